This design comes from an exercise in tuning for small area, a short achievable clock period and few clock cycles per item on the open sky130 flow, not from production work.
In this exercise RTL edits were held to simulation tests only and were not proved equivalent to the original.
Runs are listed by start time; runs that overlapped did not see each other's results, and the first one shown may already differ from the original design.
The series may have gaps, and a smaller design here may also do less where the tests do not look.
Power and IR drop assume default switching activity.

**design.v**
```verilog
module pxc_morph #(
    parameter integer MAX_W = 64
) (
    input  wire       clk,
    input  wire       rst,           
    input  wire       cfg_valid,
    output wire       cfg_ready,
    input  wire       cfg_op,        
    input  wire [7:0] cfg_tgt,       
    input  wire [7:0] cfg_def,       
    input  wire [6:0] cfg_width,     
    input  wire [7:0] cfg_height,    
    input  wire       in_valid,
    output wire       in_ready,
    input  wire [7:0] in_mask,
    output reg        out_valid,
    input  wire       out_ready,
    output reg  [7:0] out_mask
);
    localparam [7:0] SENTINEL = 8'hFF;
    reg       active;
    reg       op;
    reg [7:0] tgt, def;
    reg [6:0] width;
    reg [7:0] height;
    reg [6:0] x;         
    reg [8:0] y;         
    reg [7:0] lb1 [0:MAX_W-1];
    reg [7:0] lb2 [0:MAX_W-1];
    reg [7:0] w00, w01, w02;
    reg [7:0] w10, w11, w12;
    reg [7:0] w20, w21, w22;
    wire need_in  = (x < width) && (y < {1'b0, height});
    wire emits    = (x != 7'd0) && (y != 9'd0);
    wire out_free = !out_valid || out_ready;
    wire step     = active && out_free && (!need_in || in_valid);
    wire last     = (x == width) && (y == {1'b0, height});
    assign cfg_ready = !active;
    assign in_ready  = active && need_in && out_free;
    wire [5:0] xi     = x[5:0];
    wire [7:0] col_t  = lb2[xi];
    wire [7:0] col_m  = lb1[xi];
    wire [7:0] col_b  = in_mask;
    wire [7:0] n00 = w01, n01 = w02, n02 = col_t;
    wire [7:0] n10 = w11, n11 = w12, n12 = col_m;
    wire [7:0] n20 = w21, n21 = w22, n22 = col_b;
    wire interior = (x >= 7'd2) && (x <= width - 7'd1) &&
                    (y >= 9'd2) && (y <= {1'b0, height} - 9'd1);
    wire all_ts = ((n00 == tgt) || (n00 == SENTINEL)) && ((n01 == tgt) || (n01 == SENTINEL)) &&
                  ((n02 == tgt) || (n02 == SENTINEL)) && ((n10 == tgt) || (n10 == SENTINEL)) &&
                  ((n11 == tgt) || (n11 == SENTINEL)) && ((n12 == tgt) || (n12 == SENTINEL)) &&
                  ((n20 == tgt) || (n20 == SENTINEL)) && ((n21 == tgt) || (n21 == SENTINEL)) &&
                  ((n22 == tgt) || (n22 == SENTINEL));
    wire [7:0] erode_in = ((n11 == tgt) && all_ts) ? tgt : def;
    wire any_t = (n00 == tgt) || (n01 == tgt) || (n02 == tgt) ||
                 (n10 == tgt) ||                 (n12 == tgt) ||
                 (n20 == tgt) || (n21 == tgt) || (n22 == tgt);
    wire [7:0] dilate_in = ((n11 == tgt) || (n11 == SENTINEL) || any_t) ? tgt : n11;
    wire [7:0] edge_val = (n11 == SENTINEL) ? (op ? tgt : def) : n11;
    wire [7:0] result = !interior ? edge_val : (op ? dilate_in : erode_in);
    always @(posedge clk) begin
        if (rst) begin
            active    <= 1'b0;
            out_valid <= 1'b0;
        end else begin
            if (out_valid && out_ready)
                out_valid <= 1'b0;
            if (!active) begin
                if (cfg_valid) begin
                    active <= 1'b1;
                    op     <= cfg_op;
                    tgt    <= cfg_tgt;
                    def    <= cfg_def;
                    width  <= cfg_width;
                    height <= cfg_height;
                    x      <= 7'd0;
                    y      <= 9'd0;
                end
            end else if (step) begin
                if (emits) begin
                    out_valid <= 1'b1;
                    out_mask  <= result;
                end
                if (last) begin
                    active <= 1'b0;
                end else if (x == width) begin
                    x <= 7'd0;
                    y <= y + 9'd1;
                end else begin
                    x <= x + 7'd1;
                end
            end
        end
    end
    always @(posedge clk) begin
        if (step) begin
            w00 <= n00; w01 <= n01; w02 <= n02;
            w10 <= n10; w11 <= n11; w12 <= n12;
            w20 <= n20; w21 <= n21; w22 <= n22;
            if (need_in) begin
                lb2[xi] <= col_m;
                lb1[xi] <= col_b;
            end
        end
    end
endmodule
```
**run.sh**
```bash
#!/bin/bash
# synth_recipe.tcl (not shown) runs the flow's synth.tcl, then flattens the netlist and writes it again
# the make line also repeats each setting of config.mk as NAME=value (left out here)
make -C /OpenROAD-flow-scripts/flow DESIGN_CONFIG=/design/flow/config.mk WORK_HOME=/design/flow/orfs CLKGATE_MAP_FILE= SYNTH_SCRIPT=/design/flow/synth_recipe.tcl finish
```
**config.mk**
```make
export PLATFORM = sky130hd
export DESIGN_NAME = pxc_morph
export DESIGN_NICKNAME = pxc_morph
export VERILOG_FILES = /design/flow/design.v
export SDC_FILE = /design/flow/constraint.sdc
export NUM_CORES = 4
export LEC_CHECK = 0
export CAP_MARGIN = 20
export CORE_MARGIN = 2
export CORE_UTILIZATION = 40
export SLEW_MARGIN = 20
```
**constraint.sdc**
```tcl
create_clock -name core_clock -period 12.0 [get_ports {clk}]
set_input_delay 2.4000 -clock core_clock [delete_from_list [all_inputs] [get_ports {clk}]]
set_output_delay 2.4000 -clock core_clock [all_outputs]
set_load 0.01 [all_outputs]
```
==> reports/results.ini, run 1 <==
[synth]
ys_types = 84
synth_nets = 2605
yosysWarnings = 1
synth-edff-count = 1128
syn_avg_cell_area_um2 = 18.6
async_reset_ff_share_pct = 0
ys_seq_area_share_pct = 72.4
synth_top_area_share_pct = 72.1
synth_common_cells = edfxtp_1 (1128), mux2i_1 (219), mux4_2 (133)
yosysTopAreaCell = edfxtp_1
synth_most_common_cell = edfxtp_1
syn_inst = 2521
synth_top_flop_cell = edfxtp_1
synth_seq_cells = 1136
synthTopCellsByArea = edfxtp_1 (72%), mux4_2 (6.4%), mux2i_1 (4.7%), mux4_1 (1.7%), a22oi_1 (1.4%)
syn-cell-area_um2 = 47000

[global_routing]
grt_start_max_net_pins = 103
first_global_vias = 24400
track_usage_pct = 20.7
antenna_found_initial = 3
overflow = 0
grt_pass1_wl_mm = 179

[sta]
finClkSkew_ns = 0.0485
finalHoldViolCount = 0
hold_ws_ns = 0.495
tns_ns = 0
setup_viol = 0
relSlewSlack_pct = 22.5
worst_pin_slew_ns = 1.16
fin_crit_sh_pct = 54.2
drv_slew = 0
period_needed_ns = 6.51
rsz0062_at_grt = false
finalWorstSetupSlack_ns = 5.49
clock.fmax_ghz = 0.154

[floorplan]
io_pins = 56
die_x_um = 347
chipHeight_um = 347
coreArea_um2 = 116000
row_count = 125
initial_utilization_pct = 40.4
dieArea_um2 = 120000

[setup_path]
cp_max_fo = 5
cp_slowest_cell = clkdlybuf4s50_1
cpMostUsedCell = clkdlybuf4s50_1
worstPathArrival_ns = 4.11
cp_cell_sequence = clkdlybuf4s50_1 -> nand2b_1 -> nand2_1 -> nor3_1 -> clkdlybuf4s50_1
required_ns = 9.60
startpoint_type = input pin
worst-setup-path-type = input pin to output pin
worst-path-buf-inv = 2
worst_setup_path_end_kind = output pin
crit_family = buffers and inverters
cp_slowest_stage_delay_ns = 0.60

[final_layout]
fin_util_pct = 45.4
nNetsFinal = 2746
seq_area_um2 = 34000
multi_input_area_um2 = 11800
fillers = 9824
n_antenna_cell = 0
area_growth_pct = 12.5
drive_gt1_share_pct = 17.4

[clock_tree]
cts.clk_slew.worst_paths_ns = 0.06
clk_latency_ns = 0.71
cts-hold-fix-buffers = 0
cts.sinks = 1136
clock-root-buffer = clkbuf_16
h-tree-depth = 3
tritoncts = done
clockBufferDepth = 3
cts_buffers = 113
cts_setup_buffers = 0
post_cts_resized = 0

[place]
dp_hpwl_mm = 76.9
port-buffer-count = 55
dpl_worst_slack_ns = 5.49
place_congestion = 0.915

[detailed_routing]
drt_iter0_drc = 3265
wl_per_cell_um = 29.5
wl_met2_mm = 58.2
routed.top_layer = met4
route.vias.total = 25000
post-route-drc-count = 0
wl_met3_mm = 11.4
firstDrtPassIters = 6
ant_nets = 0
routed_wirelength_mm = 126
via_per_inst = 5.82
wl_met1_mm = 52.9

[run_status]
status = finished clean

[flow_run]
drv_cap = 0

[pwr]
powerDensity_nw_per_um2 = 171
power_mw = 9.04
p_leak_nw = 17.1
peakVddDrop_mv = 0.118

[hold_path]
hold_class = flop to flop

## flip-flops by register name, indices dropped and copies added, names as in the netlist, 7 cells and up, named ones only
register and cells:
out_mask 8, w12 8, height 8, width 7
x 7, w02 8, def 8, w01 8
y 9, lb2 512, tgt 8, w22 8
lb1 512, w11 8, w21 8
## metrics by stage
step                std cells  area [µm²]
floorplan                2521       47000
global placement         4071       49100
detailed placement       4071       49100
CTS                      4285       52800
global route             4285       52800
finish                   4285       52800
## routing by layer
layer	GRT usage (%)	vias up
met1	29.6	13000
met2	31.9	1189
met5	0	-
met4	6.76	0
li1	-	10500
met3	3.92	187
## path summary, 6_finish.rpt
check | endpoint | slack, ns | startpoint | cells after the start
setup reg to reg | out_mask[3] | 6.08 | flop | 12
hold / removal | w21[4] | 0.50 | w22[4] | 0
hold reg to reg | w21[4] | 0.50 | w22[4] | 0
setup / recovery | in_ready | 5.49 | out_ready | 5
## power breakdown
group / total [mW] / switching [mW] / internal [mW]
Combinational: 0.943 / 0.647 / 0.296
Sequential: 4.58 / 0.0550 / 4.53
Clock: 3.52 / 1.52 / 2.00
## placed cells by master (no fill, tap or decap), drive strengths merged, types with 10 or more instances in the layout
cell	count
nand2	72
buf	106
bufinv	11
ha	39
xor2	61
clkbuf	138
nor2	122
nor4	22
nand4	29
or3	11
mux2i	220
and3	11
nand3	52
inv	38
clkinv	57
a22oi	89
a21oi	37
mux4	164
a211oi	11
mux2	19
edfxtp	1128
o21ai	32
a221oi	10
clkdlybuf4s50	47
xnor2	26
o21a	13
o22ai	12
nand2b	11
nor3	17
nor2b	23
## area by class of cell
type,count,share of cell area (%)
Sequential cell,1136,64.4
Multi-Input combinational cell,1222,22.3
Clock buffer,138,5.61
Tap cell,1524,3.61
Timing Repair Buffer,153,2.43
Clock inverter,76,1.41
Inverter,36,0.256
## logic make-up (layout without fill, tap and decap cells)
family / after synthesis / in the layout / synth area share [%]
flops: 1136 / 1136 / 72.4
simple gates: 415 / 415 / 4.56
mux: 403 / 403 / 13.3
compound gates: 278 / 278 / 4.31
buf+inv: 163 / 403 / 2.75
xor+xnor: 87 / 87 / 1.65
fa+ha+maj: 39 / 39 / 1.04
Testbench counts, summed over its fixed seeds: cycles 67,566, items 62,259.
==> run 2, diff against run 1 <==
==> design.v (replaced) <==
module pxc_morph #(
    parameter integer MAX_W = 64
) (
    input  wire       clk,
    input  wire       rst,           
    input  wire       cfg_valid,
    output wire       cfg_ready,
    input  wire       cfg_op,        
    input  wire [7:0] cfg_tgt,       
    input  wire [7:0] cfg_def,       
    input  wire [6:0] cfg_width,     
    input  wire [7:0] cfg_height,    
    input  wire       in_valid,
    output wire       in_ready,
    input  wire [7:0] in_mask,
    output reg        out_valid,
    input  wire       out_ready,
    output reg  [7:0] out_mask
);
    localparam [7:0] SENTINEL = 8'hFF;
    reg       active;
    reg       cfg_rdy;
    reg       op;
    reg [7:0] tgt, def;
    reg [6:0] width;
    reg [7:0] height;
    wire [7:0] repl = op ? tgt : def;    
    reg       rdy;
    reg       pv;
    reg [7:0] pm;
    reg [5:0] x;
    reg [7:0] y;
    wire [6:0] x1    = {1'b0, x} + 7'd1;
    wire [7:0] y1    = y + 8'd1;
    wire       xlast = (x1 == width);
    wire       ylast = (y1 == height);
    wire       y0    = (y == 8'd0);
    wire       yge2  = (y[7:1] != 7'd0);
    reg       flushing;
    reg [5:0] f;
    reg [6:0] fw;
    wire [6:0] f1 = {1'b0, f} + 7'd1;
    reg       go;        
    reg       step_ok;   
    reg       sv;
    reg [7:0] sm;
    reg [7:0] lbm [0:MAX_W-1];
    reg       lba [0:MAX_W-1];
    reg       cv, late0;
    reg [7:0] cval;
    reg       a1, a2;
    wire [5:0] ra   = flushing ? f : x;
    wire [7:0] mup  = lbm[ra];
    wire       aup  = lba[ra];
    wire c_new = (pm  == tgt) || (!op && (pm  == SENTINEL));
    wire c_up  = (mup == tgt) || (!op && (mup == SENTINEL));
    wire v3    = op ? (aup | c_new) : (aup & c_new);
    wire agg   = op ? (a2 | a1 | v3) : (a2 & a1 & v3);
    wire interior = !flushing && (x != 6'd0) && !xlast && yge2;
    wire m_ff     = (mup == SENTINEL);
    wire [7:0] nv = (m_ff || (interior && !op)) ? repl : mup;
    wire       nl = interior && (op || (mup == tgt));
    wire load_norm = go && !y0;
    wire flush_op  = flushing && step_ok;
    wire idle_emit = !flushing && !load_norm && cv && !late0 && step_ok;
    wire emit      = ((load_norm || flush_op) && cv) || idle_emit;
    wire [7:0] res = (late0 && agg) ? tgt : cval;
    wire take = out_valid && out_ready;
    reg  ov_n, sv_n;
    always @(*) begin
        ov_n = out_valid && !out_ready;
        sv_n = sv;
        if (!ov_n) begin
            ov_n = sv || emit;
            sv_n = sv && emit;
        end else if (emit) begin
            sv_n = 1'b1;
        end
    end
    wire step_ok_n = !(ov_n && sv_n);
    wire last_px   = go && xlast && ylast;
    wire start_fl  = last_px;
    wire flushing_n = start_fl ? 1'b1 : (flush_op && (f1 == fw)) ? 1'b0 : flushing;
    wire [5:0] f_n  = start_fl ? 6'd0 : flush_op ? f1[5:0] : f;
    wire active_n  = active ? !last_px : (cfg_valid && cfg_rdy);
    wire [5:0] x_n = !active ? 6'd0 : go ? (xlast ? 6'd0 : x1[5:0]) : x;
    wire [7:0] y_n = !active ? 8'd0 : (go && xlast) ? y1 : y;
    wire pv_n      = (pv && !go) || (in_valid && rdy);
    wire h1_n      = !active ? (cfg_height == 8'd1) : (height == 8'd1);
    wire allow_n = (y_n == 8'd0) ? (!flushing_n || (!h1_n && (x_n < f_n)))
                                 : (!flushing_n && step_ok_n);
    always @(posedge clk) begin
        if (rst) begin
            active   <= 1'b0;
            cfg_rdy  <= 1'b0;
            rdy      <= 1'b0;
            pv       <= 1'b0;
            go       <= 1'b0;
            flushing <= 1'b0;
            cv       <= 1'b0;
            out_valid <= 1'b0;
            sv       <= 1'b0;
            step_ok  <= 1'b1;
        end else begin
            active   <= active_n;
            cfg_rdy  <= !active_n;
            pv       <= pv_n;
            rdy      <= !pv_n || allow_n;
            go       <= pv_n && allow_n;
            flushing <= flushing_n;
            out_valid <= ov_n;
            sv       <= sv_n;
            step_ok  <= step_ok_n;
            if (load_norm || flush_op)
                cv <= 1'b1;
            else if (idle_emit)
                cv <= 1'b0;
        end
    end
    always @(posedge clk) begin
        if (cfg_rdy) begin
            op     <= cfg_op;
            tgt    <= cfg_tgt;
            def    <= cfg_def;
            width  <= cfg_width;
            height <= cfg_height;
        end
        if (rdy)
            pm <= in_mask;
        x <= x_n;
        y <= y_n;
        f <= f_n;
        if (start_fl)
            fw <= width;
        if (!out_valid || out_ready)
            out_mask <= sv ? sm : res;
        if (emit && (sv || (out_valid && !out_ready)))
            sm <= res;
        if (load_norm || flush_op) begin
            cval  <= nv;
            late0 <= nl;
        end
        if (go) begin
            a1 <= v3;
            a2 <= a1;
            lbm[x] <= (ylast && (pm == SENTINEL)) ? repl : pm;
            lba[x] <= op ? (c_up | c_new) : (c_up & c_new);
        end
    end
    assign cfg_ready = cfg_rdy;
    assign in_ready  = rdy;
endmodule
==> reports/results.ini, run 2 <==
[run_status]
status = finished clean

[clock_tree]
clock-root-buffer = clkbuf_16
cts_buffers = 74
cts.sinks = 680
h-tree-depth = 3
cts-hold-fix-buffers = 0
clockBufferDepth = 3
clk_latency_ns = 0.62
tritoncts = done
cts.clk_slew.worst_paths_ns = 0.06
cts_setup_buffers = 0
post_cts_resized = 0

[global_routing]
grt_pass1_wl_mm = 123
overflow = 0
grt_start_max_net_pins = 77
antenna_found_initial = 2
first_global_vias = 18600
track_usage_pct = 22.2

[sta]
drv_slew = 0
finClkSkew_ns = 0.0315
clock.fmax_ghz = 0.173
period_needed_ns = 5.79
setup_viol = 0
rsz0062_at_grt = false
finalHoldViolCount = 0
tns_ns = 0
worst_pin_slew_ns = 1.19
fin_crit_sh_pct = 48.2
relSlewSlack_pct = 20.5

[detailed_routing]
routed_wirelength_mm = 85.2
wl_per_cell_um = 26.4
post-route-drc-count = 0
ant_nets = 0
firstDrtPassIters = 5
drt_iter0_drc = 2315
route.vias.total = 19400
via_per_inst = 6.00

[setup_path]
cp_max_fo = 76
worst_setup_path_end_kind = flop
worstPathArrival_ns = 6.11
worst-setup-path-type = flop to flop
required_ns = 12.32
reg2reg_slack_ns = 6.21
reg2regPathDepth = 10
reg2reg_from = flushing
reg2reg_to = lba[25]
startpoint_type = flop

[synth]
yosysTopAreaCell = edfxtp_1
synth_most_common_cell = edfxtp_1
synth_seq_cells = 680
syn_inst = 2174
synth_top_flop_cell = edfxtp_1
syn-cell-area_um2 = 29400
syn_avg_cell_area_um2 = 13.5
yosysWarnings = 1
ys_seq_area_share_pct = 68.3
synth_common_cells = edfxtp_1 (650), nand2_1 (293), nor2_1 (199)
synth_nets = 2229
synthTopCellsByArea = edfxtp_1 (66%), nand2_1 (3.7%), mux2i_1 (3.1%), nor2_1 (2.5%), dfxtp_1 (2.0%)
synth_top_area_share_pct = 66.3
ys_types = 86
synth-edff-count = 650
async_reset_ff_share_pct = 0

[floorplan]
coreArea_um2 = 73000
initial_utilization_pct = 40.3
die_x_um = 275
row_count = 99
dieArea_um2 = 75800
io_pins = 56
chipHeight_um = 275

[final_layout]
fillers = 6399
area_growth_pct = 13.6
largest_reg_flops = 512
nNetsFinal = 2277
largest_register = lbm
reg_top3 = lbm (512), lba (64)
layout_commonest_cell = edfxtp_1
fin_util_pct = 45.8
final_cell_mix = edfxtp_1 (650), nand2_1 (293), nor2_1 (191)
fin_cells = 3233
drive_gt1_share_pct = 11.0

[place]
dp_hpwl_mm = 53.2
dp_cells = 3104
place_congestion = 0.943
port-buffer-count = 55

[flow_run]
drv_cap = 0

[hold_path]
hold_end = cv
hold_depth = 2
hold_class = flop to flop
hold_start = cv

[pwr]
powerDensity_nw_per_um2 = 150
p_leak_nw = 10.8
peakVddDrop_mv = 0.0937

-- run 2: changes by cell type after synthesis, moves of 28 or more --
| cell | delta |
|---|---|
| mux4_2 | -117 |
| mux2i_1 | -127 |
| a22oi_1 | -35 |
| xor2_1 | -38 |
| nor2_1 | +78 |
| o22ai_1 | +30 |
| o211ai_1 | +28 |
| a21oi_1 | +35 |
| clkbuf_1 | +36 |
| mux4_1 | -31 |
| edfxtp_1 | -478 |
| ha_1 | -29 |
| nand2_1 | +222 |
-- run 2: cells by family after synthesis --
logic type / count (synthesis) / synth area share [%]
AND/OR/NAND/NOR: 696 / 10.5
flip-flops: 680 / 68.3
AO/OA/AOI/OAI: 438 / 10.8
buffers and inverters: 151 / 2.37
multiplexers: 141 / 5.78
XOR/XNOR: 57 / 1.75
adder cells (fa/ha/maj): 11 / 0.459
-- run 2: critical path: stages, from the launching register on --
cell and delay [ns]:
dfxtp_4 0.98, mux2i_4 0.86, buf_4 0.71, nand2_1 0.12
a221o_1 0.37, o211ai_1 0.11, o22ai_1 0.20, nor3_1 0.48
nand4_1 0.23, nor4_4 0.57, o311a_4 0.68
-- run 2: where the power goes --
group / internal [mW] / switching (mW) / total (mW)
Clock: 1.27 / 0.915 / 2.19
Sequential: 2.62 / 0.0200 / 2.64
Combinational: 0.0673 / 0.135 / 0.202
-- run 2: layout make-up --
cell class	instances	area [µm²]	share of cell area, %
clock buffers	93	2020	6.04
multi-input cells	1343	8820	26.4
diodes	1	2.50	0.00749
well taps	959	1200	3.59
inverters	22	82.6	0.247
repair buffers	101	900	2.69
clock inverters	34	273	0.816
flip-flops and latches	680	20100	60.2
-- run 2: layer usage --
| metal | global-route usage, % | wire length (µm) |
|---|---|---|
| met3 | 4.44 | 7940 |
| met1 | 30.9 | 35300 |
| met2 | 34.3 | 38700 |
| met4 | 8.48 | 3280 |
| met5 | 0 | 0 |
-- run 2: worst max path at each step --
stage,startpoint,to,slack [ns]
6_report,flushing,lba[25],6.21
5_1_grt,flushing,lba[28],5.93
4_1_cts,f[0],lba[28],5.96
3_5_place_dp,f[0],lba[30],5.99
3_3_place_gp,f[0],lba[28],6.11
2_1_floorplan,y[2],lbm[0][6],6.91
-- run 2: per-stage QoR --
stage                     instance area, µm²  setup slack (ns)  power (mW)  hold WS, ns
after floorplan                        29400              6.91        2.80        0.443
after global placement                 31100              6.11        2.88        0.462
after detailed placement               31100              5.99        2.89        0.474
after CTS                              33400              5.96        5.05        0.485
after global routing                   33400              5.93        5.16        0.500
final                                  33400              6.21        5.03        0.483
Testbench counts for the RTL of run 2, summed over its fixed seeds: cycles 63,623, items 62,259.
==> run 3, diff against run 2 <==
==> design.v (replaced) <==
module pxc_morph #(
    parameter integer MAX_W = 64
) (
    input  wire       clk,
    input  wire       rst,           
    input  wire       cfg_valid,
    output wire       cfg_ready,
    input  wire       cfg_op,        
    input  wire [7:0] cfg_tgt,       
    input  wire [7:0] cfg_def,       
    input  wire [6:0] cfg_width,     
    input  wire [7:0] cfg_height,    
    input  wire       in_valid,
    output wire       in_ready,
    input  wire [7:0] in_mask,
    output reg        out_valid,
    input  wire       out_ready,
    output reg  [7:0] out_mask
);
    localparam [7:0] SENTINEL = 8'hFF;
    reg       active;
    reg       cfg_rdy;
    reg       op;
    reg [7:0] tgt;
    reg [7:0] repl;      
    reg [5:0] width;     
    reg       rdy;
    reg       pv;
    reg [7:0] pm;
    reg [5:0] x;
    reg [7:0] hrem;      
    reg       y0, y1;    
    wire [5:0] xp1   = x + 6'd1;
    wire       xlast = (xp1 == width);
    reg        ylast_r;
    wire       ylast = ylast_r;
    reg [5:0] ra;
    reg       flushing;
    reg       fl_last;   
    reg [5:0] fw;        
    reg       go;        
    reg       step_ok;   
    reg       sv;
    reg [7:0] sm;
    reg [7:0] lbm [0:MAX_W-1];
    reg       lba [0:MAX_W-1];
    reg [7:0] pf_m;
    reg       pf_a;
    reg       cv, late0;
    reg [7:0] cval;
    reg       a1, a2;
    wire c_new = (pm   == tgt) || (!op && (pm   == SENTINEL));
    wire c_up  = (pf_m == tgt) || (!op && (pf_m == SENTINEL));
    wire v3    = op ? (pf_a | c_new) : (pf_a & c_new);
    wire agg   = op ? (a2 | a1 | v3) : (a2 & a1 & v3);
    wire interior = !flushing && (x != 6'd0) && !xlast && !y0 && !y1;
    wire [7:0] nv = ((pf_m == SENTINEL) || (interior && !op)) ? repl : pf_m;
    wire       nl = interior && (op || (pf_m == tgt));
    wire [7:0] wm = (ylast && (pm == SENTINEL)) ? repl : pm;
    wire       wa = op ? (c_up | c_new) : (c_up & c_new);
    wire load_norm = go && !y0;
    wire flush_op  = flushing && step_ok;
    wire idle_emit = !flushing && !load_norm && cv && !late0 && step_ok;
    wire emit      = ((load_norm || flush_op) && cv) || idle_emit;
    wire [7:0] res = (late0 && agg) ? tgt : cval;
    reg  ov_n, sv_n;
    always @(*) begin
        ov_n = out_valid && !out_ready;
        sv_n = sv;
        if (!ov_n) begin
            ov_n = sv || emit;
            sv_n = sv && emit;
        end else if (emit) begin
            sv_n = 1'b1;
        end
    end
    wire step_ok_n = !(ov_n && sv_n);
    wire row_end    = go && xlast;
    wire last_px    = row_end && ylast;
    wire flushing_n = last_px || (flushing && !(flush_op && fl_last));
    wire [5:0] fw_n = last_px ? width : fw;
    wire active_n   = active ? !last_px : (cfg_valid && cfg_rdy);
    wire [5:0] x_n  = !active ? 6'd0 : go ? (xlast ? 6'd0 : xp1) : x;
    wire y0_n       = !active ? 1'b1 : row_end ? 1'b0 : y0;
    wire y1_n       = !active ? 1'b0 : row_end ? y0 : y1;
    wire [7:0] hrem_n = !active ? cfg_height : row_end ? hrem - 8'd1 : hrem;
    wire hlast_n    = (hrem_n == 8'd1);
    wire pv_n       = (pv && !go) || (in_valid && rdy);
    wire rop_f   = flushing_n && step_ok_n;
    wire [6:0] ra_u = rop_f ? {1'b0, ra} + 7'd1 : {1'b0, ra};
    wire allow_n = y0_n ? (!flushing_n || (!hlast_n && ({1'b0, x_n} < ra_u)))
                        : (!flushing_n && step_ok_n);
    wire go_n    = pv_n && allow_n;
    wire rop_n       = (go_n && !y0_n) || rop_f;
    wire [5:0] rap1  = ra + 6'd1;
    wire [5:0] ra_n;
    assign ra_n = !rop_n ? ra : (rap1 == (flushing_n ? fw_n : width)) ? 6'd0 : rap1;
    always @(posedge clk) begin
        if (rst) begin
            active    <= 1'b0;
            cfg_rdy   <= 1'b0;
            rdy       <= 1'b0;
            pv        <= 1'b0;
            go        <= 1'b0;
            flushing  <= 1'b0;
            ra        <= 6'd0;
            cv        <= 1'b0;
            out_valid <= 1'b0;
            sv        <= 1'b0;
            step_ok   <= 1'b1;
        end else begin
            active    <= active_n;
            cfg_rdy   <= !active_n;
            pv        <= pv_n;
            rdy       <= !pv_n || allow_n;
            go        <= go_n;
            flushing  <= flushing_n;
            ra        <= ra_n;
            out_valid <= ov_n;
            sv        <= sv_n;
            step_ok   <= step_ok_n;
            if (load_norm || flush_op)
                cv <= 1'b1;
            else if (idle_emit)
                cv <= 1'b0;
        end
    end
    always @(posedge clk) begin
        if (cfg_rdy) begin
            op    <= cfg_op;
            tgt   <= cfg_tgt;
            repl  <= cfg_op ? cfg_tgt : cfg_def;
            width <= cfg_width[5:0];
        end
        if (rdy)
            pm <= in_mask;
        x       <= x_n;
        y0      <= y0_n;
        y1      <= y1_n;
        hrem    <= hrem_n;
        fw      <= fw_n;
        fl_last <= (rap1 == fw_n);
        ylast_r <= hlast_n;
        if (!out_valid || out_ready)
            out_mask <= sv ? sm : res;
        if (emit && (sv || (out_valid && !out_ready)))
            sm <= res;
        if (load_norm || flush_op) begin
            cval  <= nv;
            late0 <= nl;
        end
        if (go) begin
            a1 <= v3;
            a2 <= a1;
            lbm[x] <= wm;
            lba[x] <= wa;
        end
        if (go && (x == ra)) begin
            pf_m <= wm;
            pf_a <= wa;
        end else begin
            pf_m <= lbm[ra];
            pf_a <= lba[ra];
        end
    end
    assign cfg_ready = cfg_rdy;
    assign in_ready  = rdy;
endmodule
==> reports/results.ini, run 3 <==
[global_routing]
grt_start_max_net_pins = 123
overflow = 0
track_usage_pct = 18.3
first_global_vias = 14800
antenna_found_initial = 1
grt_pass1_wl_mm = 95.4

[sta]
finalHoldViolCount = 0
relSlewSlack_pct = 23.0
tns_ns = 0
setup_viol = 0
rsz0062_at_grt = false
finalWorstSetupSlack_ns = 6.78
worst_pin_slew_ns = 1.15
fin_crit_sh_pct = 43.5
period_needed_ns = 5.22
finClkSkew_ns = 0.0220
clock.fmax_ghz = 0.192
drv_slew = 0

[detailed_routing]
wl_per_cell_um = 25.2
ant_nets = 0
post-route-drc-count = 0
routed_wirelength_mm = 63.9
route.vias.total = 14300
firstDrtPassIters = 5
via_per_inst = 5.65
drt_iter0_drc = 1413

[hold_path]
hold_depth = 0
hold_class = flop to flop

[pwr]
p_sw_mw = 1.01
peakVddDrop_mv = 0.0816
p_leak_nw = 9.76
intPower_mw = 3.98
netSwitchingFraction_pct = 20.2
power.share.sequential_pct = 53.0
pwr-share-comb_pct = 2.5
pwr-share-clk_pct = 44.5
powerDensity_nw_per_um2 = 159

[setup_path]
worstPathArrival_ns = 5.73
reg2regPathDepth = 10
worst-path-buf-inv = 1
reg2reg_slack_ns = 7.12
worst-setup-path-type = input pin to flop
cp_slowest_cell = nor2_1
startpoint_type = input pin
crit_family = compound AO/OA/AOI/OAI gates
cp_max_fo = 7
required_ns = 12.51
worst_setup_path_end_kind = flop
cp_slowest_stage_delay_ns = 0.47
cp.depth = 13
cp_cell_sequence = clkdlybuf4s50_1 -> nor2b_1 -> a31oi_1 -> nor2_1 -> a21oi_1 -> nand2_1 -> xor2_1 -> ha_1 -> and3_1 -> a221o_1 -> o31ai_1 -> nand3_1 -> o221ai_1

[final_layout]
layout_commonest_cell = edfxtp_1
multi_input_area_um2 = 7190
fin_cells = 2531
largest_register = lbm
reg_top3 = lbm (512), lba (64)
final_cell_mix = edfxtp_1 (634), mux4_2 (120), nor2_1 (102)
seq_area_um2 = 20000
fin_area_um2 = 31500
largest_reg_flops = 512
drive_gt1_share_pct = 20.0
nNetsFinal = 1648
n_antenna_cell = 0
fin_util_pct = 45.9
fillers = 5762
area_growth_pct = 13.8

[floorplan]
initial_utilization_pct = 40.4
io_pins = 56
coreArea_um2 = 68500
chipHeight_um = 267
row_count = 96
die_x_um = 267
dieArea_um2 = 71200

[clock_tree]
cts-hold-fix-buffers = 0
post_cts_resized = 0
clockBufferDepth = 3
clock-root-buffer = clkbuf_16
cts.clk_slew.worst_paths_ns = 0.06
tritoncts = done
cts.sinks = 680
cts_setup_buffers = 0
cts_buffers = 70
clk_latency_ns = 0.61
h-tree-depth = 3

[place]
dp_hpwl_mm = 39.2
place_congestion = 0.804
dp_cells = 2402
dpl_worst_slack_ns = 6.26
port-buffer-count = 54
dpl-instance-area_um2 = 29000

[synth]
synth_seq_cells = 680
synthTopCellsByArea = edfxtp_1 (69%), mux4_2 (9.8%), dfxtp_1 (3.3%), mux2i_1 (2.0%), mux2_2 (1.7%)
yosysTopAreaCell = edfxtp_1
syn_avg_cell_area_um2 = 18.3
synth_top_area_share_pct = 68.9
syn-cell-area_um2 = 27600
async_reset_ff_share_pct = 0
yosysWarnings = 1
synth_nets = 1566
syn_inst = 1512
synth_common_cells = edfxtp_1 (634), mux4_2 (120), nor2_1 (115)
ys_types = 75
synth-edff-count = 634
ys_seq_area_share_pct = 72.2
synth_most_common_cell = edfxtp_1
synth_top_flop_cell = edfxtp_1

[run_status]
status = finished clean

[flow_run]
drv_cap = 0

[run 3: cell count changes in the layout (fill, tap and decap cells not counted), sizes merged, moves of 18 or more]
cell and change:
o21bai -18, a21boi -25, buf -23, nor2 -85, a21oi -46, nand3 -31
o22ai -35, o211ai -31, a22oi -26, mux2i -37, o221ai -20, mux4 +119
nand2 -221
[run 3: final timing paths]
kind                  start  endpoint
setup reg to reg       flop   lba[48]
hold / removal        ra[1]      flop
hold reg to reg       ra[1]      flop
setup / recovery  out_ready       rdy
[run 3: worst reg2reg max path: stages, from the launching register on]
cell and delay, ns:
dfxtp_2 0.57, buf_4 0.69, mux4_1 0.75, mux4_2 0.52
o22ai_1 0.27, a211oi_1 0.17, nor3_2 0.46, xor2_1 0.19
nand4_1 0.12, o22ai_1 0.21, o31a_4 0.57
[run 3: area by class of cell]
cell class | count | share of cell area, %
Timing Repair Buffer | 77 | 2.35
Tap cell | 882 | 3.51
Inverter | 25 | 0.298
Sequential cell | 680 | 63.5
Clock buffer | 87 | 6.11
Multi-Input combinational cell | 740 | 22.9
Clock inverter | 40 | 1.38
[run 3: through the flow]
step                total power [mW]  hold slack (ns)
finish                          4.99            0.397
global route                    5.13            0.408
CTS                             5.03            0.396
detailed placement              2.82            0.395
global placement                2.81            0.399
floorplan                       2.75            0.379
[run 3: cell families (layout without fill, tap and decap cells)]
group | Yosys count | in the layout | synth area share [%]
buffers and inverters | 92 | 229 | 1.97
DFF | 680 | 680 | 72.2
and+or+nand+nor | 310 | 310 | 5.36
adders and majority gates | 9 | 9 | 0.408
muxes | 234 | 234 | 15.0
xor gates and xnor gates | 43 | 43 | 1.36
AOI/OAI and AO/OA | 144 | 144 | 3.65
[run 3: metal layers]
layer  track usage [%]  routed length (µm)
met5                 0                   0
met4              6.30                1710
met3              3.01                3740
met2              30.0               31300
met1              24.7               27200
[run 3: power groups by stage]
stage | registers, mW | clock network (mW) | logic [mW]
after floorplan | 2.69 | 0 | 0.0664
after global placement | 2.69 | 0 | 0.120
after detailed placement | 2.69 | 0 | 0.125
after CTS | 2.64 | 2.26 | 0.126
after global routing | 2.64 | 2.35 | 0.136
final | 2.64 | 2.22 | 0.124
Testbench counts for the RTL of run 3, summed over its fixed seeds: cycles 63,623, items 62,259.
==> run 4, diff against run 3 <==
--- a/design.v
+++ b/design.v
@@ -41,8 +41,6 @@
     reg       go;        
     reg       step_ok;   
-    reg       sv;
-    reg [7:0] sm;
-    reg [7:0] lbm [0:MAX_W-1];
-    reg       lba [0:MAX_W-1];
+    reg       v1, v2;    
+    reg [7:0] e1, e2;
     reg [7:0] pf_m;
     reg       pf_a;
@@ -64,16 +62,6 @@
     wire emit      = ((load_norm || flush_op) && cv) || idle_emit;
     wire [7:0] res = (late0 && agg) ? tgt : cval;
-    reg  ov_n, sv_n;
-    always @(*) begin
-        ov_n = out_valid && !out_ready;
-        sv_n = sv;
-        if (!ov_n) begin
-            ov_n = sv || emit;
-            sv_n = sv && emit;
-        end else if (emit) begin
-            sv_n = 1'b1;
-        end
-    end
-    wire step_ok_n = !(ov_n && sv_n);
+    wire take      = out_valid && out_ready;
+    wire step_ok_n = !v2 && !(v1 && emit);
     wire row_end    = go && xlast;
     wire last_px    = row_end && ylast;
@@ -86,8 +74,9 @@
     wire [7:0] hrem_n = !active ? cfg_height : row_end ? hrem - 8'd1 : hrem;
     wire hlast_n    = (hrem_n == 8'd1);
+    wire hlast_a    = row_end ? (hrem == 8'd2) : ylast_r;
     wire pv_n       = (pv && !go) || (in_valid && rdy);
     wire rop_f   = flushing_n && step_ok_n;
     wire [6:0] ra_u = rop_f ? {1'b0, ra} + 7'd1 : {1'b0, ra};
-    wire allow_n = y0_n ? (!flushing_n || (!hlast_n && ({1'b0, x_n} < ra_u)))
+    wire allow_n = y0_n ? (!flushing_n || (!hlast_a && ({1'b0, x_n} < ra_u)))
                         : (!flushing_n && step_ok_n);
     wire go_n    = pv_n && allow_n;
@@ -107,5 +96,6 @@
             cv        <= 1'b0;
             out_valid <= 1'b0;
-            sv        <= 1'b0;
+            v1        <= 1'b0;
+            v2        <= 1'b0;
             step_ok   <= 1'b1;
         end else begin
@@ -117,6 +107,15 @@
             flushing  <= flushing_n;
             ra        <= ra_n;
-            out_valid <= ov_n;
-            sv        <= sv_n;
+            if (take) begin
+                out_valid <= v1 || emit;
+                v1        <= v2 || (v1 && emit);
+                v2        <= v2 && emit;
+            end else if (!out_valid) begin
+                out_valid <= emit;
+            end else if (!v1) begin
+                v1        <= emit;
+            end else begin
+                v2        <= v2 || emit;
+            end
             step_ok   <= step_ok_n;
             if (load_norm || flush_op)
@@ -142,8 +141,12 @@
         fl_last <= (rap1 == fw_n);
         ylast_r <= hlast_n;
-        if (!out_valid || out_ready)
-            out_mask <= sv ? sm : res;
-        if (emit && (sv || (out_valid && !out_ready)))
-            sm <= res;
+        if (take || !out_valid)
+            out_mask <= v1 ? e1 : res;
+        if (take)
+            e1 <= v2 ? e2 : res;
+        else if (!v1)
+            e1 <= res;
+        if (take || !v2)
+            e2 <= res;
         if (load_norm || flush_op) begin
             cval  <= nv;
@@ -153,6 +156,4 @@
             a1 <= v3;
             a2 <= a1;
-            lbm[x] <= wm;
-            lba[x] <= wa;
         end
         if (go && (x == ra)) begin
@@ -160,8 +161,30 @@
             pf_a <= wa;
         end else begin
-            pf_m <= lbm[ra];
-            pf_a <= lba[ra];
+            {pf_a, pf_m} <= rd;
         end
     end
+    wire [9*MAX_W-1:0] lb;
+    genvar i;
+    generate
+        for (i = 0; i < MAX_W; i = i + 1) begin : col
+            reg [8:0] e;
+            always @(posedge clk)
+                if (go && (x == i))
+                    e <= {wa, wm};
+            assign lb[9*i +: 9] = e;
+        end
+    endgenerate
+    wire [9*16-1:0] rd1;
+    wire [9*4-1:0]  rd2;
+    wire [8:0]      rd;
+    generate
+        for (i = 0; i < 16; i = i + 1) begin : rm1
+            assign rd1[9*i +: 9] = lb[9*(4*i + ra[1:0]) +: 9];
+        end
+        for (i = 0; i < 4; i = i + 1) begin : rm2
+            assign rd2[9*i +: 9] = rd1[9*(4*i + ra[3:2]) +: 9];
+        end
+    endgenerate
+    assign rd = rd2[9*ra[5:4] +: 9];
     assign cfg_ready = cfg_rdy;
     assign in_ready  = rdy;
==> reports/results.ini, run 4 <==
[run_status]
status = finished clean

[setup_path]
worst-setup-path-type = flop to flop
required_ns = 12.54
worstPathArrival_ns = 4.95
reg2regPathDepth = 15
cp_slowest_stage_delay_ns = 0.58
cp_max_fo = 11
worst_setup_path_end_kind = flop
startpoint_type = flop
cp_cell_sequence = ha_1 -> nand2b_1 -> o211a_1 -> o32ai_2 -> nand3_1 -> nand2_1 -> nor2_1 -> ha_1 -> a21oi_1 -> nor2b_1 -> o21ai_0 -> nand2b_1 -> a211oi_1 -> a21o_1 -> o21ba_2
cp_slowest_cell = o32ai_2

[final_layout]
area_growth_pct = 13.9
layout_commonest_cell = edfxtp_1
fin_cells = 2482
drive_gt1_share_pct = 24.6
nNetsFinal = 1551
fin_util_pct = 46.1
largest_register = col.e
largest_reg_flops = 576
fin_area_um2 = 31700
final_cell_mix = edfxtp_1 (634), mux4_2 (189), nor2_1 (114)

[global_routing]
antenna_found_initial = 2
grt_pass1_wl_mm = 88.8
grt_start_max_net_pins = 99
grt.met3_usage_pct = 2.69
track_usage_pct = 16.9
first_global_vias = 13400
grt.busiest_layer = met2
overflow = 0
use_met1_pct = 24.2
grt_use_met2_pct = 27.0

[synth]
syn_inst = 1420
synth_seq_cells = 692
synth_top_flop_cell = edfxtp_1
synth_most_common_cell = edfxtp_1
ys_types = 64
synth_nets = 1477
syn_avg_cell_area_um2 = 19.6
syn-cell-area_um2 = 27900
synth-edff-count = 634
async_reset_ff_share_pct = 0
synthTopCellsByArea = edfxtp_1 (68%), mux4_2 (15%), dfxtp_1 (4.2%), mux2_2 (1.9%), nor2_1 (1.6%)
synth_top_area_share_pct = 68.4
ys_seq_area_share_pct = 72.5
synth_common_cells = edfxtp_1 (634), mux4_2 (189), nor2_1 (118)
yosysWarnings = 1
yosysTopAreaCell = edfxtp_1

[flow_run]
drv_cap = 0

[pwr]
powerDensity_nw_per_um2 = 156
peakVddDrop_mv = 0.107
power_mw = 4.94
p_leak_nw = 9.46

[floorplan]
initial_utilization_pct = 40.5
row_count = 96
chipHeight_um = 268
coreArea_um2 = 68800
dieArea_um2 = 71800
die_x_um = 268
io_pins = 56

[detailed_routing]
drt_iter0_drc = 1323
post-route-drc-count = 0
routed_wirelength_mm = 60.4
firstDrtPassIters = 6
wl_per_cell_um = 24.3
ant_nets = 0
via_per_inst = 5.44
route.vias.total = 13500

[clock_tree]
clk_latency_ns = 0.61
h-tree-depth = 3
cts.sinks = 692
tritoncts = done
cts-hold-fix-buffers = 0
cts.clk_slew.worst_paths_ns = 0.06
cts_buffers = 71
post_cts_resized = 0
clock-root-buffer = clkbuf_16
cts_setup_buffers = 0
clockBufferDepth = 3

[hold_path]
hold_depth = 2
hold_class = flop to flop

[sta]
drv_slew = 0
rsz0062_at_grt = false
period_needed_ns = 4.40
finClkSkew_ns = 0.0230
clock.fmax_ghz = 0.227
setup_viol = 0
worst_pin_slew_ns = 1.09
finalHoldViolCount = 0
fin_crit_sh_pct = 36.7
tns_ns = 0
relSlewSlack_pct = 26.8

[place]
place_congestion = 0.787
dpl-instance-area_um2 = 29400
dp_hpwl_mm = 37.0
port-buffer-count = 54
dp_cells = 2352

## run 4: cell count changes after synthesis, moves of 13 or more
cell      before  now
a22oi_1       27    1
clkbuf_1      16   47
mux4_2       120  189
buf_4         14    0
mux4_1        15    0
and3_1        15    2
mux2i_1       56    5
nand3_1       27   12
nand2_1       73   47
## run 4: cell families after synthesis
| family | Yosys count | synth area share (%) |
|---|---|---|
| flip-flops | 692 | 72.5 |
| AND/OR/NAND/NOR | 244 | 4.07 |
| multiplexers | 242 | 17.4 |
| AO/OA/AOI/OAI | 92 | 2.36 |
| buffers and inverters | 82 | 1.31 |
| XOR/XNOR | 56 | 1.79 |
| adder cells (fa/ha/maj) | 12 | 0.539 |
## run 4: routing by layer
layer | wire length, µm | up-vias
li1 | - | 5903
met4 | 1130 | 0
met3 | 3430 | 67
met5 | 0 | -
met2 | 29400 | 384
met1 | 26400 | 7145
## run 4: where the power goes
part           switching [mW]  total [mW]  internal (mW)  leakage, nW
combinational          0.0680       0.116         0.0478         2.21
sequential             0.0196        2.67           2.65         6.12
clock                   0.897        2.16           1.26         1.12
## run 4: critical path, delay by kind of cell, from the launching register on
kind / cells / cell delay [ns]
flip-flops: 1 / 0.52
AO/OA/AOI/OAI: 7 / 1.79
AND/OR/NAND/NOR: 6 / 1.25
adder cells (fa/ha/maj): 2 / 0.78
## run 4: per-stage QoR
stage	worst slack, ns	hold WS (ns)
final	7.60	0.460
after global routing	7.29	0.502
after CTS	7.54	0.458
after detailed placement	7.57	0.450
after global placement	7.57	0.444
after floorplan	7.81	0.426
## run 4: path summary, 6_finish.rpt
check	to	startpoint	slack [ns]
worst max-delay path	rdy	x[0]	7.60
worst min-delay path	fw[1]	fw[1]	0.46
worst max register to register	rdy	x[0]	7.60
worst min register to register	fw[1]	fw[1]	0.46
## run 4: layout make-up
type | instances | area [µm²]
Clock inverter | 33 | 241
Antenna cell | 1 | 2.50
Timing Repair Buffer | 72 | 688
Inverter | 11 | 41.3
Clock buffer | 96 | 2050
Tap cell | 931 | 1160
Sequential cell | 692 | 20200
Fill cell | 5716 | 37100
Multi-Input combinational cell | 646 | 7320
Testbench counts for the RTL of run 4, summed over its fixed seeds: cycles 63,623, items 62,259.
==> run 5, diff against run 4 <==
--- a/design.v
+++ b/design.v
@@ -28,12 +28,11 @@
     reg       pv;
     reg [7:0] pm;
+    wire      free = !pv || go;      
     reg [5:0] x;
-    reg [7:0] hrem;      
-    reg       y0, y1;    
-    wire [5:0] xp1   = x + 6'd1;
-    wire       xlast = (xp1 == width);
-    reg        ylast_r;
-    wire       ylast = ylast_r;
+    reg       x0, xlast;             
+    reg [7:0] hrem;                  
+    reg       y0, y1, ylast;         
     reg [5:0] ra;
+    reg [7:0] rlo, rhi;
     reg       flushing;
     reg       fl_last;   
@@ -52,5 +51,5 @@
     wire v3    = op ? (pf_a | c_new) : (pf_a & c_new);
     wire agg   = op ? (a2 | a1 | v3) : (a2 & a1 & v3);
-    wire interior = !flushing && (x != 6'd0) && !xlast && !y0 && !y1;
+    wire interior = !flushing && !x0 && !xlast && !y0 && !y1;
     wire [7:0] nv = ((pf_m == SENTINEL) || (interior && !op)) ? repl : pf_m;
     wire       nl = interior && (op || (pf_m == tgt));
@@ -69,20 +68,30 @@
     wire [5:0] fw_n = last_px ? width : fw;
     wire active_n   = active ? !last_px : (cfg_valid && cfg_rdy);
+    wire [5:0] xp1  = x + 6'd1;
     wire [5:0] x_n  = !active ? 6'd0 : go ? (xlast ? 6'd0 : xp1) : x;
+    wire x0_n       = !active ? 1'b1 : go ? xlast : x0;
+    wire xlast_n    = !active ? (cfg_width == 7'd1)
+                    : go ? (xlast ? (width == 6'd1) : (x + 6'd2 == width)) : xlast;
     wire y0_n       = !active ? 1'b1 : row_end ? 1'b0 : y0;
     wire y1_n       = !active ? 1'b0 : row_end ? y0 : y1;
     wire [7:0] hrem_n = !active ? cfg_height : row_end ? hrem - 8'd1 : hrem;
-    wire hlast_n    = (hrem_n == 8'd1);
-    wire hlast_a    = row_end ? (hrem == 8'd2) : ylast_r;
-    wire pv_n       = (pv && !go) || (in_valid && rdy);
-    wire rop_f   = flushing_n && step_ok_n;
-    wire [6:0] ra_u = rop_f ? {1'b0, ra} + 7'd1 : {1'b0, ra};
-    wire allow_n = y0_n ? (!flushing_n || (!hlast_a && ({1'b0, x_n} < ra_u)))
+    wire ylast_n    = !active ? (cfg_height == 8'd1) : row_end ? (hrem == 8'd2) : ylast;
+    wire pv_n       = (pv && !go) || (in_valid && free);
+    wire lt_x  = (x < ra);
+    wire lt_x1 = (xp1 < ra) && !(&x);
+    wire nz_ra = (ra != 6'd0);
+    wire x_lt  = go ? (xlast ? nz_ra : lt_x1) : lt_x;
+    wire hl_a  = row_end ? (hrem == 8'd2) : ylast;
+    wire allow_n = y0_n ? (!flushing_n || (!hl_a && x_lt))
                         : (!flushing_n && step_ok_n);
     wire go_n    = pv_n && allow_n;
-    wire rop_n       = (go_n && !y0_n) || rop_f;
-    wire [5:0] rap1  = ra + 6'd1;
-    wire [5:0] ra_n;
-    assign ra_n = !rop_n ? ra : (rap1 == (flushing_n ? fw_n : width)) ? 6'd0 : rap1;
+    wire rop_n  = (go_n && !y0_n) || (flushing_n && step_ok_n);
+    wire [5:0] rap1 = ra + 6'd1;
+    wire wrapf  = (rap1 == fw);
+    wire wrapw  = (rap1 == width);
+    wire wrap   = (flushing_n && !last_px) ? wrapf : wrapw;
+    wire [5:0] ra_n  = !rop_n ? ra : wrap ? 6'd0 : rap1;
+    wire [7:0] rlo_n = !rop_n ? rlo : wrap ? 8'd1 : {rlo[6:0], rlo[7]};
+    wire [7:0] rhi_n = !rop_n ? rhi : wrap ? 8'd1 : rlo[7] ? {rhi[6:0], rhi[7]} : rhi;
     always @(posedge clk) begin
         if (rst) begin
@@ -94,4 +103,6 @@
             flushing  <= 1'b0;
             ra        <= 6'd0;
+            rlo       <= 8'd1;
+            rhi       <= 8'd1;
             cv        <= 1'b0;
             out_valid <= 1'b0;
@@ -107,4 +118,6 @@
             flushing  <= flushing_n;
             ra        <= ra_n;
+            rlo       <= rlo_n;
+            rhi       <= rhi_n;
             if (take) begin
                 out_valid <= v1 || emit;
@@ -126,5 +139,5 @@
     end
     always @(posedge clk) begin
-        if (cfg_rdy) begin
+        if (!active) begin
             op    <= cfg_op;
             tgt   <= cfg_tgt;
@@ -132,13 +145,15 @@
             width <= cfg_width[5:0];
         end
-        if (rdy)
+        if (free)
             pm <= in_mask;
         x       <= x_n;
+        x0      <= x0_n;
+        xlast   <= xlast_n;
         y0      <= y0_n;
         y1      <= y1_n;
         hrem    <= hrem_n;
+        ylast   <= ylast_n;
         fw      <= fw_n;
         fl_last <= (rap1 == fw_n);
-        ylast_r <= hlast_n;
         if (take || !out_valid)
             out_mask <= v1 ? e1 : res;
@@ -157,10 +172,8 @@
             a2 <= a1;
         end
-        if (go && (x == ra)) begin
-            pf_m <= wm;
-            pf_a <= wa;
-        end else begin
+        if (go && (x == ra))
+            {pf_a, pf_m} <= {wa, wm};
+        else
             {pf_a, pf_m} <= rd;
-        end
     end
     wire [9*MAX_W-1:0] lb;
@@ -175,16 +188,17 @@
         end
     endgenerate
-    wire [9*16-1:0] rd1;
-    wire [9*4-1:0]  rd2;
-    wire [8:0]      rd;
+    wire [9*MAX_W-1:0] rterm;
     generate
-        for (i = 0; i < 16; i = i + 1) begin : rm1
-            assign rd1[9*i +: 9] = lb[9*(4*i + ra[1:0]) +: 9];
-        end
-        for (i = 0; i < 4; i = i + 1) begin : rm2
-            assign rd2[9*i +: 9] = rd1[9*(4*i + ra[3:2]) +: 9];
+        for (i = 0; i < MAX_W; i = i + 1) begin : rm
+            assign rterm[9*i +: 9] = lb[9*i +: 9] & {9{rhi[i / 8] && rlo[i % 8]}};
         end
     endgenerate
-    assign rd = rd2[9*ra[5:4] +: 9];
+    reg [8:0] rd;
+    integer k;
+    always @(*) begin
+        rd = 9'd0;
+        for (k = 0; k < MAX_W; k = k + 1)
+            rd = rd | rterm[9*k +: 9];
+    end
     assign cfg_ready = cfg_rdy;
     assign in_ready  = rdy;
==> reports/results.ini, run 5 <==
[clock_tree]
h-tree-depth = 3
clk_latency_ns = 0.64
clockBufferDepth = 3
cts-hold-fix-buffers = 0
cts.sinks = 710
tritoncts = done
cts_buffers = 74
cts_setup_buffers = 0
clock-root-buffer = clkbuf_16
cts.clk_slew.worst_paths_ns = 0.06
post_cts_resized = 0

[pwr]
pwr-share-comb_pct = 2.9
peakVddDrop_mv = 0.102
pwr-share-clk_pct = 44.8
powerDensity_nw_per_um2 = 162
p_sw_mw = 1.11
intPower_mw = 4.17
power.share.sequential_pct = 52.3
p_leak_nw = 10.5
netSwitchingFraction_pct = 21.0

[place]
dp_hpwl_mm = 53.7
place_congestion = 0.914
port-buffer-count = 55
dpl-instance-area_um2 = 30100

[setup_path]
worst_setup_path_end_kind = flop
worst-setup-path-type = input pin to flop
worstPathArrival_ns = 4.84
startpoint_type = input pin
required_ns = 12.44
cp_max_fo = 36

[detailed_routing]
route.vias.total = 18700
routed_wirelength_mm = 91.5
drt_iter0_drc = 3304
via_per_inst = 6.24
wl_per_cell_um = 30.6
post-route-drc-count = 0
firstDrtPassIters = 6
ant_nets = 0

[final_layout]
largest_register = col.e
fillers = 6087
n_antenna_cell = 0
largest_reg_flops = 576
area_growth_pct = 15.2
nNetsFinal = 2058
fin_util_pct = 46.6
final_cell_mix = edfxtp_1 (643), nand3_1 (149), a22oi_1 (137)
layout_commonest_cell = edfxtp_1
drive_gt1_share_pct = 13.8
fin_area_um2 = 32600

[floorplan]
initial_utilization_pct = 40.5
io_pins = 56
die_x_um = 270
chipHeight_um = 270
dieArea_um2 = 73000
coreArea_um2 = 70000
row_count = 97

[synth]
synth_common_cells = edfxtp_1 (643), nand3_1 (149), a22oi_1 (137)
synth_most_common_cell = edfxtp_1
async_reset_ff_share_pct = 0
synth_seq_cells = 710
synth-edff-count = 643
yosysWarnings = 1
syn_avg_cell_area_um2 = 14.6
synth_top_flop_cell = edfxtp_1
synthTopCellsByArea = edfxtp_1 (68%), dfxtp_1 (4.7%), a22oi_1 (3.6%), nand3_1 (2.6%), a22o_1 (1.8%)
synth_top_area_share_pct = 68.2
syn_inst = 1935
yosysTopAreaCell = edfxtp_1
synth_nets = 2001
ys_seq_area_share_pct = 72.9
syn-cell-area_um2 = 28300
ys_types = 64

[global_routing]
grt_use_met2_pct = 38.2
track_usage_pct = 24.7
first_global_vias = 17900
antenna_found_initial = 0
use_met1_pct = 33.5
grt_start_max_net_pins = 66
grt.busiest_layer = met2
grt.met3_usage_pct = 5.65
grt_pass1_wl_mm = 130
overflow = 0

[sta]
relSlewSlack_pct = 17.7
drv_slew = 0
clock.fmax_ghz = 0.227
finClkSkew_ns = 0.0373
tns_ns = 0
setup_viol = 0
rsz0062_at_grt = false
worst_pin_slew_ns = 1.23
period_needed_ns = 4.40
finalHoldViolCount = 0
fin_crit_sh_pct = 36.7

[flow_run]
drv_cap = 0

[run_status]
status = finished clean

[hold_path]
hold_class = flop to flop

==> run 5: cell count changes after synthesis, sizes merged, moves of 22 or more <==
cell and delta:
a22o +57, nand3 +137, clkbuf +48, nand2 +24, a22oi +137, a222oi +29, nor3 +23, nor4 +23
mux4 -189, inv +26, a21oi +53, o22ai +22
==> run 5: layout make-up <==
cell class | count | area [µm²] | area share, %
Clock buffer | 92 | 1950 | 5.98
Multi-Input combinational cell | 1048 | 7100 | 21.8
Clock inverter | 45 | 556 | 1.70
Inverter | 40 | 151 | 0.464
Timing Repair Buffer | 118 | 1030 | 3.15
Tap cell | 940 | 1180 | 3.61
Sequential cell | 710 | 20700 | 63.4
==> run 5: final timing paths <==
kind                  from       to  slack (ns)  cells after the start
setup reg to reg    rlo[1]  pf_m[2]        8.48                      8
setup / recovery  in_valid   rhi[1]        7.60                      7
hold / removal          x0       x0        0.46                      1
hold reg to reg         x0       x0        0.46                      1
==> run 5: power groups by stage <==
stage | clock (mW) | sequential, mW | combinational [mW]
5_1_grt | 2.49 | 2.76 | 0.165
3_3_place_gp | 0 | 2.81 | 0.148
6_report | 2.37 | 2.76 | 0.154
4_1_cts | 2.39 | 2.76 | 0.153
3_5_place_dp | 0 | 2.81 | 0.152
2_1_floorplan | 0 | 2.80 | 0.0867
==> run 5: logic make-up (layout without fill, tap and decap cells) <==
group / count (synthesis) / count (layout) / synth area share [%]
DFF: 710 / 710 / 72.9
and+or+nand+nor: 495 / 495 / 8.69
AOI/OAI and AO/OA: 420 / 420 / 11.0
buffers and inverters: 177 / 295 / 2.46
muxes: 65 / 65 / 2.55
xor gates and xnor gates: 47 / 47 / 1.45
adders and majority gates: 21 / 21 / 0.927
==> run 5: per-stage QoR <==
stage	std cells	power, mW	hold WS [ns]	worst slack (ns)
2_1_floorplan	1935	2.89	0.422	8.24
3_3_place_gp	2855	2.96	0.440	7.03
3_5_place_dp	2855	2.97	0.442	7.02
4_1_cts	2992	5.30	0.459	7.64
5_1_grt	2993	5.42	0.478	7.40
6_report	2993	5.28	0.458	7.60
==> run 5: critical path: stages <==
cell and delay, ns:
clkdlybuf4s50_1 0.53, a21oi_1 0.11, o21a_1 0.21, o21ai_0 0.23, nand2_2 0.51, nor4_4 0.70, nor4_1 0.12
==> run 5: layer usage <==
layer  wire length [µm]  part of all wire (%)
met1              34300                    37
met2              41100                    45
met3              11600                    13
met4               4520                   4.9
met5                  0                     0
Testbench counts for the RTL of run 5, summed over its fixed seeds: cycles 63,623, items 62,259.
==> run 6, diff against run 5 <==
--- a/design.v
+++ b/design.v
@@ -26,7 +26,8 @@
     reg [5:0] width;     
     reg       rdy;
-    reg       pv;
-    reg [7:0] pm;
-    wire      free = !pv || go;      
+    reg       pv, qv;
+    reg [7:0] pin, pm;
+    wire      adv  = pv && (!qv || go);      
+    wire      free = !pv || adv;             
     reg [5:0] x;
     reg       x0, xlast;             
@@ -77,5 +78,6 @@
     wire [7:0] hrem_n = !active ? cfg_height : row_end ? hrem - 8'd1 : hrem;
     wire ylast_n    = !active ? (cfg_height == 8'd1) : row_end ? (hrem == 8'd2) : ylast;
-    wire pv_n       = (pv && !go) || (in_valid && free);
+    wire qv_n       = (qv && !go) || pv;
+    wire pv_n       = (pv && !adv) || (in_valid && free);
     wire lt_x  = (x < ra);
     wire lt_x1 = (xp1 < ra) && !(&x);
@@ -85,5 +87,5 @@
     wire allow_n = y0_n ? (!flushing_n || (!hl_a && x_lt))
                         : (!flushing_n && step_ok_n);
-    wire go_n    = pv_n && allow_n;
+    wire go_n    = qv_n && allow_n;
     wire rop_n  = (go_n && !y0_n) || (flushing_n && step_ok_n);
     wire [5:0] rap1 = ra + 6'd1;
@@ -100,4 +102,5 @@
             rdy       <= 1'b0;
             pv        <= 1'b0;
+            qv        <= 1'b0;
             go        <= 1'b0;
             flushing  <= 1'b0;
@@ -114,5 +117,6 @@
             cfg_rdy   <= !active_n;
             pv        <= pv_n;
-            rdy       <= !pv_n || allow_n;
+            qv        <= qv_n;
+            rdy       <= !pv_n || !qv_n || go_n;
             go        <= go_n;
             flushing  <= flushing_n;
@@ -146,5 +150,7 @@
         end
         if (free)
-            pm <= in_mask;
+            pin <= in_mask;
+        if (adv)
+            pm <= pin;
         x       <= x_n;
         x0      <= x0_n;
==> flow/run.sh (new file) <==
#!/bin/bash
# Own layout flow: the standard flow (standard synthesis, same SDC and
# clock period), with two changes to how the layout is made:
#  - the port buffers are buf_4 cells instead of the delay buffers that
#    buffer_ports picks by default;
#  - repair_timing (floorplan, CTS and global-route stages) aims for a setup
#    slack of SETUP_SLACK_MARGIN ns, so that it shortens the paths that set
#    the period the design reaches.
# Each step's output goes to its own log in this folder; ORFS's own per-step
# logs are under orfs/logs.
set -euo pipefail
MARGIN=${MARGIN:-8.6}
KNOBS=(
  "BUFFER_PORTS_ARGS=-buffer_cell sky130_fd_sc_hd__buf_4"
  "SETUP_SLACK_MARGIN=$MARGIN"
)
for step in synth floorplan place cts route finish; do
  bash standard.sh "${KNOBS[@]}" "$step" > "flow_${step}.log" 2>&1
done
==> standard.sh (new file) <==
#!/bin/bash
# synth_recipe.tcl (not shown) runs the flow's synth.tcl, then flattens the netlist and writes it again
# the make line also repeats each setting of config.mk as NAME=value (left out here)
make -C /OpenROAD-flow-scripts/flow DESIGN_CONFIG=/design/flow/config.mk WORK_HOME=/design/flow/orfs CLKGATE_MAP_FILE= SYNTH_SCRIPT=/design/flow/synth_recipe.tcl "${@:-finish}"
removed: run.sh
==> reports/results.ini, run 6 <==
[run_status]
status = finished clean

[final_layout]
fin_area_um2 = 32700
layout_commonest_cell = edfxtp_1
fillers = 6125
nNetsFinal = 2065
largest_register = col.e
multi_input_area_um2 = 6910
drive_gt1_share_pct = 16.5
final_cell_mix = edfxtp_1 (651), a22oi_1 (154), buf_4 (120)
largest_reg_flops = 576
seq_area_um2 = 20900
area_growth_pct = 15.0

[floorplan]
dieArea_um2 = 73100
chipHeight_um = 270
initial_utilization_pct = 40.5
die_x_um = 270
row_count = 97
io_pins = 56
coreArea_um2 = 70100

[setup_path]
cp_slowest_cell = edfxtp_1
reg2reg_slack_ns = 8.64
cp_max_fo = 1
worst_setup_path_end_kind = output pin
required_ns = 9.60
cp_cell_sequence = buf_4
cp_slowest_stage_delay_ns = 0.38
crit_family = flip-flops
cp.depth = 1
worstPathArrival_ns = 1.16
worst-path-buf-inv = 1
startpoint_type = flop
reg2regPathDepth = 8
worst-setup-path-type = flop to output pin

[pwr]
powerDensity_nw_per_um2 = 161
power_mw = 5.27
p_leak_nw = 10.3
peakVddDrop_mv = 0.0895

[clock_tree]
tritoncts = done
cts.sinks = 719
cts-hold-fix-buffers = 0
clk_latency_ns = 0.65
clockBufferDepth = 3
clock-root-buffer = clkbuf_16
h-tree-depth = 3
cts_buffers = 76
cts.clk_slew.worst_paths_ns = 0.06

[synth]
syn_avg_cell_area_um2 = 14.7
yosysWarnings = 1
synth_nets = 1991
syn-cell-area_um2 = 28400
ys_seq_area_share_pct = 73.7
synthTopCellsByArea = edfxtp_1 (69%), dfxtp_1 (4.8%), a22oi_1 (4.1%), nand3_1 (2.1%), nor2_1 (1.6%)
yosysTopAreaCell = edfxtp_1
async_reset_ff_share_pct = 0
synth-edff-count = 651
synth_most_common_cell = edfxtp_1
synth_top_flop_cell = edfxtp_1
synth_top_area_share_pct = 68.9
syn_inst = 1925
ys_types = 71
synth_common_cells = edfxtp_1 (651), a22oi_1 (154), nor2_1 (123)
synth_seq_cells = 719

[global_routing]
grt_start_max_net_pins = 66
track_usage_pct = 25.2
overflow = 0
grt_pass1_wl_mm = 132
first_global_vias = 18000
antenna_found_initial = 2

[place]
dp_hpwl_mm = 56.1
dpl_worst_slack_ns = 8.39
place_congestion = 0.931
port-buffer-count = 55
dpl-instance-area_um2 = 30100

[sta]
finClkSkew_ns = 0.0424
rsz0062_at_grt = true
finalHoldViolCount = 0
period_needed_ns = 3.56
worst_pin_slew_ns = 1.20
relSlewSlack_pct = 19.6
setup_viol = 0
finalWorstSetupSlack_ns = 8.44
tns_ns = 0
fin_crit_sh_pct = 29.7
hold_ws_ns = 0.428
drv_slew = 0
clock.fmax_ghz = 0.281

[flow_run]
drv_cap = 0

[detailed_routing]
post-route-drc-count = 0
route.vias.total = 18800
wl_per_cell_um = 31.0
ant_nets = 0
drt_iter0_drc = 2884
firstDrtPassIters = 6
via_per_inst = 6.24
routed_wirelength_mm = 93.2

[hold_path]
hold_depth = 0
hold_class = flop to flop

run 6: where the power goes:
part	total, mW	internal, mW	switching, mW
combinational	0.125	0.0447	0.0801
sequential	2.78	2.75	0.0264
clock	2.37	1.37	0.996
total	5.27	4.17	1.10
run 6: layout make-up:
type                    count  share of cell area (%)
inverters                  41                   0.483
well taps                 940                    3.60
flip-flops and latches    719                    64.1
repair buffers            126                    2.97
diodes                      1                 0.00766
clock buffers             100                    6.29
multi-input cells        1035                    21.1
clock inverters            41                    1.38
run 6: worst paths after layout:
| path | to | startpoint |
|---|---|---|
| max reg2reg | pf_m[0] | rlo[7] |
| max | out_mask[0] | out_mask[0] |
| min reg2reg | pm[3] | pin[3] |
| min | pm[3] | pin[3] |
run 6: per-stage QoR:
step,cells,utilization [%]
3_5_place_dp,2860,42.9
3_3_place_gp,2860,42.9
5_1_grt,3002,46.5
4_1_cts,3001,46.5
2_1_floorplan,1925,-
6_report,3003,46.5
run 6: what timing repair did:
item                                    in CTS  in global routing
gates resized for setup                      7                  5
gates cloned                                 0                  0
pin swaps                                    0                  1
endpoints found under the setup margin      22                 76
setup buffers                                0                  1
run 6: kinds of logic after synthesis:
family	count (synthesis)	share of synthesized area [%]
AOI/OAI and AO/OA	467	11.9
xor gates and xnor gates	47	1.45
DFF	719	73.7
buffers and inverters	171	2.37
and+or+nand+nor	448	7.66
muxes	51	1.96
adders and majority gates	22	0.961
run 6: layer usage:
layer / up-vias / wire (µm) / track usage, % / share of wire, %
met1: 9354 / 34500 / 32.9 / 37
met2: 1323 / 42600 / 39.0 / 46
met3: 275 / 11100 / 6.86 / 12
met5: - / 26 / 0 / 0.028
met4: 4 / 5030 / 12.1 / 5.4
li1: 7795 / - / - / -
run 6: worst register-to-register path, cell delays in order (launching register included):
cell and delay, ns:
dfxtp_2 0.52, buf_4 0.47, and2_1 0.44, a32oi_1 0.31, nand3_1 0.14, a221oi_1 0.31
o2111ai_1 0.40, or3_1 0.52, o41a_1 0.15
Testbench counts for the RTL of run 6, summed over its fixed seeds: cycles 63,679, items 62,259.
==> run 7, diff against run 6 <==
--- a/design.v
+++ b/design.v
@@ -26,8 +26,7 @@
     reg [5:0] width;     
     reg       rdy;
-    reg       pv, qv;
-    reg [7:0] pin, pm;
-    wire      adv  = pv && (!qv || go);      
-    wire      free = !pv || adv;             
+    reg       pv;
+    reg [7:0] pm;
+    wire      free = !pv || go;      
     reg [5:0] x;
     reg       x0, xlast;             
@@ -41,6 +40,6 @@
     reg       go;        
     reg       step_ok;   
-    reg       v1, v2;    
-    reg [7:0] e1, e2;
+    reg       sv;        
+    reg [7:0] sm;
     reg [7:0] pf_m;
     reg       pf_a;
@@ -62,6 +61,17 @@
     wire emit      = ((load_norm || flush_op) && cv) || idle_emit;
     wire [7:0] res = (late0 && agg) ? tgt : cval;
-    wire take      = out_valid && out_ready;
-    wire step_ok_n = !v2 && !(v1 && emit);
+    wire take = out_valid && out_ready;
+    reg  ov_n, sv_n;
+    always @(*) begin
+        ov_n = out_valid && !out_ready;
+        sv_n = sv;
+        if (!ov_n) begin
+            ov_n = sv || emit;
+            sv_n = sv && emit;
+        end else if (emit) begin
+            sv_n = 1'b1;
+        end
+    end
+    wire step_ok_n = !(ov_n && sv_n);
     wire row_end    = go && xlast;
     wire last_px    = row_end && ylast;
@@ -78,6 +88,5 @@
     wire [7:0] hrem_n = !active ? cfg_height : row_end ? hrem - 8'd1 : hrem;
     wire ylast_n    = !active ? (cfg_height == 8'd1) : row_end ? (hrem == 8'd2) : ylast;
-    wire qv_n       = (qv && !go) || pv;
-    wire pv_n       = (pv && !adv) || (in_valid && free);
+    wire pv_n       = (pv && !go) || (in_valid && free);
     wire lt_x  = (x < ra);
     wire lt_x1 = (xp1 < ra) && !(&x);
@@ -87,5 +96,5 @@
     wire allow_n = y0_n ? (!flushing_n || (!hl_a && x_lt))
                         : (!flushing_n && step_ok_n);
-    wire go_n    = qv_n && allow_n;
+    wire go_n    = pv_n && allow_n;
     wire rop_n  = (go_n && !y0_n) || (flushing_n && step_ok_n);
     wire [5:0] rap1 = ra + 6'd1;
@@ -102,5 +111,4 @@
             rdy       <= 1'b0;
             pv        <= 1'b0;
-            qv        <= 1'b0;
             go        <= 1'b0;
             flushing  <= 1'b0;
@@ -110,6 +118,5 @@
             cv        <= 1'b0;
             out_valid <= 1'b0;
-            v1        <= 1'b0;
-            v2        <= 1'b0;
+            sv        <= 1'b0;
             step_ok   <= 1'b1;
         end else begin
@@ -117,6 +124,5 @@
             cfg_rdy   <= !active_n;
             pv        <= pv_n;
-            qv        <= qv_n;
-            rdy       <= !pv_n || !qv_n || go_n;
+            rdy       <= !pv_n || allow_n;
             go        <= go_n;
             flushing  <= flushing_n;
@@ -124,15 +130,6 @@
             rlo       <= rlo_n;
             rhi       <= rhi_n;
-            if (take) begin
-                out_valid <= v1 || emit;
-                v1        <= v2 || (v1 && emit);
-                v2        <= v2 && emit;
-            end else if (!out_valid) begin
-                out_valid <= emit;
-            end else if (!v1) begin
-                v1        <= emit;
-            end else begin
-                v2        <= v2 || emit;
-            end
+            out_valid <= ov_n;
+            sv        <= sv_n;
             step_ok   <= step_ok_n;
             if (load_norm || flush_op)
@@ -150,7 +147,5 @@
         end
         if (free)
-            pin <= in_mask;
-        if (adv)
-            pm <= pin;
+            pm <= in_mask;
         x       <= x_n;
         x0      <= x0_n;
@@ -163,11 +158,7 @@
         fl_last <= (rap1 == fw_n);
         if (take || !out_valid)
-            out_mask <= v1 ? e1 : res;
-        if (take)
-            e1 <= v2 ? e2 : res;
-        else if (!v1)
-            e1 <= res;
-        if (take || !v2)
-            e2 <= res;
+            out_mask <= sv ? sm : res;
+        if (emit && (sv || (out_valid && !out_ready)))
+            sm <= res;
         if (load_norm || flush_op) begin
             cval  <= nv;
==> flow/run.sh (replaced) <==
#!/bin/bash
# Own layout flow: the standard flow (standard synthesis, same SDC and
# clock period), with these changes to how the layout is made:
#  - the port buffers are buf_4 cells instead of the delay buffers that
#    buffer_ports picks by default;
#  - repair_timing (floorplan, CTS and global-route stages) aims for a setup
#    slack of SETUP_SLACK_MARGIN ns, so that it shortens the paths that set
#    the period the design reaches;
#  - CTS builds fewer, larger sink clusters, and the core is filled to 55%.
# Each step's output goes to its own log in this folder; ORFS's own per-step
# logs are under orfs/logs.
set -euo pipefail
KNOBS=(
  "BUFFER_PORTS_ARGS=-buffer_cell sky130_fd_sc_hd__buf_4"
  "SETUP_SLACK_MARGIN=8.6"
  "CTS_BUF_LIST=sky130_fd_sc_hd__clkbuf_16"
  "CTS_CLUSTER_SIZE=24"
  "CTS_CLUSTER_DIAMETER=80"
  "CORE_UTILIZATION=55"
)
for step in synth floorplan place cts route finish; do
  bash standard.sh "${KNOBS[@]}" "$step" > "flow_${step}.log" 2>&1
done
==> reports/results.ini, run 7 <==
[setup_path]
crit_family = flip-flops
worstPathArrival_ns = 1.12
cp_cell_sequence = buf_6
cp.depth = 1
cp_max_fo = 1
worst-path-buf-inv = 1
reg2reg_slack_ns = 8.63
worst_setup_path_end_kind = output pin
reg2reg_to = pf_m[5]
cp_slowest_stage_delay_ns = 0.40
required_ns = 9.60
worstSetupStartpoint = out_mask[5]
endpoint = out_mask[5]
startpoint_type = flop
reg2regPathDepth = 7
reg2reg_from = rlo[4]
worst-setup-path-type = flop to output pin
cp_slowest_cell = edfxtp_1

[global_routing]
grt_start_max_net_pins = 66
overflow = 0
grt_pass1_wl_mm = 126
first_global_vias = 16900
track_usage_pct = 34.2
antenna_found_initial = 1

[sta]
fin_crit_sh_pct = 29.3
worst_pin_slew_ns = 1.21
tns_ns = 0
finalHoldViolCount = 0
clock.fmax_ghz = 0.284
finClkSkew_ns = 0.0266
period_needed_ns = 3.52
setup_viol = 0
relSlewSlack_pct = 19.3
rsz0062_at_grt = true
drv_slew = 0
hold_ws_ns = 0.454

[detailed_routing]
routed.top_layer = met5
via_per_inst = 6.88
wl_per_cell_um = 34.2
firstDrtPassIters = 8
post-route-drc-count = 0
drt_iter0_drc = 2751
route.vias.total = 18000
wl_met3_mm = 10.7
wl_met1_mm = 33.3
routed_wirelength_mm = 89.3
ant_nets = 0
wl_met2_mm = 40.7

[final_layout]
largest_register = col.e
fillers = 3851
nNetsFinal = 1990
largest_reg_flops = 576
fin_util_pct = 60.8
multi_input_area_um2 = 6780
seq_area_um2 = 20500
drive_gt1_share_pct = 14.2
fin_area_um2 = 30400
final_cell_mix = edfxtp_1 (643), a22oi_1 (166), buf_4 (116)
layout_commonest_cell = edfxtp_1
n_antenna_cell = 0
area_growth_pct = 9.60

[synth]
ys_seq_area_share_pct = 73.9
synth_common_cells = edfxtp_1 (643), a22oi_1 (166), nor2_1 (119)
synth_seq_cells = 701
syn_inst = 1881
synthTopCellsByArea = edfxtp_1 (70%), a22oi_1 (4.5%), dfxtp_1 (4.2%), a22o_1 (2.1%), nor2_1 (1.6%)
yosysWarnings = 1
synth_top_area_share_pct = 69.7
yosysTopAreaCell = edfxtp_1
synth_most_common_cell = edfxtp_1
synth-edff-count = 643
syn_avg_cell_area_um2 = 14.7
synth_nets = 1947
synth_top_flop_cell = edfxtp_1
syn-cell-area_um2 = 27700
async_reset_ff_share_pct = 0
ys_types = 64

[pwr]
powerDensity_nw_per_um2 = 142
pwr-share-comb_pct = 3.8
p_sw_mw = 0.928
power_mw = 4.32
intPower_mw = 3.39
peakVddDrop_mv = 0.108
power.share.sequential_pct = 63.3
netSwitchingFraction_pct = 21.5
p_leak_nw = 9.64
pwr-share-clk_pct = 32.9

[floorplan]
coreArea_um2 = 50000
dieArea_um2 = 52200
initial_utilization_pct = 55.5
io_pins = 56
row_count = 82
die_x_um = 228
chipHeight_um = 228

[clock_tree]
h-tree-depth = 2
cts.sinks = 701
cts_buffers = 38
clockBufferDepth = 3
tritoncts = done
clk_latency_ns = 0.60
cts-hold-fix-buffers = 0
clock-root-buffer = clkbuf_16
cts.clk_slew.worst_paths_ns = 0.09

[place]
port-buffer-count = 55
dpl-instance-area_um2 = 29100
place_congestion = 0.942
dp_hpwl_mm = 54.3

[run_status]
status = finished clean

[flow_run]
drv_cap = 0

[hold_path]
hold_class = flop to flop

==> run 7: changes by cell type in the layout (fill, tap and decap cells not counted), moves of 12 or more <==
cell       change
nand3_1       -42
clkbuf_16     -38
nand2_1       +32
a22o_1        +25
clkbuf_1      -19
clkinv_2      -18
and3_1        +15
a22oi_1       +12
==> run 7: area by class of cell <==
cell class	count	area share, %
sequential	701	67.5
clock inverter	21	0.573
inverter	36	0.461
timing repair buffer	125	3.18
tap	672	2.77
clock buffer	39	3.21
multi-input combinational	1022	22.3
==> run 7: timing repair <==
| item | CTS | global route |
|---|---|---|
| cloned | 0 | 0 |
| endpoints found under the setup margin | 24 | 23 |
| pin swaps | 0 | 1 |
| resized for setup | 11 | 4 |
| setup buffers | 0 | 1 |
==> run 7: kinds of logic (layout without fill, tap and decap cells) <==
kind of cell | count (synthesis) | after routing | synth area share (%)
AND/OR/NAND/NOR | 439 | 439 | 7.58
XOR/XNOR | 42 | 42 | 1.33
buffers and inverters | 158 | 221 | 2.22
flip-flops | 701 | 701 | 73.9
AO/OA/AOI/OAI | 484 | 484 | 12.6
multiplexers | 36 | 36 | 1.44
adder cells (fa/ha/maj) | 21 | 21 | 0.948
==> run 7: how the worst min path moves through the flow <==
stage / from / endpoint / depth (start not counted)
4_1_cts: y1 / y1 / 2
6_report: y1 / y1 / 2
3_5_place_dp: y1 / y1 / 2
3_3_place_gp: y1 / y1 / 2
2_1_floorplan: x0 / x0 / 1
5_1_grt: x0 / x0 / 1
==> run 7: routing by layer <==
layer | global-route usage [%] | vias to the layer above
met5 | 0 | -
met4 | 16.4 | 2
met3 | 8.05 | 224
met2 | 52.6 | 1249
met1 | 46.4 | 9041
li1 | - | 7482
==> run 7: worst min-delay path, stage by stage, from the launching register on <==
cell     delay [ns]
dfxtp_1        0.31
nand2_1        0.05
a21oi_1        0.05
==> run 7: power by group through the flow <==
stage / combinational [mW] / clock, mW / sequential [mW]
floorplan: 0.0883 / 0 / 2.78
CTS: 0.161 / 1.43 / 2.73
finish: 0.162 / 1.42 / 2.73
global route: 0.175 / 1.51 / 2.74
global placement: 0.157 / 0 / 2.79
detailed placement: 0.160 / 0 / 2.79
==> run 7: per-stage QoR <==
stage	cells	worst slack [ns]
after floorplan	1881	8.35
after global placement	2553	7.76
after detailed placement	2554	7.73
after CTS	2614	8.46
after global routing	2616	8.43
final	2616	8.48
Testbench counts for the RTL of run 7, summed over its fixed seeds: cycles 63,623, items 62,259.
==> run 8, diff against run 7 <==
--- a/design.v
+++ b/design.v
@@ -88,5 +88,5 @@
     wire [7:0] hrem_n = !active ? cfg_height : row_end ? hrem - 8'd1 : hrem;
     wire ylast_n    = !active ? (cfg_height == 8'd1) : row_end ? (hrem == 8'd2) : ylast;
-    wire pv_n       = (pv && !go) || (in_valid && free);
+    wire pv_n       = (pv && !go) || (in_valid && free && active);
     wire lt_x  = (x < ra);
     wire lt_x1 = (xp1 < ra) && !(&x);
@@ -124,5 +124,5 @@
             cfg_rdy   <= !active_n;
             pv        <= pv_n;
-            rdy       <= !pv_n || allow_n;
+            rdy       <= (!pv_n || allow_n) && active_n;
             go        <= go_n;
             flushing  <= flushing_n;
--- a/flow/run.sh
+++ b/flow/run.sh
@@ -2,6 +2,6 @@
 # Own layout flow: the standard flow (standard synthesis, same SDC and
 # clock period), with these changes to how the layout is made:
-#  - the port buffers are buf_4 cells instead of the delay buffers that
-#    buffer_ports picks by default;
+#  - the port buffers are buf_2 cells instead of the delay buffers that
+#    buffer_ports picks by default (repair_timing upsizes them where needed);
 #  - repair_timing (floorplan, CTS and global-route stages) aims for a setup
 #    slack of SETUP_SLACK_MARGIN ns, so that it shortens the paths that set
@@ -12,6 +12,6 @@
 set -euo pipefail
 KNOBS=(
-  "BUFFER_PORTS_ARGS=-buffer_cell sky130_fd_sc_hd__buf_4"
-  "SETUP_SLACK_MARGIN=8.6"
+  "BUFFER_PORTS_ARGS=-buffer_cell sky130_fd_sc_hd__buf_2"
+  "SETUP_SLACK_MARGIN=8.5"
   "CTS_BUF_LIST=sky130_fd_sc_hd__clkbuf_16"
   "CTS_CLUSTER_SIZE=24"
==> reports/results.ini, run 8 <==
[sta]
finalHoldViolCount = 0
relSlewSlack_pct = 21.1
worst_pin_slew_ns = 1.18
clock.fmax_ghz = 0.284
hold_ws_ns = 0.454
rsz0062_at_grt = true
setup_viol = 0
fin_crit_sh_pct = 29.3
tns_ns = 0
period_needed_ns = 3.52
drv_slew = 0
finClkSkew_ns = 0.0235

[pwr]
p_leak_nw = 9.75
peakVddDrop_mv = 0.110
power_mw = 4.26
powerDensity_nw_per_um2 = 141

[floorplan]
die_x_um = 229
initial_utilization_pct = 55.6
io_pins = 56
row_count = 82
chipHeight_um = 229
dieArea_um2 = 52500
coreArea_um2 = 50100

[synth]
ys_seq_area_share_pct = 73.5
yosysTopAreaCell = edfxtp_1
synth_top_flop_cell = edfxtp_1
synth_top_area_share_pct = 69.3
yosysWarnings = 1
synth_common_cells = edfxtp_1 (643), nand3_1 (127), nand2_1 (123)
syn_avg_cell_area_um2 = 14.6
synth_most_common_cell = edfxtp_1
synth_nets = 1968
synth_seq_cells = 701
syn-cell-area_um2 = 27800
synth-edff-count = 643
ys_types = 59
syn_inst = 1902
synthTopCellsByArea = edfxtp_1 (69%), dfxtp_1 (4.2%), a22o_1 (3.6%), a22oi_1 (3.3%), nand3_1 (2.3%)
async_reset_ff_share_pct = 0

[place]
dp_hpwl_mm = 51.4
place_congestion = 0.902
port-buffer-count = 55

[global_routing]
antenna_found_initial = 2
grt_pass1_wl_mm = 124
first_global_vias = 17000
grt_start_max_net_pins = 66
track_usage_pct = 33.1
overflow = 0

[final_layout]
final_cell_mix = edfxtp_1 (643), nand3_1 (127), a22oi_1 (121)
largest_reg_flops = 576
fin_util_pct = 60.5
area_growth_pct = 8.72
nNetsFinal = 2002
largest_register = col.e
drive_gt1_share_pct = 13.7
layout_commonest_cell = edfxtp_1
fillers = 3901

[clock_tree]
cts.clk_slew.worst_paths_ns = 0.09
post_cts_resized = 1
cts_setup_buffers = 0
clock-root-buffer = clkbuf_16
clockBufferDepth = 3
cts-hold-fix-buffers = 0
clk_latency_ns = 0.60
cts.sinks = 701
tritoncts = done
h-tree-depth = 2
cts_buffers = 37

[detailed_routing]
route.vias.total = 17800
drt_iter0_drc = 2632
ant_nets = 0
wl_per_cell_um = 32.9
routed_wirelength_mm = 86.3
post-route-drc-count = 0
firstDrtPassIters = 8
via_per_inst = 6.78

[setup_path]
cp_slowest_cell = edfxtp_1
crit_family = flip-flops
worstPathArrival_ns = 1.12
startpoint_type = flop
worst-path-buf-inv = 1
cp_slowest_stage_delay_ns = 0.38
worst-setup-path-type = flop to output pin
worst_setup_path_end_kind = output pin
required_ns = 9.60
cp_max_fo = 1
cp_cell_sequence = buf_2

[run_status]
status = finished clean

[hold_path]
hold_class = flop to flop

[flow_run]
drv_cap = 0

## run 8: cell types whose count changed after synthesis, sizes merged, moves of 5 or more
| cell | delta |
|---|---|
| nand3 | +50 |
| a22o | +46 |
| a22oi | -45 |
| o22ai | -27 |
| a21oi | -18 |
| nand4 | +18 |
| a221oi | +15 |
| nand2 | +11 |
| nor2 | -9 |
| nor4 | -7 |
| nor2b | +6 |
| a31oi | -5 |
| nand2b | +5 |
## run 8: worst min-delay path, delay by kind of cell, from the launching register on
kind	cells	cell delay, ns
flops	1	0.31
simple gates	1	0.05
compound gates	1	0.05
## run 8: logic make-up after synthesis
kind of cell / Yosys count / share of synthesized area, %
flops: 701 / 73.5
simple gates: 500 / 8.60
compound gates: 441 / 12.0
buf+inv: 159 / 2.17
xor+xnor: 44 / 1.38
mux: 36 / 1.44
fa+ha+maj: 21 / 0.943
## run 8: metal layers
| metal | vias up | track usage, % | routed length, µm |
|---|---|---|---|
| met5 | - | 0 | 0 |
| met1 | 8913 | 45.2 | 32500 |
| met4 | 0 | 14.9 | 4280 |
| met2 | 1155 | 51.1 | 39700 |
| li1 | 7519 | - | - |
| met3 | 201 | 7.54 | 9930 |
## run 8: cell type report
cell class | instances | area, µm² | share of cell area, %
clock inverter | 14 | 131 | 0.434
timing repair buffer | 123 | 793 | 2.62
multi-input combinational | 1042 | 6900 | 22.8
inverter | 31 | 118 | 0.388
antenna | 2 | 5.00 | 0.0165
tap | 672 | 841 | 2.78
sequential | 701 | 20500 | 67.7
clock buffer | 40 | 1000 | 3.31
## run 8: path summary, 6_finish.rpt
| kind | cells after the start | slack, ns | to | start |
|---|---|---|---|---|
| worst max-delay path | 1 | 8.48 | out_mask[4] | out_mask[4] |
| worst min-delay path | 2 | 0.45 | y1 | y1 |
| worst max register to register | 7 | 8.74 | pf_m[7] | rhi[2] |
| worst min register to register | 2 | 0.45 | y1 | y1 |
## run 8: through the flow
stage / instance area (µm²) / setup slack, ns / std cells
floorplan: 27900 / 8.46 / 1902
global placement: 29100 / 7.73 / 2567
detailed placement: 29100 / 7.65 / 2568
CTS: 30300 / 8.44 / 2622
global route: 30300 / 8.43 / 2623
finish: 30300 / 8.48 / 2625
## run 8: power by group
part           switching [mW]  internal [mW]  total, mW
registers              0.0220           2.70       2.72
logic                  0.0900         0.0361      0.126
clock network           0.783          0.635       1.42
total                   0.895           3.37       4.26
Testbench counts for the RTL of run 8, summed over its fixed seeds: cycles 63,623, items 62,259.
==> run 9, diff against run 8 <==
--- a/flow/run.sh
+++ b/flow/run.sh
@@ -15,5 +15,5 @@
   "SETUP_SLACK_MARGIN=8.5"
   "CTS_BUF_LIST=sky130_fd_sc_hd__clkbuf_16"
-  "CTS_CLUSTER_SIZE=24"
+  "CTS_CLUSTER_SIZE=28"
   "CTS_CLUSTER_DIAMETER=80"
   "CORE_UTILIZATION=55"
==> reports/results.ini, run 9 <==
[clock_tree]
cts.sinks = 701
cts.clk_slew.worst_paths_ns = 0.09
cts-hold-fix-buffers = 0
clk_latency_ns = 0.60
h-tree-depth = 2
clockBufferDepth = 3
clock-root-buffer = clkbuf_16
cts_buffers = 36
tritoncts = done

[sta]
relSlewSlack_pct = 18.9
tns_ns = 0
clock.fmax_ghz = 0.285
rsz0062_at_grt = true
period_needed_ns = 3.51
fin_crit_sh_pct = 29.2
setup_viol = 0
finClkSkew_ns = 0.0271
worst_pin_slew_ns = 1.22
drv_slew = 0
finalHoldViolCount = 0

[setup_path]
cp_max_fo = 1
worst-setup-path-type = flop to output pin
required_ns = 9.60
worst_setup_path_end_kind = output pin
worstPathArrival_ns = 1.11
cp_slowest_cell = edfxtp_1
cp_slowest_stage_delay_ns = 0.39
crit_family = flip-flops
worst-path-buf-inv = 1
startpoint_type = flop
cp_cell_sequence = buf_2

[global_routing]
antenna_found_initial = 3
first_global_vias = 17100
overflow = 0
grt_start_max_net_pins = 66
track_usage_pct = 33.1
grt_pass1_wl_mm = 124

[detailed_routing]
ant_nets = 0
route.vias.total = 17800
via_per_inst = 6.79
firstDrtPassIters = 6
post-route-drc-count = 0
drt_iter0_drc = 2694
routed_wirelength_mm = 86.7
wl_per_cell_um = 33.0

[pwr]
p_leak_nw = 9.77
powerDensity_nw_per_um2 = 142
peakVddDrop_mv = 0.133

[final_layout]
layout_commonest_cell = edfxtp_1
drive_gt1_share_pct = 13.9
nNetsFinal = 2001
largest_register = col.e
final_cell_mix = edfxtp_1 (643), nand3_1 (127), a22oi_1 (121)
area_growth_pct = 8.94
largest_reg_flops = 576
fin_util_pct = 60.6

[floorplan]
coreArea_um2 = 50100
row_count = 82
initial_utilization_pct = 55.6
io_pins = 56
chipHeight_um = 229
dieArea_um2 = 52500
die_x_um = 229

[synth]
yosysTopAreaCell = edfxtp_1
synth_nets = 1968
synth_top_flop_cell = edfxtp_1
synth_seq_cells = 701
syn_inst = 1902
synth_most_common_cell = edfxtp_1
synth-edff-count = 643
synth_top_area_share_pct = 69.3
yosysWarnings = 1
synth_common_cells = edfxtp_1 (643), nand3_1 (127), nand2_1 (123)
ys_seq_area_share_pct = 73.5
synthTopCellsByArea = edfxtp_1 (69%), dfxtp_1 (4.2%), a22o_1 (3.6%), a22oi_1 (3.3%), nand3_1 (2.3%)
syn-cell-area_um2 = 27800
async_reset_ff_share_pct = 0
ys_types = 59
syn_avg_cell_area_um2 = 14.6

[run_status]
status = finished clean

[hold_path]
hold_class = flop to flop

[place]
place_congestion = 0.902
dp_hpwl_mm = 51.4
port-buffer-count = 55

[flow_run]
drv_cap = 0

[run 9: cell counts after synthesis]
No cell type changed its count.
[run 9: final timing paths]
check / slack [ns] / to / cells past startpoint / start
worst max-delay path: 8.49 / out_mask[4] / 1 / out_mask[4]
worst min-delay path: 0.46 / y1 / 2 / y1
worst max register to register: 8.76 / pf_m[6] / 8 / rhi[6]
worst min register to register: 0.46 / y1 / 2 / y1
[run 9: cell families after synthesis]
family | synth area share (%)
flip-flops | 73.5
AND/OR/NAND/NOR | 8.60
AO/OA/AOI/OAI | 12.0
buffers and inverters | 2.17
XOR/XNOR | 1.38
multiplexers | 1.44
adder cells (fa/ha/maj) | 0.943
[run 9: metrics by stage]
| step | setup WS (ns) | hold slack [ns] | cell area (µm²) | instances | power (mW) |
|---|---|---|---|---|---|
| 3_3_place_gp | 7.73 | 0.439 | 29100 | 2567 | 2.90 |
| 4_1_cts | 8.45 | 0.455 | 30300 | 2626 | 4.33 |
| 6_report | 8.49 | 0.457 | 30300 | 2629 | 4.32 |
| 3_5_place_dp | 7.65 | 0.442 | 29100 | 2568 | 2.90 |
| 5_1_grt | 8.45 | 0.477 | 30300 | 2627 | 4.42 |
| 2_1_floorplan | 8.46 | 0.431 | 27900 | 1902 | 2.84 |
[run 9: report_power, final]
group | switching [mW] | leakage (nW) | total (mW) | internal, mW
registers | 0.0219 | 6.33 | 2.72 | 2.70
logic | 0.0895 | 2.84 | 0.126 | 0.0361
clock network | 0.812 | 0.590 | 1.48 | 0.664
total | 0.923 | 9.77 | 4.32 | 3.40
[run 9: metal layers]
layer  track usage (%)  share of wire (%)  vias to the layer above
met4              16.0                5.5                        2
met5                 0              0.013                        -
met2              50.9                 46                     1171
li1                  -                  -                     7517
met1              45.3                 38                     8923
met3              6.84                 11                      231
[run 9: timing repair]
item                                    CTS  global route
gates resized for setup                   1             2
setup buffers                             0             0
endpoints found under the setup margin   30            16
[run 9: final cells by class]
type | instances | area (µm²)
Antenna cell | 2 | 5.00
Clock buffer | 38 | 951
Clock inverter | 20 | 244
Fill cell | 3894 | 19700
Inverter | 31 | 118
Multi-Input combinational cell | 1042 | 6900
Sequential cell | 701 | 20500
Tap cell | 672 | 841
Timing Repair Buffer | 123 | 793
==> run 10, diff against run 9 <==
--- a/design.v
+++ b/design.v
@@ -41,5 +41,6 @@
     reg       step_ok;   
     reg       sv;        
-    reg [7:0] sm;
+    reg [7:0] q0, q1;
+    reg       rp, wp;
     reg [7:0] pf_m;
     reg       pf_a;
@@ -119,4 +120,6 @@
             out_valid <= 1'b0;
             sv        <= 1'b0;
+            rp        <= 1'b0;
+            wp        <= 1'b0;
             step_ok   <= 1'b1;
         end else begin
@@ -132,4 +135,8 @@
             out_valid <= ov_n;
             sv        <= sv_n;
+            if (take)
+                rp <= !rp;
+            if (emit)
+                wp <= !wp;
             step_ok   <= step_ok_n;
             if (load_norm || flush_op)
@@ -157,8 +164,10 @@
         fw      <= fw_n;
         fl_last <= (rap1 == fw_n);
-        if (take || !out_valid)
-            out_mask <= sv ? sm : res;
-        if (emit && (sv || (out_valid && !out_ready)))
-            sm <= res;
+        if (emit && !wp)
+            q0 <= res;
+        if (emit && wp)
+            q1 <= res;
+        out_mask <= (out_valid && !out_ready) ? (rp ? q1 : q0)
+                  : sv ? (rp ? q0 : q1) : res;
         if (load_norm || flush_op) begin
             cval  <= nv;
--- a/flow/run.sh
+++ b/flow/run.sh
@@ -15,5 +15,5 @@
   "SETUP_SLACK_MARGIN=8.5"
   "CTS_BUF_LIST=sky130_fd_sc_hd__clkbuf_16"
-  "CTS_CLUSTER_SIZE=28"
+  "CTS_CLUSTER_SIZE=24"
   "CTS_CLUSTER_DIAMETER=80"
   "CORE_UTILIZATION=55"
==> reports/results.ini, run 10 <==
[final_layout]
nNetsFinal = 2006
fin_area_um2 = 30600
n_antenna_cell = 0
final_cell_mix = edfxtp_1 (643), a22oi_1 (210), nor2_1 (109)
largest_reg_flops = 576
seq_area_um2 = 20700
drive_gt1_share_pct = 14.7
largest_register = col.e
fin_util_pct = 61.0
multi_input_area_um2 = 6800
layout_commonest_cell = edfxtp_1
area_growth_pct = 9.36
fillers = 3799

[pwr]
peakVddDrop_mv = 0.154
powerDensity_nw_per_um2 = 140
p_leak_nw = 9.34

[global_routing]
grt_pass1_wl_mm = 125
first_global_vias = 17200
track_usage_pct = 33.5
overflow = 0
antenna_found_initial = 1
grt_start_max_net_pins = 66

[setup_path]
cp_max_fo = 28
worstPathArrival_ns = 4.10
worst-setup-path-type = flop to flop
startpoint_type = flop
worst_setup_path_end_kind = flop
required_ns = 12.50
reg2regPathDepth = 7

[run_status]
status = finished clean

[detailed_routing]
route.vias.total = 18100
via_per_inst = 6.88
wl_per_cell_um = 33.7
drt_iter0_drc = 2746
routed_wirelength_mm = 88.6
post-route-drc-count = 0
firstDrtPassIters = 6
ant_nets = 0

[place]
port-buffer-count = 55
place_congestion = 0.903
dp_hpwl_mm = 54.2
dpl-instance-area_um2 = 29300

[clock_tree]
cts_buffers = 38
cts-hold-fix-buffers = 0
tritoncts = done
clk_latency_ns = 0.61
cts.sinks = 711
clockBufferDepth = 3
h-tree-depth = 2
cts.clk_slew.worst_paths_ns = 0.09
clock-root-buffer = clkbuf_16

[sta]
drv_slew = 0
worst_pin_slew_ns = 1.14
setup_viol = 0
finClkSkew_ns = 0.0352
period_needed_ns = 3.60
tns_ns = 0
finalHoldViolCount = 0
clock.fmax_ghz = 0.278
hold_ws_ns = 0.476
fin_crit_sh_pct = 30.0
rsz0062_at_grt = true
relSlewSlack_pct = 22.2

[synth]
synth_seq_cells = 711
synth_nets = 1948
syn-cell-area_um2 = 28000
syn_avg_cell_area_um2 = 14.9
syn_inst = 1882
synth-edff-count = 643
synth_top_area_share_pct = 69.0
synth_common_cells = edfxtp_1 (643), a22oi_1 (210), nor2_1 (128)
synth_top_flop_cell = edfxtp_1
synthTopCellsByArea = edfxtp_1 (69%), a22oi_1 (5.6%), dfxtp_1 (4.9%), nor2_1 (1.7%), nand3_1 (1.6%)
ys_seq_area_share_pct = 73.9
async_reset_ff_share_pct = 0
ys_types = 77
yosysTopAreaCell = edfxtp_1
yosysWarnings = 1
synth_most_common_cell = edfxtp_1

[floorplan]
io_pins = 56
row_count = 82
coreArea_um2 = 50200
chipHeight_um = 230
initial_utilization_pct = 55.8
dieArea_um2 = 52700
die_x_um = 230

[flow_run]
drv_cap = 0

[hold_path]
hold_depth = 2
hold_class = flop to flop

[run 10: routing by layer]
metal / part of all wire, % / vias to the layer above / GRT usage, %
li1: - / 7574 / -
met1: 37 / 9096 / 45.0
met2: 46 / 1214 / 52.1
met3: 12 / 208 / 7.71
met4: 5.3 / 0 / 15.8
met5: 0 / - / 0
[run 10: path summary, 6_finish.rpt]
check / start / end / slack (ns)
setup / recovery: rhi[3] / pf_m[7] / 8.40
hold / removal: y1 / y1 / 0.48
setup reg to reg: rhi[3] / pf_m[7] / 8.40
hold reg to reg: y1 / y1 / 0.48
[run 10: worst max-delay path, cell delays in order, from the launching register on]
cell,delay [ns]
dfxtp_2,0.50
buf_4,0.40
a222oi_1,0.44
nor2_1,0.17
a2111oi_0,1.00
o2111ai_1,0.43
nand4b_1,0.34
o21a_1,0.18
[run 10: area by class of cell]
cell class              count  share of cell area, %
flip-flops and latches    711                   67.6
multi-input cells        1003                   22.2
repair buffers            143                   3.20
clock buffers              39                   3.19
well taps                 672                   2.75
inverters                  43                  0.527
clock inverters            18                  0.503
[run 10: logic make-up after synthesis]
group / Yosys count / share of synthesized area, %
flops: 711 / 73.9
simple gates: 409 / 7.25
fa+ha+maj: 21 / 0.939
xor+xnor: 48 / 1.50
buf+inv: 168 / 2.38
mux: 40 / 1.59
compound gates: 485 / 12.5
[run 10: power by group]
part | internal (mW) | leakage [nW] | switching (mW)
registers | 2.73 | 6.28 | 0.0222
clock network | 0.626 | 0.573 | 0.799
logic | 0.0371 | 2.49 | 0.0855
total | 3.39 | 9.34 | 0.907
[run 10: metrics by stage]
step	instances	total power [mW]	worst slack (ns)
3_3_place_gp	2560	2.92	7.02
6_report	2629	4.30	8.40
3_5_place_dp	2560	2.93	6.94
5_1_grt	2629	4.39	8.44
4_1_cts	2620	4.30	8.50
2_1_floorplan	1882	2.86	8.11
[run 10: repair_timing]
item	CTS	global route
setup endpoints to repair	36	2
resized for setup	9	13
cloned	0	1
pin swaps	1	4
endpoints found under the hold margin	0	0
setup buffers	3	8
Testbench counts for the RTL of run 10, summed over its fixed seeds: cycles 63,623, items 62,259.
==> run 11, diff against run 10 <==
--- a/flow/run.sh
+++ b/flow/run.sh
@@ -13,5 +13,5 @@
 KNOBS=(
   "BUFFER_PORTS_ARGS=-buffer_cell sky130_fd_sc_hd__buf_2"
-  "SETUP_SLACK_MARGIN=8.5"
+  "SETUP_SLACK_MARGIN=8.7"
   "CTS_BUF_LIST=sky130_fd_sc_hd__clkbuf_16"
   "CTS_CLUSTER_SIZE=24"
==> reports/results.ini, run 11 <==
[floorplan]
initial_utilization_pct = 55.8
row_count = 82
chipHeight_um = 230
dieArea_um2 = 52700
die_x_um = 230
coreArea_um2 = 50200
io_pins = 56

[detailed_routing]
routed_wirelength_mm = 89.8
post-route-drc-count = 0
firstDrtPassIters = 6
route.vias.total = 18200
drt_iter0_drc = 2759
wl_per_cell_um = 34.1
via_per_inst = 6.91
ant_nets = 0

[synth]
ys_seq_area_share_pct = 73.9
synth_most_common_cell = edfxtp_1
synth_top_flop_cell = edfxtp_1
yosysTopAreaCell = edfxtp_1
ys_types = 77
async_reset_ff_share_pct = 0
yosysWarnings = 1
syn-cell-area_um2 = 28000
synthTopCellsByArea = edfxtp_1 (69%), a22oi_1 (5.6%), dfxtp_1 (4.9%), nor2_1 (1.7%), nand3_1 (1.6%)
synth_nets = 1948
synth_top_area_share_pct = 69.0
synth_common_cells = edfxtp_1 (643), a22oi_1 (210), nor2_1 (128)
synth_seq_cells = 711
synth-edff-count = 643
syn_inst = 1882
syn_avg_cell_area_um2 = 14.9

[clock_tree]
clockBufferDepth = 3
cts.clk_slew.worst_paths_ns = 0.09
cts.sinks = 711
clock-root-buffer = clkbuf_16
tritoncts = done
cts_buffers = 37
h-tree-depth = 2
clk_latency_ns = 0.61
cts-hold-fix-buffers = 0

[setup_path]
worst-setup-path-type = flop to output pin
worst-path-buf-inv = 1
cp_max_fo = 2
cp_slowest_stage_delay_ns = 0.35
startpoint_type = flop
worstPathArrival_ns = 1.05
cp_cell_sequence = buf_6
crit_family = flip-flops
cp_slowest_cell = dfxtp_4
required_ns = 9.60
worst_setup_path_end_kind = output pin

[flow_run]
drv_cap = 0

[sta]
clock.fmax_ghz = 0.290
drv_slew = 0
finClkSkew_ns = 0.0316
setup_viol = 0
tns_ns = 0
relSlewSlack_pct = 13.6
finalHoldViolCount = 0
fin_crit_sh_pct = 28.7
worst_pin_slew_ns = 1.30
period_needed_ns = 3.45
rsz0062_at_grt = true

[final_layout]
fillers = 3792
area_growth_pct = 9.99
largest_reg_flops = 576
drive_gt1_share_pct = 15.8
n_antenna_cell = 0
nNetsFinal = 2008
final_cell_mix = edfxtp_1 (643), a22oi_1 (210), nor2_1 (107)
largest_register = col.e
layout_commonest_cell = edfxtp_1

[pwr]
powerDensity_nw_per_um2 = 139
power.share.sequential_pct = 64.3
netSwitchingFraction_pct = 21.1
pwr-share-comb_pct = 3.0
peakVddDrop_mv = 0.136
power_mw = 4.27
p_sw_mw = 0.903
intPower_mw = 3.37
pwr-share-clk_pct = 32.7
p_leak_nw = 9.43

[global_routing]
track_usage_pct = 34.1
grt_start_max_net_pins = 66
overflow = 0
first_global_vias = 17600
antenna_found_initial = 0
grt_pass1_wl_mm = 127

[hold_path]
hold_class = flop to flop

[place]
dp_hpwl_mm = 54.8
port-buffer-count = 55
place_congestion = 0.898

[run_status]
status = finished clean

run 11: cell counts after synthesis:
No cell type changed its count.
run 11: cells by family (layout without fill, tap and decap cells):
kind of cell             after synthesis  count (layout)  share of synthesized area, %
flip-flops                           711             711                          73.9
AND/OR/NAND/NOR                      409             409                          7.25
buffers and inverters                168             250                          2.38
multiplexers                          40              40                          1.59
adder cells (fa/ha/maj)               21              21                         0.939
AO/OA/AOI/OAI                        485             485                          12.5
XOR/XNOR                              48              48                          1.50
run 11: area by class of cell:
cell class                 count  area (µm²)  share of cell area [%]
multi-input combinational   1003        6900                    22.4
sequential                   711       20700                    67.2
clock inverter                22         130                   0.423
clock buffer                  39         976                    3.17
inverter                      43         169                   0.549
tap                          672         841                    2.73
timing repair buffer         146        1060                    3.45
run 11: power by group through the flow:
| stage | Combinational [mW] | Clock (mW) | Sequential, mW |
|---|---|---|---|
| 6_report | 0.127 | 1.40 | 2.75 |
| 5_1_grt | 0.136 | 1.49 | 2.75 |
| 4_1_cts | 0.126 | 1.41 | 2.75 |
| 3_5_place_dp | 0.124 | 0 | 2.80 |
| 3_3_place_gp | 0.121 | 0 | 2.80 |
| 2_1_floorplan | 0.0681 | 0 | 2.80 |
run 11: per-stage QoR:
step / instance area (µm²) / cells / hold WS, ns / worst slack, ns / utilization, %
floorplan: 28100 / 1882 / 0.437 / 8.11 / -
global placement: 29300 / 2560 / 0.446 / 7.23 / 58.5
detailed placement: 29400 / 2563 / 0.459 / 7.16 / 58.5
CTS: 30700 / 2635 / 0.471 / 8.53 / 61.2
global route: 30800 / 2636 / 0.492 / 8.52 / 61.3
finish: 30800 / 2636 / 0.467 / 8.55 / 61.3
run 11: per-layer routing:
| metal | wire (µm) | global-route usage [%] |
|---|---|---|
| met1 | 33800 | 46.7 |
| met2 | 41200 | 52.5 |
| met3 | 10100 | 7.00 |
| met4 | 4710 | 16.7 |
| met5 | 0 | 0 |
run 11: repair_timing:
item | 4_1_cts | 5_1_grt
pin swaps | 7 | 6
resized for setup | 33 | 19
setup endpoints to repair | 44 | 31
gates cloned | 1 | 0
setup buffers | 10 | 1
run 11: final timing paths:
check        startpoint        end  slack (ns)  cells past startpoint
min reg2reg          y1         y1        0.47                      2
max           out_valid  out_valid        8.55                      1
min                  y1         y1        0.47                      2
max reg2reg      rlo[4]    pf_m[6]        8.70                      6
run 11: worst register-to-register path: stages (launching register included):
cell and delay [ns]:
dfxtp_2 0.32, buf_4 0.33, inv_1 0.68, o22ai_1 0.31, or4_1 0.58, a2111oi_1 0.81, a2bb2oi_1 0.12

-- re-timing with driven ports --
The flow's constraints put no driver on any port. The routed layouts listed below were extracted and timed again, unchanged, in two steps.
Step 1, drivers: a clkbuf_16 drives clk and a buf_2 each remaining input, both assumed.
Step 2 moves the port delays by t, midway between the first and last clock arrival at a register: inputs arrive t later, outputs are due t later. That takes back most of the time a late clock gives input paths.
Slacks: ideal ports / drivers / drivers and shift; pairs: ideal ports / drivers.
run	t, ns	slack for setup (ns)	hold WS [ns]
run 1	0.752	5.490 / 5.463 / 5.463	0.495 / 0.495 / 0.495
run 2	0.666	6.213 / 6.213 / 6.213	0.483 / 0.483 / 0.483
run 3	0.657	6.778 / 6.816 / 6.159	0.397 / 0.397 / 0.397
run 4	0.659	7.597 / 7.597 / 7.597	0.460 / 0.460 / 0.460
run 5	0.680	7.601 / 7.633 / 6.953	0.458 / 0.458 / 0.458
run 6	0.692	8.442 / 8.377 / 8.381	0.428 / 0.428 / 0.428
run 7	0.653	8.485 / 8.423 / 8.118	0.454 / 0.454 / 0.454
run 8	0.652	8.485 / 8.421 / 8.014	0.454 / 0.454 / 0.454
run 9	0.645	8.491 / 8.432 / 8.003	0.457 / 0.457 / 0.457
run 10	0.657	8.397 / 8.397 / 7.842	0.476 / 0.476 / 0.476
run 11	0.657	8.554 / 8.493 / 7.965	0.467 / 0.467 / 0.467
After both steps every run listed still meets setup and hold. For run 5, which loses most, drivers alone change the setup slack by +0.032 ns; drivers and shift together by -0.648 ns.
